From an optimization exercise on the open Yosys and OpenROAD flow, aimed at small area, a short achievable clock period and few clock cycles; shortcuts taken in it are not production practice.
Only simulation tests tie the RTL to the original design; equivalence was not proved.
The runs stand in the order in which they began. Some may have run side by side, so a run need not build on the results above it, and the first need not be the original design.
Not every run is shown, and edits may drop behaviour that the tests do not exercise.

==> design.v <==
module cvr_seed (
    input  wire         clk,
    input  wire         rst,        
    input  wire         start,      
    input  wire [3:0]   key_len,    
    input  wire [63:0]  key,        
    output wire         busy,
    output reg          t_valid,    
    output reg  [3:0]   t_idx,      
    output wire [143:0] t_val,      
    output wire         ovf         
);
    localparam [1:0] S_IDLE = 2'd0,
                     S_SQ   = 2'd1,
                     S_FOLD = 2'd2;
    reg [1:0]    state;
    reg [127:0]  x;         
    reg [128:0]  tp;        
    reg [127:0]  lo;        
    reg [128:0]  acc;       
    reg [3:0]    j;         
    assign busy  = (state != S_IDLE);
    assign t_val = {15'd0, tp};
    assign ovf   = 1'b0;
    integer k;
    reg [63:0] key_mask;
    always @(*) begin
        for (k = 0; k < 8; k = k + 1)
            key_mask[8*k +: 8] = (k < key_len) ? 8'hff : 8'h00;
    end
    reg [4:0] sig_len;
    always @(*) begin
        sig_len = 5'd0;
        for (k = 0; k < 16; k = k + 1)
            if (x[8*k +: 8] != 8'd0)
                sig_len = k[4:0] + 5'd1;
    end
    wire [7:0]   xd   = x[8*j +: 8];
    wire [136:0] row  = {8'd0, acc} + x * xd;
    wire         last = ({1'b0, j} + 5'd1 >= sig_len);
    wire [128:0] fold = {1'b0, lo} + acc;
    wire [129:0] nxt  = {1'b0, tp} + {1'b0, fold};
    always @(posedge clk) begin
        if (rst) begin
            state   <= S_IDLE;
            t_valid <= 1'b0;
        end else begin
            t_valid <= 1'b0;
            case (state)
                S_IDLE: begin
                    if (start) begin
                        x     <= {64'd0, key & key_mask};
                        tp    <= {65'd0, key & key_mask};
                        lo    <= 128'd0;
                        acc   <= 129'd0;
                        j     <= 4'd0;
                        t_idx <= 4'd0;
                        state <= S_SQ;
                    end
                end
                S_SQ: begin
                    acc <= row[136:8];
                    for (k = 0; k < 16; k = k + 1)
                        if (j == k) lo[8*k +: 8] <= row[7:0];
                    j <= j + 4'd1;
                    if (last) state <= S_FOLD;
                end
                S_FOLD: begin
                    tp      <= fold;
                    x       <= nxt[127:0];
                    lo      <= 128'd0;
                    acc     <= 129'd0;
                    j       <= 4'd0;
                    t_valid <= 1'b1;
                    t_idx   <= t_idx + 4'd1;
                    state   <= (t_idx == 4'd8) ? S_IDLE : S_SQ;
                end
                default: state <= S_IDLE;
            endcase
        end
    end
endmodule
==> run.sh <==
#!/bin/bash
# synth_recipe.tcl (not shown) runs the flow's synth.tcl, then flattens the netlist and writes it again
# the make line also repeats each setting of config.mk as NAME=value (left out here)
make -C /OpenROAD-flow-scripts/flow DESIGN_CONFIG=/design/flow/config.mk WORK_HOME=/design/flow/orfs CLKGATE_MAP_FILE= SYNTH_SCRIPT=/design/flow/synth_recipe.tcl finish
==> config.mk <==
export PLATFORM = sky130hd
export DESIGN_NAME = cvr_seed
export DESIGN_NICKNAME = cvr_seed
export VERILOG_FILES = /design/flow/design.v
export SDC_FILE = /design/flow/constraint.sdc
export NUM_CORES = 4
export LEC_CHECK = 0
export CAP_MARGIN = 20
export CORE_MARGIN = 2
export CORE_UTILIZATION = 30
export SLEW_MARGIN = 20
==> constraint.sdc <==
create_clock -name core_clock -period 20.0 [get_ports {clk}]
set_input_delay 4.0000 -clock core_clock [delete_from_list [all_inputs] [get_ports {clk}]]
set_output_delay 4.0000 -clock core_clock [all_outputs]
set_load 0.01 [all_outputs]
==> results.cfg, run 1 <==
[outcome]
run_status = finished clean

[critical_path]
worstPathRequired_ns = 20.48
path_max_fanout = 40
reg2reg_depth = 22
r2r_slack_ns = 10.23
cp.arrival_ns = 10.25
setup.worst_path.start = j[0]
crit_type = reg -> reg
startpoint_type = flop
end_kind = flop
r2r_start = j[0]
r2r_end = acc[113]

[synth]
synthCells = 8238
synth_edf_count = 522
synthTopCellsByArea = fa_1 24%, edfxtp_1 21%, ha_1 7.3%
ys_seq_area_share_pct = 21.52
synthFlopType = edfxtp_1
synth_top_area_share_pct = 24.28
syn-mean-instance-area_sq_um = 8.877
ys_ff_latch = 525
netlist.top_cell.by_area = fa_1
synth_area_sq_um = 73130
ys_warn_count = 1
async_flop_share_pct = 0
yosysUniqueCellTypes = 96

[sta]
finalSetupViolations = 0
hold_viol = 0
fin_crit_sh_pct = 48.87
finalClockSkew_ns = 0.04586
rsz0062_at_grt = no
slew_headroom_pct = 12.74
worst_pin_slew_ns = 1.292
max_freq_mhz = 102.3
fin_setup_tns_ns = 0
slew_violations = 0
final.min_clock_period_ns = 9.774

[detailed_routing]
wl_um = 275700
viasPerCell = 5.353
drt-initial-drc-count = 5420
vias = 61440
ant_nets = 0
wl_per_cell_um = 24.02
remaining_drc_errors = 0
drtPass1Iterations = 6

[clocking]
cts_max_level = 3
cts.sinks = 525
root_buffer = clkbuf_16
clock_latency_ns = 0.73
cts_tree = done
cts_setup_buffers = 0
postCtsHoldBufs = 0
cts_buffers = 73
cts_resized = 0
clockBufferDepth = 3
path_clk_slew_ns = 0.07

[cells_and_area]
layout_common_cells = 1,174 x inv_1, 887 x fa_1, 837 x nand2_1, 826 x and2_1, 573 x a21oi_1
final_common_cell = inv_1
design_area_sq_um = 80940
fillers = 25290
stdcell_count = 11480
nNetsFinal = 9598
synthToLayoutAreaGrowth_pct = 10.68
drive_above_1_share_pct = 4.087

[placed_design]
dp_cells = 11340
port_buffers = 205
place_hpwl_um = 221200
place.gp.congestion = 0.9939
place_area_sq_um = 78450

[global_routing]
grt_max_degree = 97
overflow = 0
grt_pass1_wl_um = 411400
grt_usage_pct = 21.95
antenna_found_initial = 19
grt_pass1_vias = 63430

[flow_run]
maxCapViolCount = 0

[worst_hold_path]
hold_class = reg -> reg
hold_depth = 2
hold_start = t_idx[3]
whs_endpoint = t_idx[3]

[die]
core_area_sq_um = 242800
die_h_um = 497.7
die_x_um = 497.7
io_pins = 222
die_area_sq_um = 247700
start_util_pct = 30.12
rows = 181
cell type report:
type / count / area, sq um / area share [%]
antenna: 6 / 15.01 / 0.01855
multi-input combinational: 6128 / 51470 / 63.59
inverter: 1175 / 4413 / 5.452
timing repair buffer: 310 / 2850 / 3.522
clock inverter: 51 / 566.8 / 0.7003
tap: 3202 / 4006 / 4.950
sequential: 525 / 15740 / 19.44
clock buffer: 82 / 1882 / 2.325
critical path, stage by stage, from the launching register on:
cell       delay (ns)
edfxtp_1         0.32
buf_4            0.52
mux4_2           0.65
mux4_2           0.94
and2_1           0.37
fa_1             0.51
fa_1             0.53
fa_1             0.50
inv_1            0.05
fa_1             0.48
inv_1            0.05
ha_1             0.42
nand4_1          0.22
nor4_1           0.37
o2111ai_1        0.24
a2111oi_1        0.90
o21ai_0          0.49
a211oi_1         0.60
nor2_1           0.19
o211ai_1         0.63
a21oi_1          0.22
o21ai_1          0.21
mux2i_1          0.09
worst max path at each step:
stage | to | slack (ns) | cells past startpoint
6_report | acc[113] | 10.23 | 22
3_3_place_gp | acc[72] | 9.80 | 25
3_5_place_dp | acc[113] | 10.18 | 24
2_1_floorplan | t_idx[0] | 4.07 | 2
4_1_cts | acc[113] | 10.12 | 22
5_1_grt | acc[124] | 9.72 | 27
per-stage QoR:
step	util, %	hold WS (ns)	worst slack, ns
floorplan	-	0.6269	4.072
finish	33.34	0.6577	10.23
detailed placement	32.32	0.6439	10.18
global route	33.33	0.7286	9.716
CTS	33.32	0.6621	10.12
global placement	32.31	0.6457	9.802
state kept, by name, indices dropped and copies added (netlist names):
| register | cells |
|---|---|
| acc | 129 |
| tp | 129 |
| j | 4 |
| t_valid | 1 |
| t_idx | 4 |
| x | 128 |
| lo | 128 |
| state | 2 |
cells by family after synthesis:
kind of cell / share of synthesized area (%)
muxes: 1.398
buffers and inverters: 8.317
other: 0.005128
and+or+nand+nor: 18.59
AOI/OAI and AO/OA: 14.14
DFF: 21.52
xor gates and xnor gates: 4.443
adders and majority gates: 31.59
synthesized netlist by cell type, types with 17 or more instances:
cell type  number
clkbuf_1      383
mux4_2         40
inv_1        1175
xor2_1        138
and3_1         17
xnor2_1       233
nand4_1       199
nor2_1        483
o31ai_1        18
nand2_1       837
and2_1        831
o211ai_1       20
o21ai_0       379
buf_4          17
nand3_1        54
nor2b_1        33
o21a_1         43
o21bai_1      130
a21boi_0       25
nor4_1         43
a31oi_1        47
nand2b_1       44
a211oi_1       26
edfxtp_1      522
nor3_1         79
fa_1          887
a21o_1        233
ha_1          427
a21oi_1       573
or4_1          23
metal layers:
| metal | global-route usage, % | share of wire, % |
|---|---|---|
| met5 | 0.4245 | 0.079 |
| met4 | 8.429 | 4.2 |
| met3 | 4.008 | 7.9 |
| met2 | 34.16 | 44 |
| met1 | 30.15 | 44 |
Testbench counts, summed over its fixed seeds: cycles 79,136.
Power of run 1 is not shown: default switching activity piles up to over one toggle a cycle in this logic, so the estimate is an artifact.
==> run 2: changes to the inputs <==
==> design.v (replaced) <==
module cvr_seed (
    input  wire         clk,
    input  wire         rst,        
    input  wire         start,      
    input  wire [3:0]   key_len,    
    input  wire [63:0]  key,        
    output wire         busy,
    output reg          t_valid,    
    output reg  [3:0]   t_idx,      
    output wire [143:0] t_val,      
    output wire         ovf         
);
    localparam W  = 146;            
    localparam WA = 130;            
    localparam [1:0] S_IDLE = 2'd0,
                     S_SQ   = 2'd1,
                     S_FOLD = 2'd2;
    reg [1:0]    state;
    reg [127:0]  x;         
    reg [128:0]  tp;        
    reg [15:0]   d;         
    reg [WA-1:0] as, ac;    
    reg          cin;       
    reg [15:0]   od;        
    reg [2:0]    k;         
    reg [4:0]    lr;        
    assign busy  = (state != S_IDLE);
    assign t_val = {15'd0, tp};
    assign ovf   = 1'b0;
    integer i;
    reg [63:0] key_mask;
    always @(*) begin
        for (i = 0; i < 8; i = i + 1)
            key_mask[8*i +: 8] = (i < key_len) ? 8'hff : 8'h00;
    end
    wire [63:0] p = key & key_mask;
    reg [4:0] sig_len;
    always @(*) begin
        sig_len = 5'd0;
        for (i = 0; i < 16; i = i + 1)
            if (x[8*i +: 8] != 8'd0)
                sig_len = i[4:0] + 5'd1;
    end
    wire [4:0] len  = (k == 3'd0) ? sig_len : lr;
    wire       last = ({k, 1'b0} + 4'd2 >= len);
    wire       odd  = lr[0];
    reg [W-1:0] inj;
    always @(*) begin
        inj = {W{1'b0}};
        inj[0] = cin;
        for (i = 1; i < 15; i = i + 1)
            if (k != 3'd0 && lr == i + 2) inj[8*i +: 16] = od;
    end
    reg [W-1:0] pp [0:15];
    always @(*) begin
        for (i = 0; i < 16; i = i + 1)
            pp[i] = {{(W-128){1'b0}}, x & {128{d[i]}}} << i;
    end
    function [2*W-1:0] csa(input [W-1:0] a, input [W-1:0] b, input [W-1:0] c);
        csa = {(a & b | a & c | b & c) << 1, a ^ b ^ c};
    endfunction
    wire [W-1:0] sa = {{(W-WA){1'b0}}, as};
    wire [W-1:0] sc = {{(W-WA){1'b0}}, ac};
    wire [W-1:0] a0, a1, a2, a3, a4, a5, a6, a7, a8, a9, a10, a11;
    assign {a1,  a0}  = csa(pp[0],  pp[1],  pp[2]);
    assign {a3,  a2}  = csa(pp[3],  pp[4],  pp[5]);
    assign {a5,  a4}  = csa(pp[6],  pp[7],  pp[8]);
    assign {a7,  a6}  = csa(pp[9],  pp[10], pp[11]);
    assign {a9,  a8}  = csa(pp[12], pp[13], pp[14]);
    assign {a11, a10} = csa(pp[15], sa,     sc);
    wire [W-1:0] b0, b1, b2, b3, b4, b5, b6, b7;
    assign {b1, b0} = csa(a0, a1, a2);
    assign {b3, b2} = csa(a3, a4, a5);
    assign {b5, b4} = csa(a6, a7, a8);
    assign {b7, b6} = csa(a9, a10, a11);
    wire [W-1:0] c0, c1, c2, c3, c4, c5;
    assign {c1, c0} = csa(b0, b1, b2);
    assign {c3, c2} = csa(b3, b4, b5);
    assign {c5, c4} = csa(b6, b7, inj);
    wire [W-1:0] d0, d1, d2, d3;
    assign {d1, d0} = csa(c0, c1, c2);
    assign {d3, d2} = csa(c3, c4, c5);
    wire [W-1:0] e0, e1;
    assign {e1, e0} = csa(d0, d1, d2);
    wire [W-1:0] vs, vc;
    assign {vc, vs} = csa(e0, e1, d3);
    wire [16:0] lowsum = {1'b0, vs[15:0]} + {1'b0, vc[15:0]};
    wire [WA-1:0] f1 = odd ? {as[WA-9:0], od[15:8]}  : as;
    wire [WA-1:0] f2 = odd ? {ac[WA-9:0], {8{cin}}} : ac;
    reg  [WA-1:0] f3;
    always @(*) begin
        f3 = {WA{1'b0}};
        for (i = 0; i < 16; i = i + 1) begin
            if (!odd && lr == i + 2) f3[8*i +: 16] = od;
            if ( odd && lr == i + 1) f3[8*i +: 8]  = od[7:0];
        end
    end
    wire [WA-1:0] fs = f1 ^ f2 ^ f3;
    wire [WA-1:0] fc = {(f1 & f2 | f1 & f3 | f2 & f3), 1'b0};
    wire [WA-1:0] tpx = {1'b0, tp};
    wire [WA-1:0] gs = fs ^ fc ^ tpx;
    wire [WA-1:0] gc = {(fs & fc | fs & tpx | fc & tpx), 1'b0};
    wire [WA-1:0] t = fs + fc + cin;
    wire [WA-1:0] e = gs + gc + cin;
    always @(posedge clk) begin
        if (rst) begin
            state   <= S_IDLE;
            t_valid <= 1'b0;
        end else begin
            t_valid <= 1'b0;
            case (state)
                S_IDLE: begin
                    x     <= {64'd0, p};
                    tp    <= {65'd0, p};
                    d     <= p[15:0];
                    as    <= {WA{1'b0}};
                    ac    <= {WA{1'b0}};
                    cin   <= 1'b0;
                    od    <= 16'd0;
                    k     <= 3'd0;
                    t_idx <= 4'd0;
                    if (start) state <= S_SQ;
                end
                S_SQ: begin
                    as  <= vs[W-1:16];
                    ac  <= vc[W-1:16];
                    od  <= lowsum[15:0];
                    cin <= lowsum[16];
                    if (k == 3'd0) lr <= sig_len;
                    d   <= (k == 3'd7) ? 16'd0 : x[16*(k+1) +: 16];
                    k   <= k + 3'd1;
                    if (last) state <= S_FOLD;
                end
                S_FOLD: begin
                    tp      <= t[128:0];
                    x       <= e[127:0];
                    d       <= e[15:0];
                    as      <= {WA{1'b0}};
                    ac      <= {WA{1'b0}};
                    cin     <= 1'b0;
                    od      <= 16'd0;
                    k       <= 3'd0;
                    t_valid <= 1'b1;
                    t_idx   <= t_idx + 4'd1;
                    state   <= (t_idx == 4'd8) ? S_IDLE : S_SQ;
                end
                default: state <= S_IDLE;
            endcase
        end
    end
endmodule
==> run 2 against run 1 <==
- still clean
- critical path depth unchanged
- clock skew up 0.020 ns
- via count is 45% higher
- area after synthesis increased by 57%
- clock-buffer cell count increased by 13
- first-iteration DRC count is 79% higher
- largest cell class unchanged
- highest routed layer unchanged
==> results.cfg, run 2 <==
[die]
die_x_um = 623.2
start_util_pct = 30.11
rows = 227
die_h_um = 623.2
die_area_sq_um = 388300
core_area_sq_um = 382000
io_pins = 222

[detailed_routing]
drtPass1Iterations = 7
vias = 89330
drt-initial-drc-count = 9710
wl_um = 459700
ant_nets = 0
viasPerCell = 5.211
remaining_drc_errors = 0
wl_per_cell_um = 26.82

[clocking]
clockBufferDepth = 3
cts_max_level = 3
cts_setup_buffers = 0
cts_buffers = 85
path_clk_slew_ns = 0.06
postCtsHoldBufs = 0
cts.sinks = 562
cts_resized = 0
root_buffer = clkbuf_16
clock_latency_ns = 0.78
cts_tree = done

[synth]
netlist_top_cells_count = 2,593 x inv_1, 2,397 x fa_1, 1,624 x and2_1
synthFlopType = edfxtp_1
synth_area_sq_um = 115000
async_flop_share_pct = 0
synth_edf_count = 559
netlist.top_cell.by_area = fa_1
ys_warn_count = 5
yosysUniqueCellTypes = 85
ys_seq_area_share_pct = 14.65
synth_top_area_share_pct = 41.72
syn-mean-instance-area_sq_um = 9.427
synthCells = 12200
yosys.cell_count.top_type = inv_1
ys_ff_latch = 562
synthTopCellsByArea = fa_1 42%, edfxtp_1 15%, and2_1 8.8%

[sta]
hold_viol = 0
fin_setup_tns_ns = 0
rsz0062_at_grt = no
final.min_clock_period_ns = 9.512
max_freq_mhz = 105.1
slew_headroom_pct = 9.723
finalSetupViolations = 0
timing.hold.ws_ns = 0.5010
slew_violations = 0
finalClockSkew_ns = 0.06538
fin_crit_sh_pct = 47.56
worst_pin_slew_ns = 1.340

[cells_and_area]
multi_input_area_sq_um = 86070
nNetsFinal = 14880
drive_above_1_share_pct = 3.278
layout_common_cells = 2,592 x inv_1, 2,397 x fa_1, 1,625 x and2_1, 1,267 x nand2_1, 559 x edfxtp_1
reg_top3 = ac x129, tp x129
fillers = 39380
final_common_cell = inv_1
design_area_sq_um = 125300
stdcell_count = 17140
synthToLayoutAreaGrowth_pct = 8.956
seq_area_sq_um = 16850

[critical_path]
cp.arrival_ns = 10.01
startpoint_type = flop
path_max_fanout = 115
path_cells = buf_12 > inv_1 > nand2_1 > o22ai_1 > and2_1 > nand2_1 > fa_1 > inv_1 > ha_1 > a21oi_1 > o21ai_0 > a211oi_1 > o2111ai_1 > a21oi_1 > a21oi_1 > buf_4 > o21ai_0 > nand3_1 > a31oi_1 > o211ai_1 > a31oi_1 > mux2i_1
r2r_slack_ns = 10.49
r2r_end = tp[124]
slowest_stage = a21oi_1
reg2reg_depth = 22
crit_path_max_incr_delay_ns = 1.04
end_kind = flop
r2r_start = lr[0]
worstPathRequired_ns = 20.50
cp_top_family = compound AO/OA/AOI/OAI gates
crit_type = reg -> reg
critPathMostFrequentCell = a21oi_1
cp_num_buf_inv = 4

[global_routing]
grt_pass1_wl_um = 670100
grt_max_degree = 147
overflow = 0
antenna_found_initial = 45
grt_pass1_vias = 93700
grt_usage_pct = 23.70

[placed_design]
place_area_sq_um = 122500
place.gp.congestion = 1.025
dp_cells = 16960
place_hpwl_um = 347300
port_buffers = 205

[worst_hold_path]
hold_depth = 2
hold_start = state[0]
hold_class = reg -> reg
whs_endpoint = state[0]

[outcome]
run_status = finished clean

[flow_run]
maxCapViolCount = 0
-- run 2: cell types whose count changed in the layout (fill, tap and decap cells not counted), sizes merged, moves of 89 or more --
cell / previous run / this run
a21o: 233 / 141
a21oi: 579 / 389
a22o: 16 / 105
and2: 831 / 1625
fa: 887 / 2397
inv: 1182 / 2601
mux2i: 11 / 270
nand2: 837 / 1267
nor2: 483 / 362
xnor2: 233 / 143
-- run 2: worst reg2reg max path, cell delays in order, from the launching register on --
cell       delay [ns]
edfxtp_1         0.41
buf_12           0.30
inv_1            0.59
nand2_1          0.43
o22ai_1          0.23
and2_1           0.53
nand2_1          0.17
fa_1             0.65
inv_1            0.07
ha_1             0.34
a21oi_1          0.27
o21ai_0          0.20
a211oi_1         0.88
o2111ai_1        0.39
a21oi_1          1.04
a21oi_1          0.52
buf_4            0.29
o21ai_0          0.30
nand3_1          0.37
a31oi_1          0.72
o211ai_1         0.19
a31oi_1          0.25
mux2i_1          0.10
-- run 2: routing by layer --
layer	up-vias	GRT usage (%)	share of wire [%]
met5	-	0.1235	0.035
met2	4999	36.14	44
met3	1105	6.841	11
met4	18	12.09	5.9
li1	36810	-	-
met1	46390	30.51	39
-- run 2: final cells by class --
cell class / instances / share of cell area (%)
Inverter: 2593 / 7.773
Multi-Input combinational cell: 8396 / 68.68
Tap cell: 5038 / 5.030
Clock inverter: 59 / 0.4503
Clock buffer: 95 / 1.727
Timing Repair Buffer: 375 / 2.842
Sequential cell: 562 / 13.44
Antenna cell: 24 / 0.04793
-- run 2: how the worst max path moves through the flow --
stage                     startpoint  endpoint  slack, ns  depth (start not counted)
after detailed placement       lr[0]   tp[124]      10.85                         22
final                          lr[0]   tp[124]      10.49                         22
after floorplan                  rst     ac[0]       2.90                          1
after CTS                      lr[0]   tp[124]      10.81                         22
after global routing           lr[0]   tp[124]      10.29                         22
after global placement         lr[0]   tp[124]      10.81                         22
-- run 2: per-stage QoR --
step           setup WS [ns]  utilization (%)
4_1_cts                10.81            32.78
5_1_grt                10.29            32.79
3_3_place_gp           10.81            32.05
3_5_place_dp           10.85            32.06
2_1_floorplan          2.899                -
6_report               10.49            32.80
-- run 2: cells by family after synthesis --
family,Yosys count,synth area share (%)
AOI/OAI and AO/OA,1354,7.494
adders and majority gates,2798,46.09
DFF,562,14.65
xor gates and xnor gates,246,1.873
muxes,296,2.761
and+or+nand+nor,3686,16.44
other,1,0.003261
buffers and inverters,3257,10.69
Testbench counts for the RTL of run 2, summed over its fixed seeds: cycles 48,298.
Power of run 2 is left out for the same reason.
==> run 3: changes to the inputs <==
--- a/design.v
+++ b/design.v
@@ -18,2 +18,3 @@
     reg [1:0]    state;
+    reg          busy_r;
     reg [127:0]  x;         
@@ -26,3 +27,4 @@
     reg [4:0]    lr;        
-    assign busy  = (state != S_IDLE);
+    reg [16:0]   lh;        
+    assign busy  = busy_r;
     assign t_val = {15'd0, tp};
@@ -45,3 +47,3 @@
     wire       last = ({k, 1'b0} + 4'd2 >= len);
-    wire       odd  = lr[0];
+    wire       odd  = len[0];
     reg [W-1:0] inj;
@@ -51,3 +53,3 @@
         for (i = 1; i < 15; i = i + 1)
-            if (k != 3'd0 && lr == i + 2) inj[8*i +: 16] = od;
+            if (k != 3'd0 && lh[i + 2]) inj[8*i +: 16] = od;
     end
@@ -86,5 +88,10 @@
     assign {vc, vs} = csa(e0, e1, d3);
-    wire [16:0] lowsum = {1'b0, vs[15:0]} + {1'b0, vc[15:0]};
-    wire [WA-1:0] f1 = odd ? {as[WA-9:0], od[15:8]}  : as;
-    wire [WA-1:0] f2 = odd ? {ac[WA-9:0], {8{cin}}} : ac;
+    wire [8:0]  lowlo  = {1'b0, vs[7:0]}  + {1'b0, vc[7:0]};
+    wire [8:0]  lowh0  = {1'b0, vs[15:8]} + {1'b0, vc[15:8]};
+    wire [8:0]  lowh1  = {1'b0, vs[15:8]} + {1'b0, vc[15:8]} + 9'd1;
+    wire [8:0]  lowhi  = lowlo[8] ? lowh1 : lowh0;
+    wire         sh8   = last & odd;
+    wire [WA-1:0] nas  = sh8 ? vs[WA+7:8] : vs[W-1:16];
+    wire [WA-1:0] nac  = sh8 ? vc[WA+7:8] : vc[W-1:16];
+    wire          ncin = sh8 ? lowlo[8]   : lowhi[8];
     reg  [WA-1:0] f3;
@@ -92,9 +99,9 @@
         f3 = {WA{1'b0}};
-        for (i = 0; i < 16; i = i + 1) begin
-            if (!odd && lr == i + 2) f3[8*i +: 16] = od;
-            if ( odd && lr == i + 1) f3[8*i +: 8]  = od[7:0];
+        for (i = 0; i < 16; i = i + 2) begin
+            if (lh[i + 2]) f3[8*i +: 16] = od;
+            if (lh[i + 1]) f3[8*i +: 8]  = od[7:0];
         end
     end
-    wire [WA-1:0] fs = f1 ^ f2 ^ f3;
-    wire [WA-1:0] fc = {(f1 & f2 | f1 & f3 | f2 & f3), 1'b0};
+    wire [WA-1:0] fs = as ^ ac ^ f3;
+    wire [WA-1:0] fc = {(as & ac | as & f3 | ac & f3), 1'b0};
     wire [WA-1:0] tpx = {1'b0, tp};
@@ -107,2 +114,3 @@
             state   <= S_IDLE;
+            busy_r  <= 1'b0;
             t_valid <= 1'b0;
@@ -112,21 +120,8 @@
                 S_IDLE: begin
-                    x     <= {64'd0, p};
-                    tp    <= {65'd0, p};
-                    d     <= p[15:0];
-                    as    <= {WA{1'b0}};
-                    ac    <= {WA{1'b0}};
-                    cin   <= 1'b0;
-                    od    <= 16'd0;
-                    k     <= 3'd0;
-                    t_idx <= 4'd0;
-                    if (start) state <= S_SQ;
+                    if (start) begin
+                        state  <= S_SQ;
+                        busy_r <= 1'b1;
+                    end
                 end
                 S_SQ: begin
-                    as  <= vs[W-1:16];
-                    ac  <= vc[W-1:16];
-                    od  <= lowsum[15:0];
-                    cin <= lowsum[16];
-                    if (k == 3'd0) lr <= sig_len;
-                    d   <= (k == 3'd7) ? 16'd0 : x[16*(k+1) +: 16];
-                    k   <= k + 3'd1;
                     if (last) state <= S_FOLD;
@@ -134,15 +129,14 @@
                 S_FOLD: begin
-                    tp      <= t[128:0];
-                    x       <= e[127:0];
-                    d       <= e[15:0];
-                    as      <= {WA{1'b0}};
-                    ac      <= {WA{1'b0}};
-                    cin     <= 1'b0;
-                    od      <= 16'd0;
-                    k       <= 3'd0;
                     t_valid <= 1'b1;
-                    t_idx   <= t_idx + 4'd1;
-                    state   <= (t_idx == 4'd8) ? S_IDLE : S_SQ;
+                    if (t_idx == 4'd8) begin
+                        state  <= S_IDLE;
+                        busy_r <= 1'b0;
+                    end else begin
+                        state  <= S_SQ;
+                    end
                 end
-                default: state <= S_IDLE;
+                default: begin
+                    state  <= S_IDLE;
+                    busy_r <= 1'b0;
+                end
             endcase
@@ -150,2 +144,40 @@
     end
+    always @(posedge clk) begin
+        case (state)
+            S_SQ: begin
+                as  <= nas;
+                ac  <= nac;
+                cin <= ncin;
+                od  <= {lowhi[7:0], lowlo[7:0]};
+                if (k == 3'd0) begin
+                    lr <= sig_len;
+                    for (i = 0; i < 17; i = i + 1) lh[i] <= (sig_len == i);
+                end
+                d   <= (k == 3'd7) ? 16'd0 : x[16*(k+1) +: 16];
+                k   <= k + 3'd1;
+            end
+            S_FOLD: begin
+                tp    <= t[128:0];
+                x     <= e[127:0];
+                d     <= e[15:0];
+                as    <= {WA{1'b0}};
+                ac    <= {WA{1'b0}};
+                cin   <= 1'b0;
+                od    <= 16'd0;
+                k     <= 3'd0;
+                t_idx <= t_idx + 4'd1;
+            end
+            default: begin
+                x     <= {64'd0, p};
+                tp    <= {65'd0, p};
+                d     <= p[15:0];
+                as    <= {WA{1'b0}};
+                ac    <= {WA{1'b0}};
+                cin   <= 1'b0;
+                od    <= 16'd0;
+                k     <= 3'd0;
+                t_idx <= 4'd0;
+            end
+        endcase
+    end
 endmodule
--- a/config.mk
+++ b/config.mk
@@ -7,5 +7,5 @@
 export LEC_CHECK = 0
-export CAP_MARGIN = 20
+export CAP_MARGIN = 50
 export CORE_MARGIN = 2
 export CORE_UTILIZATION = 30
-export SLEW_MARGIN = 20
+export SLEW_MARGIN = 60
==> run 3 against run 2 <==
- still clean on timing, DRC and antenna
- setup slack better by 2.3 ns
- worst hold slack better by 0.069 ns
- die area down 3.2%
- wire length down 4.9%
- first-iteration DRC count down 11%
- core utilization up 0.57 points
- clock-buffer cell count down 2
- final cell count up 0.96%
- synthesized cell count up 1.3%
- area after synthesis down 3.2%
- critical path type unchanged
- critical endpoint is now x[127]
- largest cell class unchanged
==> results.cfg, run 3 <==
[outcome]
run_status = finished clean

[synth]
synth_top_area_share_pct = 43.15
synth_edf_count = 282
syn-mean-instance-area_sq_um = 9.013
netlist.top_cell.by_area = fa_1
synth_area_sq_um = 111400
ys_ff_latch = 582
yosys.cell_count.top_type = fa_1
synthFlopType = dfxtp_1
ys_warn_count = 2
netlist_top_cells_count = 2,400 x fa_1, 2,313 x inv_1, 1,662 x nand2_1
synthCells = 12360
synthTopCellsByArea = fa_1 43%, and2_1 8.0%, inv_1 7.8%
async_flop_share_pct = 0
ys_seq_area_share_pct = 13.00
yosysUniqueCellTypes = 81

[detailed_routing]
vias = 87810
drt-initial-drc-count = 8647
remaining_drc_errors = 0
wl_um = 437300
viasPerCell = 5.074
drtPass1Iterations = 6
ant_nets = 0
wl_per_cell_um = 25.27

[critical_path]
worstPathRequired_ns = 20.46
crit_path_max_incr_delay_ns = 0.63
path_max_fanout = 14
startpoint_type = flop
crit_type = reg -> reg
slowest_stage = or4_4
cp.arrival_ns = 7.65
path_cells = buf_4 > buf_4 > nor2b_1 > fa_1 > fa_1 > ha_1 > nand4_1 > or4_4 > nor3_2 > o211ai_1 > buf_2 > nand4_2 > a31oi_4 > o21bai_4 > a41oi_2 > o41a_1 > o21bai_1 > a211o_1 > mux2i_1 > o311ai_0
end_kind = flop

[sta]
hold_viol = 0
slew_violations = 0
rsz0062_at_grt = no
slew_headroom_pct = 56.90
fin_crit_sh_pct = 35.92
fin_ws_ns = 12.82
fin_setup_tns_ns = 0
max_freq_mhz = 139.2
finalClockSkew_ns = 0.07302
final.min_clock_period_ns = 7.184
worst_pin_slew_ns = 0.6465
finalSetupViolations = 0
timing.hold.ws_ns = 0.5697

[die]
die_area_sq_um = 376100
start_util_pct = 30.17
die_x_um = 613.3
io_pins = 222
rows = 223
die_h_um = 613.3
core_area_sq_um = 369100

[clocking]
cts_setup_buffers = 0
clockBufferDepth = 3
cts_buffers = 73
cts.sinks = 582
clock_latency_ns = 0.76
cts_resized = 0
root_buffer = clkbuf_16
postCtsHoldBufs = 0
cts_tree = done
path_clk_slew_ns = 0.07
cts_max_level = 3

[placed_design]
place.gp.congestion = 1.013
port_buffers = 205
dpl_worst_slack_ns = 13.01
place_hpwl_um = 352500

[global_routing]
antenna_found_initial = 39
grt_max_degree = 87
grt_usage_pct = 23.40
grt_pass1_wl_um = 641200
overflow = 0
grt_pass1_vias = 92000

[cells_and_area]
synthToLayoutAreaGrowth_pct = 10.62
reg_top3 = ac x130, as x130, tp x129
final_common_cell = fa_1
layout_common_cells = 2,400 x fa_1, 2,312 x inv_1, 1,662 x nand2_1, 1,424 x and2_1, 678 x a21oi_1
drive_above_1_share_pct = 4.734
fillers = 38350
nNetsFinal = 15150

[flow_run]
maxCapViolCount = 0

[worst_hold_path]
hold_class = reg -> reg
-- run 3: cell count changes after synthesis, moves of 177 or more --
cell and change:
dfxtp_1 +297, inv_1 -280, and2_1 -200, nand2_1 +395
a21oi_1 +299, mux2i_1 -177, edfxtp_1 -277
-- run 3: logic make-up after synthesis --
family	after synthesis	synth area share [%]
and+or+nand+nor	4083	17.95
buffers and inverters	2995	10.19
adders and majority gates	2801	47.65
AOI/OAI and AO/OA	1533	8.073
DFF	582	13.00
xor gates and xnor gates	252	1.982
muxes	109	1.160
other	1	0.003367
-- run 3: cell type report --
| cell class | count | area [sq um] | share of cell area, % |
|---|---|---|---|
| Tap cell | 4950 | 6193 | 5.028 |
| Clock inverter | 43 | 384.1 | 0.3118 |
| Clock buffer | 93 | 2058 | 1.671 |
| Timing Repair Buffer | 508 | 5027 | 4.081 |
| Inverter | 2315 | 8718 | 7.078 |
| Multi-Input combinational cell | 8794 | 86180 | 69.96 |
| Antenna cell | 22 | 55.05 | 0.04469 |
| Sequential cell | 582 | 14560 | 11.82 |
-- run 3: layer usage --
layer | track usage [%] | wire (um) | part of all wire (%) | up-vias
li1 | - | - | - | 37310
met1 | 29.66 | 171800 | 39 | 45410
met2 | 37.21 | 198500 | 45 | 4109
met3 | 4.374 | 35540 | 8.1 | 977
met4 | 13.76 | 31480 | 7.2 | 8
met5 | 0 | 49 | 0.011 | -
-- run 3: worst paths after layout --
path	startpoint	slack (ns)	end	depth (start not counted)
worst max-delay path	od[6]	12.82	x[127]	20
worst min-delay path	state[0]	0.57	state[0]	2
worst max register to register	od[6]	12.82	x[127]	20
worst min register to register	state[0]	0.57	state[0]	2
-- run 3: critical path: cells and delay by family (launching register included) --
kind                     cells  cell delay [ns]
AND/OR/NAND/NOR              5             1.53
adder cells (fa/ha/maj)      3             1.43
AO/OA/AOI/OAI                8             2.39
flip-flops                   1             0.33
multiplexers                 1             0.20
buffers and inverters        3             0.99
-- run 3: per-stage QoR --
stage                     instances  util [%]  cell area, sq um
after floorplan               12370         -            111400
after global placement        17050     32.16            118700
after detailed placement      17140     32.60            120300
after CTS                     17270     33.26            122800
after global routing          17300     33.36            123200
final                         17310     33.37            123200
Testbench counts for the RTL of run 3, summed over its fixed seeds: cycles 48,298.
Power of run 3 is left out for the same reason.
==> run 4: changes to the inputs <==
--- a/design.v
+++ b/design.v
@@ -107,4 +107,6 @@
     wire [WA-1:0] tpx = {1'b0, tp};
-    wire [WA-1:0] gs = fs ^ fc ^ tpx;
-    wire [WA-1:0] gc = {(fs & fc | fs & tpx | fc & tpx), 1'b0};
+    wire [WA-1:0] hs = as ^ ac ^ tpx;
+    wire [WA-1:0] hc = {(as & ac | as & tpx | ac & tpx), 1'b0};
+    wire [WA-1:0] gs = hs ^ hc ^ f3;
+    wire [WA-1:0] gc = {(hs & hc | hs & f3 | hc & f3), 1'b0};
     wire [WA-1:0] t = fs + fc + cin;
==> run 4 against run 3 <==
- clock skew increased by 0.0044 ns
- core utilization decreased by 0.20 points
- area after synthesis is 3.1% higher
- still clean
- first-iteration DRC count increased by 8.1%
- register-to-register slack improved by 0.53 ns
- design area up 2.8%
==> results.cfg, run 4 <==
[outcome]
run_status = finished clean

[synth]
netlist_top_cells_count = 2,527 x fa_1, 2,407 x inv_1, 1,667 x nand2_1
ys_warn_count = 2
synth_area_sq_um = 114800
netlist.top_cell.by_area = fa_1
synth_edf_count = 282
ys_ff_latch = 582
synthCells = 12600
async_flop_share_pct = 0
synthTopCellsByArea = fa_1 44%, inv_1 7.9%, and2_1 7.8%
yosysUniqueCellTypes = 94
syn-mean-instance-area_sq_um = 9.108
synthFlopType = dfxtp_1
synth_top_area_share_pct = 44.07
yosys.cell_count.top_type = fa_1
ys_seq_area_share_pct = 12.61

[critical_path]
r2r_end = tp[128]
cp.arrival_ns = 7.11
critPathMostFrequentCell = buf_4
crit_type = reg -> reg
slowest_stage = ha_1
worstPathRequired_ns = 20.46
end_kind = flop
crit_path_max_incr_delay_ns = 0.64
path_cells = buf_4 > and2_1 > fa_1 > ha_1 > nand4_1 > or3_1 > nor3_2 > buf_2 > nand3_1 > a211oi_4 > buf_6 > o21bai_1 > buf_4 > a31oi_1 > nand2_1 > nor3_1 > a311oi_1 > xnor2_1 > nor2_1
startpoint_type = flop
r2r_slack_ns = 13.34
reg2reg_depth = 19
r2r_start = lh[8]
path_max_fanout = 25

[sta]
fin_crit_sh_pct = 33.28
worst_pin_slew_ns = 0.6667
finalClockSkew_ns = 0.07746
max_freq_mhz = 150.3
final.min_clock_period_ns = 6.655
timing.hold.ws_ns = 0.5021
hold_viol = 0
fin_setup_tns_ns = 0
slew_violations = 0
rsz0062_at_grt = no
finalSetupViolations = 0
fin_ws_ns = 13.34
slew_headroom_pct = 55.55

[global_routing]
grt.busiest_layer = met2
antenna_found_initial = 40
use_met3_pct = 5.532
overflow = 0
use_met2_pct = 35.91
grt_max_degree = 110
grt_pass1_wl_um = 658800
grt_usage_pct = 23.19
grt_pass1_vias = 94470
met1_usage_pct = 29.10

[die]
die_h_um = 622.6
die_area_sq_um = 387600
start_util_pct = 30.07
core_area_sq_um = 381700
rows = 227
io_pins = 222
die_x_um = 622.6

[placed_design]
dp_cells = 17460
place_hpwl_um = 363100
dpl_worst_slack_ns = 13.56
place.gp.congestion = 1.047
port_buffers = 205

[detailed_routing]
viasPerCell = 5.120
wl_um = 449900
remaining_drc_errors = 0
drtPass1Iterations = 8
wl_per_cell_um = 25.53
vias = 90240
ant_nets = 0
drt-initial-drc-count = 9344

[cells_and_area]
layout_common_cells = 2,527 x fa_1, 2,405 x inv_1, 1,666 x nand2_1, 1,423 x and2_1, 677 x a21oi_1
drive_above_1_share_pct = 4.982
reg_top3 = ac x130, as x130, tp x129
final_common_cell = fa_1
nNetsFinal = 15500
synthToLayoutAreaGrowth_pct = 10.30
stdcell_count = 17620

[clocking]
cts.sinks = 582
clock_latency_ns = 0.76
root_buffer = clkbuf_16
cts_resized = 0
cts_tree = done
path_clk_slew_ns = 0.07
cts_max_level = 3
cts_setup_buffers = 0
cts_buffers = 74
clockBufferDepth = 3
postCtsHoldBufs = 0

[worst_hold_path]
hold_depth = 2
hold_start = state[0]
hold_class = reg -> reg
whs_endpoint = state[0]

[flow_run]
maxCapViolCount = 0
==> run 4: cell types whose count changed after synthesis, moves of 16 or more <==
cell	change
a211oi_1	-16
a21o_1	-27
clkbuf_1	-27
fa_1	+127
inv_1	+94
nand4_1	+16
nor2b_1	-20
o21ai_0	-30
o21bai_1	+17
==> run 4: final cells by class <==
type | instances | area [sq um]
sequential | 582 | 14560
clock buffer | 103 | 2251
antenna | 20 | 50.05
fill | 39680 | 255100
inverter | 2408 | 9067
multi-input combinational | 8941 | 89120
timing repair buffer | 496 | 4830
tap | 5038 | 6304
clock inverter | 35 | 437.9
==> run 4: kinds of logic after synthesis <==
family                     share of synthesized area, %
and+or+nand+nor                                   17.59
other                                          0.003267
xor gates and xnor gates                          1.900
AOI/OAI and AO/OA                                 8.031
DFF                                               12.61
buffers and inverters                             10.33
adders and majority gates                         48.45
muxes                                             1.090
==> run 4: worst max-delay path by stage <==
stage | end | cells past startpoint | startpoint
6_report | tp[128] | 19 | lh[8]
5_1_grt | cin | 23 | k[1]
4_1_cts | x[126] | 18 | lh[2]
3_5_place_dp | x[126] | 18 | lh[2]
3_3_place_gp | tp[128] | 17 | lh[8]
2_1_floorplan | lh[10] | 6 | state[1]
==> run 4: through the flow <==
stage / cell area (sq um) / utilization (%)
detailed placement: 123600 / 32.38
global placement: 122000 / 31.97
global route: 126600 / 33.16
CTS: 126300 / 33.09
finish: 126600 / 33.17
floorplan: 114900 / -
==> run 4: critical path: cells and delay by family (launching register included) <==
kind | cells | cell delay, ns
AOI/OAI and AO/OA | 4 | 1.08
xor gates and xnor gates | 1 | 0.18
adders and majority gates | 2 | 1.17
buffers and inverters | 4 | 1.05
DFF | 1 | 0.33
and+or+nand+nor | 8 | 2.51
==> run 4: metal layers <==
| layer | routed length [um] | vias up |
|---|---|---|
| met1 | 172300 | 46430 |
| li1 | - | 38010 |
| met3 | 43790 | 1126 |
| met4 | 33940 | 16 |
| met5 | 150 | - |
| met2 | 199600 | 4661 |
Testbench counts for the RTL of run 4, summed over its fixed seeds: cycles 48,298.
Power of run 4 is left out for the same reason.
==> run 5: changes to the inputs <==
--- a/config.mk
+++ b/config.mk
@@ -9,3 +9,3 @@
 export CORE_MARGIN = 2
-export CORE_UTILIZATION = 30
+export CORE_UTILIZATION = 45
 export SLEW_MARGIN = 60
==> run 5 against run 4 <==
- area after synthesis unchanged
- register-to-register slack got worse by 0.40 ns
- synthesized cell count is the same
- critical path depth stayed put
- first-iteration DRC count rose by 6.1%
- wire length up 4.8%
==> results.cfg, run 5 <==
[synth]
ys_warn_count = 2
ys_seq_area_share_pct = 12.61
netlist_top_cells_count = 2,527 x fa_1, 2,407 x inv_1, 1,667 x nand2_1
syn-mean-instance-area_sq_um = 9.108
netlist.top_cell.by_area = fa_1
synth_edf_count = 282
yosys.cell_count.top_type = fa_1
async_flop_share_pct = 0
synth_area_sq_um = 114800
synthFlopType = dfxtp_1
yosysUniqueCellTypes = 94
synth_top_area_share_pct = 44.07
ys_ff_latch = 582
synthCells = 12600
synthTopCellsByArea = fa_1 44%, inv_1 7.9%, and2_1 7.8%

[cells_and_area]
reg_top3 = ac x130, as x130, tp x129
layout_common_cells = 2,527 x fa_1, 2,405 x inv_1, 1,665 x nand2_1, 1,423 x and2_1, 669 x a21oi_1
fillers = 23930
drive_above_1_share_pct = 5.222
final_common_cell = fa_1
synthToLayoutAreaGrowth_pct = 8.940
nNetsFinal = 15530

[clocking]
clockBufferDepth = 3
root_buffer = clkbuf_16
cts.sinks = 582
cts_buffers = 82
cts_max_level = 3
cts_setup_buffers = 0
cts_tree = done
postCtsHoldBufs = 0
path_clk_slew_ns = 0.07
cts_resized = 0
clock_latency_ns = 0.81

[worst_hold_path]
hold_start = state[0]
hold_class = reg -> reg

[outcome]
run_status = finished clean

[sta]
finalSetupViolations = 0
hold_viol = 0
slew_violations = 0
fin_setup_tns_ns = 0
finalClockSkew_ns = 0.07016
worst_pin_slew_ns = 0.7066
fin_ws_ns = 12.95
slew_headroom_pct = 52.89
final.min_clock_period_ns = 7.055
rsz0062_at_grt = no
max_freq_mhz = 141.7
fin_crit_sh_pct = 35.27
timing.hold.ws_ns = 0.5116

[detailed_routing]
remaining_drc_errors = 0
ant_nets = 0
drt-initial-drc-count = 9913
wl_per_cell_um = 29.47
wl_um = 471500
drtPass1Iterations = 8
vias = 91980
viasPerCell = 5.749

[flow_run]
maxCapViolCount = 0

[placed_design]
place.gp.congestion = 1.036
port_buffers = 205
dpl_worst_slack_ns = 13.34
place_hpwl_um = 381000

[critical_path]
worstPathRequired_ns = 20.47
r2r_end = x[123]
startpoint_type = flop
cp.arrival_ns = 7.53
r2r_start = lh[7]
path_max_fanout = 10
crit_end = x[123]
end_kind = flop
reg2reg_depth = 19
setup.worst_path.start = lh[7]
r2r_slack_ns = 12.95
crit_type = reg -> reg

[global_routing]
antenna_found_initial = 44
grt_pass1_vias = 97790
grt_usage_pct = 36.90
grt_pass1_wl_um = 685700
overflow = 0
grt_max_degree = 115

[die]
die_area_sq_um = 259200
start_util_pct = 45.21
core_area_sq_um = 253900
die_x_um = 509.1
rows = 185
die_h_um = 509.1
io_pins = 222
==> run 5: cell counts after synthesis <==
Identical to the previous run, type by type.
==> run 5: metrics by stage <==
step	std cells	instance area [sq um]	util, %
2_1_floorplan	12620	114900	-
3_3_place_gp	15720	120100	47.31
3_5_place_dp	15810	121900	48.01
4_1_cts	15960	124800	49.15
5_1_grt	15970	125000	49.22
6_report	16000	125100	49.25
==> run 5: worst min path at each step <==
| stage | endpoint | slack [ns] | depth (start not counted) |
|---|---|---|---|
| 2_1_floorplan | state[0] | 0.46 | 2 |
| 3_5_place_dp | state[0] | 0.50 | 2 |
| 6_report | state[0] | 0.51 | 2 |
| 5_1_grt | state[0] | 0.55 | 2 |
| 4_1_cts | state[0] | 0.51 | 2 |
| 3_3_place_gp | state[0] | 0.48 | 2 |
==> run 5: cell type report <==
class / count / area (sq um) / share of cell area, %
clock inverter: 50 / 545.5 / 0.4362
multi-input combinational: 8941 / 89140 / 71.28
antenna: 34 / 85.08 / 0.06803
clock buffer: 104 / 2341 / 1.872
sequential: 582 / 14560 / 11.64
inverter: 2408 / 9077 / 7.259
tap: 3366 / 4212 / 3.368
timing repair buffer: 516 / 5100 / 4.078
==> run 5: cells by family after synthesis <==
logic type	Yosys count	share of synthesized area (%)
AOI/OAI and AO/OA	1533	8.031
xor gates and xnor gates	249	1.900
adders and majority gates	2929	48.45
buffers and inverters	3096	10.33
DFF	582	12.61
muxes	105	1.090
other	1	0.003267
and+or+nand+nor	4109	17.59
==> run 5: worst max-delay path, stage by stage (launching register included) <==
cell,delay [ns]
edfxtp_1,0.58
buf_4,0.27
nor2_2,0.46
nor2b_1,0.27
fa_1,0.49
ha_1,0.50
nand4_1,0.31
nor4_2,0.37
clkdlybuf4s18_2,0.32
buf_1,0.23
inv_1,0.15
nor3_2,0.23
and2_1,0.46
o21ai_1,0.25
buf_4,0.21
a2111oi_4,0.49
o21bai_1,0.31
a2111oi_1,0.60
o21a_1,0.17
nor3_1,0.04
==> run 5: metal layers <==
layer  GRT usage [%]  up-vias  share of wire [%]
li1                -    38120                  -
met4           21.40       20                7.0
met5               0        -              0.038
met1           48.12    47730                 39
met2           55.52     5043                 44
met3           9.670     1078                 11
Power of run 5 is left out for the same reason.
==> run 6: changes to the inputs <==
--- a/config.mk
+++ b/config.mk
@@ -7,5 +7,5 @@
 export LEC_CHECK = 0
-export CAP_MARGIN = 50
+export CAP_MARGIN = 70
 export CORE_MARGIN = 2
-export CORE_UTILIZATION = 45
-export SLEW_MARGIN = 60
+export CORE_UTILIZATION = 30
+export SLEW_MARGIN = 70
==> run 6 against run 5 <==
- final cell count is 11% higher
- via count is 0.98% lower
- critical path type unchanged
- sequential cell count stayed put
- still clean
==> results.cfg, run 6 <==
[detailed_routing]
viasPerCell = 5.135
ant_nets = 0
remaining_drc_errors = 0
wl_per_cell_um = 25.46
vias = 91080
drtPass1Iterations = 7
drt-initial-drc-count = 9506
wl_um = 451500

[critical_path]
end_kind = flop
path_max_fanout = 11
worstPathRequired_ns = 20.46
cp.arrival_ns = 6.98
startpoint_type = flop
crit_type = reg -> reg

[sta]
finalSetupViolations = 0
final.min_clock_period_ns = 6.523
max_freq_mhz = 153.3
rsz0062_at_grt = no
fin_setup_tns_ns = 0
hold_viol = 0
finalClockSkew_ns = 0.05533
fin_crit_sh_pct = 32.61
slew_violations = 0

[synth]
synthFlopType = dfxtp_1
synth_area_sq_um = 114800
synth_top_area_share_pct = 44.07
ys_seq_area_share_pct = 12.61
yosysUniqueCellTypes = 94
ys_ff_latch = 582
synthCells = 12600
netlist.top_cell.by_area = fa_1
ys_warn_count = 2
synth_edf_count = 282
syn-mean-instance-area_sq_um = 9.108
netlist_top_cells_count = 2,527 x fa_1, 2,407 x inv_1, 1,667 x nand2_1
async_flop_share_pct = 0
synthTopCellsByArea = fa_1 44%, inv_1 7.9%, and2_1 7.8%
yosys.cell_count.top_type = fa_1

[cells_and_area]
reg_top3 = ac x130, as x130, tp x129
final_common_cell = fa_1
synthToLayoutAreaGrowth_pct = 11.99
layout_common_cells = 2,527 x fa_1, 2,404 x inv_1, 1,663 x nand2_1, 1,418 x and2_1, 654 x a21oi_1
fillers = 39430
drive_above_1_share_pct = 6.639
nNetsFinal = 15610

[clocking]
cts.sinks = 582
root_buffer = clkbuf_16
cts_setup_buffers = 0
cts_max_level = 3
path_clk_slew_ns = 0.06
cts_buffers = 75
cts_resized = 0
postCtsHoldBufs = 0
clockBufferDepth = 3
clock_latency_ns = 0.74
cts_tree = done

[die]
rows = 227
die_h_um = 622.6
core_area_sq_um = 381700
io_pins = 222
die_x_um = 622.6
start_util_pct = 30.07
die_area_sq_um = 387600

[global_routing]
grt_pass1_wl_um = 663000
grt_usage_pct = 23.32
grt_pass1_vias = 95250
grt_max_degree = 66
overflow = 0
antenna_found_initial = 38

[placed_design]
port_buffers = 205
place_hpwl_um = 369700
place.gp.congestion = 1.047

[worst_hold_path]
hold_class = reg -> reg

[flow_run]
maxCapViolCount = 0

[outcome]
run_status = finished clean
==> run 6: cell counts after synthesis <==
Identical to the previous run, type by type.
==> run 6: worst paths after layout <==
path / start / end / slack [ns] / cells after the start
worst min-delay path: state[0] / state[0] / 0.50 / 2
worst max-delay path: od[10] / x[96] / 13.48 / 23
worst min register to register: state[0] / state[0] / 0.50 / 2
worst max register to register: od[10] / x[96] / 13.48 / 23
==> run 6: kinds of logic after synthesis <==
group / synth area share (%)
other cells: 0.003267
flops: 12.61
xor+xnor: 1.900
mux: 1.090
simple gates: 17.59
compound gates: 8.031
buf+inv: 10.33
fa+ha+maj: 48.45
==> run 6: per-stage QoR <==
step                hold slack, ns  instance area (sq um)  std cells  util, %  setup slack, ns
floorplan                   0.4598                 114900      12620        -            8.269
global placement            0.4828                 122000      17370    31.97            11.78
detailed placement          0.4947                 125500      17560    32.87            13.62
CTS                         0.5012                 128000      17690    33.54            13.57
global route                0.5271                 128500      17710    33.66            13.33
finish                      0.5041                 128600      17740    33.68            13.48
==> run 6: area by class of cell <==
| class | instances | area [sq um] | share of cell area, % |
|---|---|---|---|
| Tap cell | 5038 | 6304 | 4.903 |
| Inverter | 2408 | 9071 | 7.056 |
| Timing Repair Buffer | 597 | 6185 | 4.811 |
| Multi-Input combinational cell | 8941 | 89790 | 69.85 |
| Clock inverter | 46 | 466.7 | 0.3630 |
| Antenna cell | 30 | 75.07 | 0.05840 |
| Sequential cell | 582 | 14570 | 11.33 |
| Clock buffer | 93 | 2092 | 1.627 |
==> run 6: critical path, stage by stage, from the launching register on <==
cell	delay [ns]
dfxtp_4	0.66
buf_4	0.35
nand2_1	0.15
fa_1	0.55
inv_1	0.04
ha_1	0.39
a21oi_2	0.27
a211oi_1	0.11
nor3_1	0.37
o41ai_4	0.15
clkdlybuf4s18_2	0.30
buf_2	0.19
o211a_1	0.29
o211ai_1	0.29
buf_2	0.24
buf_2	0.19
buf_1	0.22
a31oi_4	0.16
buf_4	0.23
o21a_1	0.31
a21boi_1	0.27
o21ai_0	0.16
xor2_1	0.16
and2_1	0.16
==> run 6: layer usage <==
metal	routed length [um]	GRT usage [%]
met1	173400	29.65
met2	201400	36.38
met3	43500	5.000
met4	33150	14.03
met5	65	0
Power of run 6 is left out for the same reason.
==> run 7: changes to the inputs <==
--- a/design.v
+++ b/design.v
@@ -90,3 +90,4 @@
     wire [8:0]  lowh0  = {1'b0, vs[15:8]} + {1'b0, vc[15:8]};
-    wire [8:0]  lowh1  = {1'b0, vs[15:8]} + {1'b0, vc[15:8]} + 9'd1;
+    wire [9:0]  lowh1w = {1'b0, vs[15:8], 1'b1} + {1'b0, vc[15:8], 1'b1};
+    wire [8:0]  lowh1  = lowh1w[9:1];
     wire [8:0]  lowhi  = lowlo[8] ? lowh1 : lowh0;
@@ -111,4 +112,6 @@
     wire [WA-1:0] gc = {(hs & hc | hs & f3 | hc & f3), 1'b0};
-    wire [WA-1:0] t = fs + fc + cin;
-    wire [WA-1:0] e = gs + gc + cin;
+    wire [WA:0]   tw = {fs, 1'b1} + {fc, cin};
+    wire [WA:0]   ew = {gs, 1'b1} + {gc, cin};
+    wire [WA-1:0] t = tw[WA:1];
+    wire [WA-1:0] e = ew[WA:1];
     always @(posedge clk) begin
--- a/config.mk
+++ b/config.mk
@@ -7,5 +7,5 @@
 export LEC_CHECK = 0
-export CAP_MARGIN = 70
+export CAP_MARGIN = 50
 export CORE_MARGIN = 2
 export CORE_UTILIZATION = 30
-export SLEW_MARGIN = 70
+export SLEW_MARGIN = 60
==> run 7 against run 6 <==
- still clean
- sequential cell count stayed put
- clock skew is 0.014 ns lower
- clock-buffer cell count is 22 higher
- die area is 0.78% lower
- core utilization is 0.38 points lower
- global-route usage is 0.56 points lower
- wire length is 3.6% lower
- first-iteration DRC count is 8.7% lower
- design area is 2.0% lower
- synthesized cell count is 1.3% lower
- non-clock buffer count is 100 lower
- critical path type unchanged
==> results.cfg, run 7 <==
[outcome]
run_status = finished clean

[detailed_routing]
remaining_drc_errors = 0
wl_um = 435200
ant_nets = 0
vias = 89370
viasPerCell = 5.121
drt-initial-drc-count = 8678
drtPass1Iterations = 6
wl_per_cell_um = 24.94

[critical_path]
cp_num_buf_inv = 2
setup.worst_path.start = od[4]
r2r_end = x[117]
path_max_fanout = 10
path_cells = buf_4 > nor2b_1 > fa_1 > ha_1 > a2111oi_0 > nor3_1 > a21boi_0 > o211ai_1 > a21oi_1 > buf_4 > o31a_2 > nor4_1 > o211ai_1 > nand3_1 > a21boi_1 > o21ai_0 > mux2i_1
r2r_start = od[4]
r2r_slack_ns = 13.31
crit_path_max_incr_delay_ns = 0.60
worstPathRequired_ns = 20.52
reg2reg_depth = 17
cp_top_family = compound AO/OA/AOI/OAI gates
crit_type = reg -> reg
startpoint_type = flop
slowest_stage = dfxtp_2
end_kind = flop
cp.arrival_ns = 7.21

[synth]
synth_area_sq_um = 113900
synth_edf_count = 282
netlist_top_cells_count = 2,527 x fa_1, 2,285 x inv_1, 1,624 x nand2_1
yosys.cell_count.top_type = fa_1
ys_warn_count = 2
netlist.top_cell.by_area = fa_1
async_flop_share_pct = 0
synth_top_area_share_pct = 44.42
synthCells = 12440
synthFlopType = dfxtp_1
ys_seq_area_share_pct = 12.71
syn-mean-instance-area_sq_um = 9.155
ys_ff_latch = 582
yosysUniqueCellTypes = 92
synthTopCellsByArea = fa_1 44%, and2_1 7.8%, inv_1 7.5%

[die]
die_h_um = 620.2
start_util_pct = 30.10
die_x_um = 620.2
core_area_sq_um = 378300
io_pins = 222
die_area_sq_um = 384600
rows = 226

[cells_and_area]
fillers = 39190
final_common_cell = fa_1
reg_top3 = ac x130, as x130, tp x129
seq_area_sq_um = 14560
multi_input_area_sq_um = 88670
synthToLayoutAreaGrowth_pct = 10.62
drive_above_1_share_pct = 4.876
nNetsFinal = 15340
layout_common_cells = 2,527 x fa_1, 2,284 x inv_1, 1,624 x nand2_1, 1,417 x and2_1, 617 x a21oi_1

[clocking]
path_clk_slew_ns = 0.06
root_buffer = clkbuf_16
cts_buffers = 83
cts_setup_buffers = 0
clock_latency_ns = 0.79
postCtsHoldBufs = 0
clockBufferDepth = 3
cts_resized = 0
cts.sinks = 582
cts_tree = done
cts_max_level = 3

[flow_run]
maxCapViolCount = 0

[sta]
rsz0062_at_grt = no
fin_crit_sh_pct = 33.44
timing.hold.ws_ns = 0.5547
worst_pin_slew_ns = 0.6546
hold_viol = 0
final.min_clock_period_ns = 6.688
slew_violations = 0
max_freq_mhz = 149.5
slew_headroom_pct = 56.36
finalSetupViolations = 0
finalClockSkew_ns = 0.04178
fin_setup_tns_ns = 0

[global_routing]
grt_max_degree = 93
grt_pass1_wl_um = 639300
antenna_found_initial = 32
grt_usage_pct = 22.75
grt_pass1_vias = 92880
overflow = 0

[worst_hold_path]
hold_depth = 2
hold_class = reg -> reg
whs_endpoint = lr[4]
hold_start = lr[4]

[placed_design]
place.gp.congestion = 0.9569
place_hpwl_um = 345300
port_buffers = 205
## run 7: metal layers
metal / vias up / track usage (%) / part of all wire [%]
met5: - / 0 / 0.017
met4: 10 / 10.15 / 5.1
met3: 873 / 5.974 / 9.9
met2: 4424 / 36.04 / 46
met1: 46430 / 29.10 / 39
li1: 37630 / - / -
## run 7: kinds of logic after synthesis
group	synth area share (%)
simple gates	17.76
fa+ha+maj	48.82
other cells	0.003293
xor+xnor	1.892
mux	1.107
buf+inv	10.00
flops	12.71
compound gates	7.706
## run 7: final cells by class
type	count	area share [%]
Inverter	2286	6.827
Antenna cell	27	0.05363
Clock inverter	39	0.2890
Timing Repair Buffer	497	3.996
Tap cell	5016	4.981
Clock buffer	115	1.917
Multi-Input combinational cell	8888	70.38
Sequential cell	582	11.56
## run 7: stage by stage
stage	utilization, %	setup WS, ns	instance area [sq um]	instances
6_report	33.30	13.31	126000	17450
5_1_grt	33.28	13.14	125900	17430
4_1_cts	33.18	13.27	125600	17410
3_5_place_dp	32.45	13.28	122800	17250
3_3_place_gp	32.07	12.90	121300	17200
2_1_floorplan	-	8.363	114000	12460
## run 7: how the worst max path moves through the flow
stage / to / slack (ns) / cells past startpoint
2_1_floorplan: lh[10] / 8.36 / 6
3_3_place_gp: cin / 12.90 / 23
3_5_place_dp: cin / 13.28 / 23
4_1_cts: cin / 13.27 / 23
5_1_grt: cin / 13.14 / 23
6_report: x[117] / 13.31 / 17
## run 7: worst reg2reg max path: stages (launching register included)
cell	delay, ns
dfxtp_2	0.60
buf_4	0.46
nor2b_1	0.35
fa_1	0.47
ha_1	0.36
a2111oi_0	0.45
nor3_1	0.14
a21boi_0	0.48
o211ai_1	0.37
a21oi_1	0.26
buf_4	0.20
o31a_2	0.39
nor4_1	0.17
o211ai_1	0.38
nand3_1	0.43
a21boi_1	0.54
o21ai_0	0.22
mux2i_1	0.16
Testbench counts for the RTL of run 7, summed over its fixed seeds: cycles 48,298.
Power of run 7 is left out for the same reason.
==> run 8: changes to the inputs <==
--- a/design.v
+++ b/design.v
@@ -28,2 +28,3 @@
     reg [16:0]   lh;        
+    reg [7:0]    pe;        
     assign busy  = busy_r;
@@ -100,6 +101,4 @@
         f3 = {WA{1'b0}};
-        for (i = 0; i < 16; i = i + 2) begin
-            if (lh[i + 2]) f3[8*i +: 16] = od;
-            if (lh[i + 1]) f3[8*i +: 8]  = od[7:0];
-        end
+        for (i = 0; i < 8; i = i + 1)
+            if (pe[i]) f3[16*i +: 16] = od;
     end
@@ -155,3 +154,3 @@
                 cin <= ncin;
-                od  <= {lowhi[7:0], lowlo[7:0]};
+                od  <= {sh8 ? 8'd0 : lowhi[7:0], lowlo[7:0]};
                 if (k == 3'd0) begin
@@ -159,2 +158,3 @@
                     for (i = 0; i < 17; i = i + 1) lh[i] <= (sig_len == i);
+                    for (i = 0; i < 8; i = i + 1) pe[i] <= (sig_len == 2*i + 1) || (sig_len == 2*i + 2);
                 end
==> run 8 against run 7 <==
- first-iteration DRC count down 1.9%
- synthesized cell count decreased by 4.2%
- area after synthesis decreased by 1.3%
- setup slack got worse by 0.75 ns
- global-route usage is 0.21 points lower
- non-clock buffer count is 9 higher
- register-to-register slack got worse by 0.75 ns
- wire length is 2.0% lower
==> results.cfg, run 8 <==
[global_routing]
overflow = 0
grt_usage_pct = 22.54
use_met2_pct = 34.60
antenna_found_initial = 29
use_met3_pct = 5.761
grt_pass1_vias = 90200
grt_max_degree = 87
grt.busiest_layer = met2
met1_usage_pct = 29.54
grt_pass1_wl_um = 628500

[sta]
fin_crit_sh_pct = 37.20
finalSetupViolations = 0
fin_ws_ns = 12.56
worst_pin_slew_ns = 0.6808
final.min_clock_period_ns = 7.440
max_freq_mhz = 134.4
hold_viol = 0
slew_headroom_pct = 54.13
finalClockSkew_ns = 0.04697
fin_setup_tns_ns = 0
slew_violations = 0
rsz0062_at_grt = no

[detailed_routing]
drtPass1Iterations = 8
vias = 85980
wl_um = 426700
ant_nets = 0
wl_per_cell_um = 25.24
drt-initial-drc-count = 8511
remaining_drc_errors = 0
viasPerCell = 5.086

[clocking]
root_buffer = clkbuf_16
cts_setup_buffers = 0
cts_resized = 0
cts.sinks = 588
path_clk_slew_ns = 0.08
cts_max_level = 3
postCtsHoldBufs = 0
cts_tree = done
cts_buffers = 77
clock_latency_ns = 0.75
clockBufferDepth = 3

[cells_and_area]
synthToLayoutAreaGrowth_pct = 10.80
nNetsFinal = 14850
drive_above_1_share_pct = 4.928
layout_common_cells = 2,527 x fa_1, 2,307 x inv_1, 1,480 x and2_1, 1,199 x nand2_1, 528 x nor2_1
reg_top3 = ac x130, as x130, tp x129
final_common_cell = fa_1

[placed_design]
dpl_worst_slack_ns = 12.87
place_hpwl_um = 342000
port_buffers = 205
place.gp.congestion = 0.9428

[critical_path]
cp_num_buf_inv = 2
end_kind = flop
crit_type = reg -> reg
path_max_fanout = 14
worstPathRequired_ns = 20.46
cp.arrival_ns = 7.90
cp_top_family = compound AO/OA/AOI/OAI gates
crit_path_max_incr_delay_ns = 0.72
path_cells = buf_4 > and2_1 > fa_1 > ha_1 > inv_1 > nor2_1 > a311o_1 > nand4_1 > o21a_1 > a31oi_4 > a31oi_1 > o311a_1 > o31ai_2 > a21oi_1 > o21ai_2 > a21oi_1 > xor2_1 > nor2_1
slowest_stage = dfxtp_2
startpoint_type = flop

[synth]
synthCells = 11920
syn-mean-instance-area_sq_um = 9.437
synth_top_area_share_pct = 44.99
yosysUniqueCellTypes = 90
synth_area_sq_um = 112500
ys_seq_area_share_pct = 13.03
ys_warn_count = 2
synthTopCellsByArea = fa_1 45%, and2_1 8.2%, inv_1 7.7%
ys_ff_latch = 588
netlist_top_cells_count = 2,527 x fa_1, 2,308 x inv_1, 1,482 x and2_1
async_flop_share_pct = 0
synthFlopType = dfxtp_1
netlist.top_cell.by_area = fa_1
synth_edf_count = 288
yosys.cell_count.top_type = fa_1

[flow_run]
maxCapViolCount = 0

[die]
start_util_pct = 30.17
die_h_um = 616.2
die_x_um = 616.2
io_pins = 222
die_area_sq_um = 379800
core_area_sq_um = 372800
rows = 224

[outcome]
run_status = finished clean

[worst_hold_path]
hold_class = reg -> reg
[run 8: final cells by class]
cell class                      instances  area (sq um)
Antenna cell                           21         52.55
Clock buffer                          111          2410
Clock inverter                         33         320.3
Fill cell                           38440        248200
Inverter                             2309          8687
Multi-Input combinational cell       8365         87030
Sequential cell                       588         14740
Tap cell                             4972          6221
Timing Repair Buffer                  506          5134
[run 8: metal layers]
layer  wire (um)  vias up
li1            -    36210
met1      170000    44600
met2      187400     4319
met3       44420      846
met4       24830       12
met5          82        -
[run 8: per-stage QoR]
step	area, sq um	utilization (%)	cells	hold slack [ns]
2_1_floorplan	112500	-	11930	0.5061
3_3_place_gp	119800	32.15	16640	0.5336
3_5_place_dp	121600	32.62	16730	0.5378
4_1_cts	124300	33.35	16870	0.5562
5_1_grt	124600	33.42	16890	0.6054
6_report	124600	33.43	16910	0.5613
[run 8: cells by family (layout without fill, tap and decap cells)]
group           after synthesis  count (layout)  share of synthesized area [%]
mux                          49              49                         0.6164
simple gates               3570            3570                          15.97
xor+xnor                    261             261                          2.033
buf+inv                    2978            2959                          10.03
compound gates             1541            1541                          8.862
flops                       588             588                          13.03
fa+ha+maj                  2928            2928                          49.45
other cells                   1              37                       0.003335
[run 8: path summary, 6_finish.rpt]
check / startpoint / end / slack (ns) / depth (start not counted)
hold reg to reg: lr[4] / lr[4] / 0.56 / 1
hold / removal: lr[4] / lr[4] / 0.56 / 1
setup reg to reg: od[10] / x[123] / 12.56 / 18
setup / recovery: od[10] / x[123] / 12.56 / 18
Testbench counts for the RTL of run 8, summed over its fixed seeds: cycles 48,298.
Power of run 8 is left out for the same reason.
==> run 9: changes to the inputs <==
--- a/design.v
+++ b/design.v
@@ -25,2 +25,3 @@
     reg [15:0]   od;        
+    reg [15:0]   of;        
     reg [2:0]    k;         
@@ -29,2 +30,3 @@
     reg [7:0]    pe;        
+    reg [14:1]   li;        
     assign busy  = busy_r;
@@ -54,3 +56,3 @@
         for (i = 1; i < 15; i = i + 1)
-            if (k != 3'd0 && lh[i + 2]) inj[8*i +: 16] = od;
+            if (li[i]) inj[8*i +: 16] = od;
     end
@@ -89,7 +91,5 @@
     assign {vc, vs} = csa(e0, e1, d3);
+    wire [16:0] lows   = {1'b0, vs[15:0]} + {1'b0, vc[15:0]};
     wire [8:0]  lowlo  = {1'b0, vs[7:0]}  + {1'b0, vc[7:0]};
-    wire [8:0]  lowh0  = {1'b0, vs[15:8]} + {1'b0, vc[15:8]};
-    wire [9:0]  lowh1w = {1'b0, vs[15:8], 1'b1} + {1'b0, vc[15:8], 1'b1};
-    wire [8:0]  lowh1  = lowh1w[9:1];
-    wire [8:0]  lowhi  = lowlo[8] ? lowh1 : lowh0;
+    wire [8:0]  lowhi  = lows[16:8];
     wire         sh8   = last & odd;
@@ -102,3 +102,3 @@
         for (i = 0; i < 8; i = i + 1)
-            if (pe[i]) f3[16*i +: 16] = od;
+            if (pe[i]) f3[16*i +: 16] = of;
     end
@@ -154,3 +154,4 @@
                 cin <= ncin;
-                od  <= {sh8 ? 8'd0 : lowhi[7:0], lowlo[7:0]};
+                od  <= {lowhi[7:0], lowlo[7:0]};
+                if (last) of <= {sh8 ? 8'd0 : lowhi[7:0], lowlo[7:0]};
                 if (k == 3'd0) begin
@@ -159,2 +160,3 @@
                     for (i = 0; i < 8; i = i + 1) pe[i] <= (sig_len == 2*i + 1) || (sig_len == 2*i + 2);
+                    for (i = 1; i < 15; i = i + 1) li[i] <= (sig_len == i + 2);
                 end
@@ -171,2 +173,3 @@
                 od    <= 16'd0;
+                li    <= 14'd0;
                 k     <= 3'd0;
@@ -182,2 +185,3 @@
                 od    <= 16'd0;
+                li    <= 14'd0;
                 k     <= 3'd0;
==> run 9 against run 8 <==
- sequential share of layout area up 0.076 points
- clock skew down 0.010 ns
- first-iteration DRC count up 12%
- fmax up 9.1%
- final cell count up 3.0%
- setup slack better by 0.62 ns
- area after synthesis up 1.6%
- via count up 5.0%
- synthesized cell count up 3.8%
- worst hold slack worse by 0.054 ns
- clock-buffer cell count up 7
- critical path type unchanged
- highest routed layer unchanged
==> results.cfg, run 9 <==
[detailed_routing]
top_layer = met5
vias = 90310
viasPerCell = 5.186
routedLengthMet1_um = 173500
route.met3.wl_um = 47950
drt-initial-drc-count = 9569
remaining_drc_errors = 0
ant_nets = 0
drtPass1Iterations = 6
wl_per_cell_um = 26.19
routed-wl-met2_um = 203200
wl_um = 456100

[synth]
ys_seq_area_share_pct = 13.12
syn-mean-instance-area_sq_um = 9.242
synthTopCellsByArea = fa_1 44%, and2_1 8.2%, edfxtp_1 7.6%
synth_edf_count = 290
async_flop_share_pct = 0
synthFlopType = dfxtp_1
synth_area_sq_um = 114300
synth_top_area_share_pct = 44.24
netlist_top_cells_count = 2,525 x fa_1, 2,290 x inv_1, 1,630 x nand2_1
synthCells = 12360
ys_ff_latch = 604
yosysUniqueCellTypes = 92
netlist.top_cell.by_area = fa_1
yosys.cell_count.top_type = fa_1
ys_warn_count = 2

[cells_and_area]
synthToLayoutAreaGrowth_pct = 10.82
layout_common_cells = 2,525 x fa_1, 2,290 x inv_1, 1,628 x nand2_1, 1,490 x and2_1, 622 x a21oi_1
nNetsFinal = 15260
design_area_sq_um = 126600
reg_top3 = ac x130, as x130, tp x129
drive_above_1_share_pct = 5.227
final_common_cell = fa_1

[die]
die_area_sq_um = 385800
die_x_um = 621.1
core_area_sq_um = 378900
start_util_pct = 30.15
die_h_um = 621.1
io_pins = 222
rows = 226

[critical_path]
r2r_slack_ns = 13.18
r2r_start = of[6]
path_max_fanout = 8
reg2reg_depth = 18
worstPathRequired_ns = 20.52
crit_type = reg -> reg
r2r_end = tp[126]
startpoint_type = flop
cp.arrival_ns = 7.34
end_kind = flop

[global_routing]
grt_usage_pct = 23.56
grt_pass1_vias = 93060
overflow = 0
antenna_found_initial = 58
grt_pass1_wl_um = 660200
grt_max_degree = 98

[clocking]
cts_setup_buffers = 0
postCtsHoldBufs = 0
cts_tree = done
cts_resized = 0
cts.sinks = 604
clockBufferDepth = 3
root_buffer = clkbuf_16
cts_buffers = 88
clock_latency_ns = 0.79
path_clk_slew_ns = 0.06
cts_max_level = 3

[sta]
fin_crit_sh_pct = 34.09
rsz0062_at_grt = no
fin_setup_tns_ns = 0
max_freq_mhz = 146.7
finalClockSkew_ns = 0.03653
worst_pin_slew_ns = 0.7316
finalSetupViolations = 0
hold_viol = 0
slew_headroom_pct = 50.71
slew_violations = 0
final.min_clock_period_ns = 6.818

[worst_hold_path]
hold_class = reg -> reg
whs_endpoint = state[0]
hold_start = state[0]
hold_depth = 2

[placed_design]
port_buffers = 205
place.gp.congestion = 0.9814
place_area_sq_um = 123100
place_hpwl_um = 360800

[flow_run]
maxCapViolCount = 0

[outcome]
run_status = finished clean
[run 9: worst max-delay path, cell delays in order (launching register included)]
cell and delay [ns]:
edfxtp_1 0.64, buf_4 0.31, and2_1 0.22, fa_1 0.46, ha_1 0.50, nand2_1 0.13
nor2_2 0.34, nand3_1 0.25, nor3_2 0.41, or4b_2 0.89, a21oi_4 0.53, o211ai_1 0.21
buf_2 0.24, a21oi_1 0.37, nor4_2 0.11, clkdlybuf4s15_2 0.27, o41ai_1 0.42, xnor2_1 0.17
nor2_1 0.05
[run 9: logic make-up after synthesis]
logic type	synth area share, %
adders and majority gates	48.63
DFF	13.12
other	0.003282
buffers and inverters	9.918
xor gates and xnor gates	1.978
AOI/OAI and AO/OA	8.548
muxes	0.6757
and+or+nand+nor	17.12
[run 9: worst max path at each step]
stage / startpoint / endpoint / slack, ns / cells after the start
final: of[6] / tp[126] / 13.18 / 18
after global routing: of[6] / tp[126] / 13.13 / 18
after CTS: of[6] / tp[126] / 13.28 / 18
after detailed placement: of[6] / tp[126] / 13.31 / 18
after global placement: of[11] / tp[126] / 12.14 / 15
after floorplan: state[1] / pe[0] / 9.28 / 6
[run 9: cell type report]
| cell class | instances | area [sq um] |
|---|---|---|
| repair buffers | 494 | 4735 |
| flip-flops and latches | 604 | 15080 |
| clock inverters | 48 | 467.9 |
| inverters | 2292 | 8627 |
| well taps | 5016 | 6276 |
| clock buffers | 118 | 2531 |
| fillers | 39230 | 252300 |
| multi-input cells | 8784 | 88760 |
| diodes | 59 | 147.6 |
[run 9: layer usage]
| metal | GRT usage [%] | up-vias |
|---|---|---|
| li1 | - | 37590 |
| met1 | 29.77 | 46650 |
| met2 | 36.28 | 4977 |
| met3 | 6.205 | 1059 |
| met4 | 13.70 | 36 |
| met5 | 0 | - |
[run 9: per-stage QoR]
step / cells / util, % / worst slack [ns] / hold WS [ns]
4_1_cts: 17340 / 33.27 / 13.28 / 0.5044
2_1_floorplan: 12380 / - / 9.285 / 0.4598
6_report: 17420 / 33.42 / 13.18 / 0.5072
3_3_place_gp: 17130 / 32.13 / 12.14 / 0.4826
3_5_place_dp: 17180 / 32.48 / 13.31 / 0.4953
5_1_grt: 17370 / 33.39 / 13.13 / 0.5319
Testbench counts for the RTL of run 9, summed over its fixed seeds: cycles 48,298.
Power of run 9 is left out for the same reason.
==> run 10: changes to the inputs <==
--- a/design.v
+++ b/design.v
@@ -25,3 +25,2 @@
     reg [15:0]   od;        
-    reg [15:0]   of;        
     reg [2:0]    k;         
@@ -102,3 +101,3 @@
         for (i = 0; i < 8; i = i + 1)
-            if (pe[i]) f3[16*i +: 16] = of;
+            if (pe[i]) f3[16*i +: 16] = od;
     end
@@ -154,4 +153,3 @@
                 cin <= ncin;
-                od  <= {lowhi[7:0], lowlo[7:0]};
-                if (last) of <= {sh8 ? 8'd0 : lowhi[7:0], lowlo[7:0]};
+                od  <= {sh8 ? 8'd0 : lowhi[7:0], lowlo[7:0]};
                 if (k == 3'd0) begin
==> run 10 against run 9 <==
- die area fell by 1.0%
- via count fell by 2.9%
- core utilization fell by 0.081 points
- clock skew rose by 0.029 ns
- setup slack improved by 0.039 ns
- critical path type unchanged
- highest routed layer unchanged
==> results.cfg, run 10 <==
[synth]
syn-mean-instance-area_sq_um = 9.539
synth_edf_count = 274
synth_area_sq_um = 113100
synthFlopType = dfxtp_1
synthCells = 11850
yosys.cell_count.top_type = fa_1
synth_top_area_share_pct = 44.71
netlist_top_cells_count = 2,525 x fa_1, 2,293 x inv_1, 1,498 x and2_1
ys_warn_count = 2
synthTopCellsByArea = fa_1 45%, and2_1 8.3%, inv_1 7.6%
async_flop_share_pct = 0
ys_seq_area_share_pct = 12.84
netlist.top_cell.by_area = fa_1
yosysUniqueCellTypes = 96
ys_ff_latch = 588

[critical_path]
r2r_slack_ns = 13.22
worstPathRequired_ns = 20.48
crit_type = reg -> reg
crit_end = tp[121]
end_kind = flop
cp.arrival_ns = 7.26
r2r_end = tp[121]
path_max_fanout = 13
startpoint_type = flop
r2r_start = od[5]
setup.worst_path.start = od[5]
reg2reg_depth = 18

[die]
die_area_sq_um = 381800
start_util_pct = 30.13
core_area_sq_um = 375300
die_h_um = 617.9
io_pins = 222
die_x_um = 617.9
rows = 225

[flow_run]
maxCapViolCount = 0

[global_routing]
overflow = 0
grt_pass1_wl_um = 652700
grt_usage_pct = 23.62
antenna_found_initial = 38
grt_pass1_vias = 91230
grt_max_degree = 82

[sta]
slew_violations = 0
final.min_clock_period_ns = 6.778
finalClockSkew_ns = 0.06540
hold_viol = 0
worst_pin_slew_ns = 0.7027
fin_crit_sh_pct = 33.89
fin_setup_tns_ns = 0
finalSetupViolations = 0
rsz0062_at_grt = no
slew_headroom_pct = 52.66
max_freq_mhz = 147.5
fin_ws_ns = 13.22

[clocking]
cts_tree = done
cts.sinks = 588
postCtsHoldBufs = 0
cts_max_level = 3
cts_setup_buffers = 0
cts_resized = 0
root_buffer = clkbuf_16
cts_buffers = 78
path_clk_slew_ns = 0.07
clockBufferDepth = 3
clock_latency_ns = 0.76

[cells_and_area]
layout_common_cells = 2,525 x fa_1, 2,292 x inv_1, 1,497 x and2_1, 1,168 x nand2_1, 398 x ha_1
reg_top3 = ac x130, as x130, tp x129
stdcell_count = 16840
synthToLayoutAreaGrowth_pct = 10.65
fin_util_pct = 33.34
final_common_cell = fa_1
drive_above_1_share_pct = 5.234
nNetsFinal = 14760

[placed_design]
dp_cells = 16660
port_buffers = 205
place_hpwl_um = 361900
place.gp.congestion = 0.9839
dpl_worst_slack_ns = 13.37

[detailed_routing]
wl_per_cell_um = 26.73
remaining_drc_errors = 0
vias = 87680
drt-initial-drc-count = 9232
ant_nets = 0
wl_um = 450300
drtPass1Iterations = 6
viasPerCell = 5.205

[outcome]
run_status = finished clean

[worst_hold_path]
hold_start = state[0]
hold_class = reg -> reg
run 10: cell count changes in the layout (fill, tap and decap cells not counted), moves of 16 or more:
cell,delta
a21oi_1,-245
a22o_1,+241
buf_4,-26
diode_2,-35
edfxtp_1,-16
mux2i_1,+16
nand2_1,-460
nor2_1,-38
run 10: area by class of cell:
type / count / area (sq um)
Antenna cell: 24 / 60.06
Clock buffer: 102 / 2196
Multi-Input combinational cell: 8317 / 87880
Inverter: 2294 / 8636
Fill cell: 38540 / 250200
Tap cell: 4994 / 6248
Sequential cell: 588 / 14620
Timing Repair Buffer: 481 / 4915
Clock inverter: 44 / 544.3
run 10: worst min-delay path by stage:
stage	to	depth (start not counted)
after floorplan	state[0]	2
after global placement	state[0]	2
after detailed placement	state[0]	2
after CTS	state[0]	2
after global routing	state[0]	2
final	state[0]	2
run 10: per-layer routing:
layer | track usage (%) | share of wire [%]
met5 | 0 | 0.020
met3 | 5.746 | 9.9
met4 | 12.31 | 6.2
met1 | 30.32 | 39
met2 | 36.83 | 45
run 10: stage by stage:
| step | instance area, sq um | hold slack, ns |
|---|---|---|
| floorplan | 113100 | 0.4714 |
| global placement | 120200 | 0.4981 |
| detailed placement | 122100 | 0.5132 |
| CTS | 124800 | 0.5183 |
| global route | 125000 | 0.5562 |
| finish | 125100 | 0.5392 |
run 10: critical path, stage by stage (launching register included):
cell,delay (ns)
dfxtp_2,0.69
buf_4,0.58
and2_1,0.28
fa_1,0.45
ha_1,0.40
nand4_1,0.25
nor3_1,0.40
nand2_1,0.41
nor4_1,0.60
buf_4,0.27
o21ai_0,0.25
o211ai_1,0.18
buf_4,0.28
nand2_1,0.14
nand3_1,0.33
a311oi_1,0.25
o21ai_2,0.39
a211o_1,0.18
nand4_1,0.08
run 10: cells by family (layout without fill, tap and decap cells):
family,count (synthesis),after routing,share of synthesized area [%]
flip-flops,588,588,12.84
AO/OA/AOI/OAI,1614,1614,9.653
adder cells (fa/ha/maj),2926,2926,49.15
XOR/XNOR,241,241,1.867
buffers and inverters,2962,2921,10.04
multiplexers,56,56,0.6729
other,1,40,0.003317
AND/OR/NAND/NOR,3464,3464,15.78
Testbench counts for the RTL of run 10, summed over its fixed seeds: cycles 48,298.
Power of run 10 is left out for the same reason.

[static timing again, ports no longer ideal]
In the flow no input, the clock included, has a driving cell. The finished layouts below were timed again as built, in two steps.
Step 1 sets driving cells, clkbuf_16 on the clock port and buf_2 on the other inputs (assumed; they add their load-dependent delay and slew).
Step 2 adds t to the input delays and takes it off the output delays; t is the mean of the earliest and latest rising clock arrival at the registers after step 1. Input paths then give back, and output paths get back, about the clock's delay inside the block.
a / b / c = ideal / step 1 / step 2; a / b = the first two.
| run | shift t [ns] | setup slack, ns | worst register clock-pin slew, ns | cell pins on the clock port's net |
|---|---|---|---|---|
| run 1 | 0.792 | 10.226 / 10.226 / 10.226 | 0.07 / 0.07 | 1 |
| run 2 | 0.855 | 10.488 / 10.488 / 10.488 | 0.07 / 0.07 | 1 |
| run 3 | 0.826 | 12.816 / 12.816 / 12.816 | 0.09 / 0.09 | 1 |
| run 4 | 0.827 | 13.345 / 13.345 / 13.345 | 0.08 / 0.08 | 1 |
| run 5 | 0.874 | 12.945 / 12.945 / 12.945 | 0.07 / 0.07 | 1 |
| run 6 | 0.825 | 13.477 / 13.477 / 13.477 | 0.08 / 0.08 | 1 |
| run 7 | 0.871 | 13.312 / 13.312 / 13.312 | 0.07 / 0.07 | 1 |
| run 8 | 0.834 | 12.560 / 12.560 / 12.560 | 0.09 / 0.09 | 1 |
| run 9 | 0.878 | 13.182 / 13.182 / 13.182 | 0.08 / 0.08 | 1 |
| run 10 | 0.842 | 13.222 / 13.222 / 13.222 | 0.07 / 0.07 | 1 |
After both steps every run listed still meets setup and hold.
